This is an optimization exercise on Yosys and OpenROAD, whose aim is small area, a short achievable clock period and few clock cycles per item, not a production implementation. Only simulation tests tie the RTL to the original design; equivalence was not proved. Runs are listed by start time; runs that overlapped did not see each other's results, and the first one shown may already differ from the original design. Some runs may be left out. An edit can pass the tests and still lose a function that they never use. Power figures rest on the tool's default switching activity, not on a simulated workload.

==> design.v <==
module keccak_round (
    input  wire [1599:0] s,
    input  wire [63:0]   rc,
    output wire [1599:0] y
);
  function integer rotl;
    input integer i;
    begin
      case (i)
        0: rotl = 0;
        1: rotl = 1;
        2: rotl = 62;
        3: rotl = 28;
        4: rotl = 27;
        5: rotl = 36;
        6: rotl = 44;
        7: rotl = 6;
        8: rotl = 55;
        9: rotl = 20;
        10: rotl = 3;
        11: rotl = 10;
        12: rotl = 43;
        13: rotl = 25;
        14: rotl = 39;
        15: rotl = 41;
        16: rotl = 45;
        17: rotl = 15;
        18: rotl = 21;
        19: rotl = 8;
        20: rotl = 18;
        21: rotl = 2;
        22: rotl = 61;
        23: rotl = 56;
        24: rotl = 14;
        default: rotl = 0;
      endcase
    end
  endfunction
  function integer pi;
    input integer i;
    begin
      case (i)
        0: pi = 0;
        1: pi = 10;
        2: pi = 20;
        3: pi = 5;
        4: pi = 15;
        5: pi = 16;
        6: pi = 1;
        7: pi = 11;
        8: pi = 21;
        9: pi = 6;
        10: pi = 7;
        11: pi = 17;
        12: pi = 2;
        13: pi = 12;
        14: pi = 22;
        15: pi = 23;
        16: pi = 8;
        17: pi = 18;
        18: pi = 3;
        19: pi = 13;
        20: pi = 14;
        21: pi = 24;
        22: pi = 9;
        23: pi = 19;
        24: pi = 4;
        default: pi = 0;
      endcase
    end
  endfunction
  wire [63:0] c [0:4];
  wire [63:0] d [0:4];
  wire [63:0] b [0:24];
  genvar x, i;
  generate
    for (x = 0; x < 5; x = x + 1) begin : g_c
      assign c[x] = s[64*x +: 64] ^ s[64*(x+5) +: 64] ^ s[64*(x+10) +: 64]
                  ^ s[64*(x+15) +: 64] ^ s[64*(x+20) +: 64];
    end
    for (x = 0; x < 5; x = x + 1) begin : g_d
      assign d[x] = c[(x+4) % 5] ^ {c[(x+1) % 5][62:0], c[(x+1) % 5][63]};
    end
    for (i = 0; i < 25; i = i + 1) begin : g_rhopi
      wire [63:0] t = s[64*i +: 64] ^ d[i % 5];
      if (rotl(i) == 0) begin : g_r0
        assign b[pi(i)] = t;
      end else begin : g_r
        assign b[pi(i)] = {t[63-rotl(i):0], t[63:64-rotl(i)]};
      end
    end
    for (i = 0; i < 25; i = i + 1) begin : g_chi
      wire [63:0] n1 = b[5*(i/5) + ((i % 5) + 1) % 5];
      wire [63:0] n2 = b[5*(i/5) + ((i % 5) + 2) % 5];
      if (i == 0) begin : g_iota
        assign y[64*i +: 64] = b[i] ^ (~n1 & n2) ^ rc;
      end else begin : g_plain
        assign y[64*i +: 64] = b[i] ^ (~n1 & n2);
      end
    end
  endgenerate
endmodule
module keccak256_core (
    input  wire         clk,
    input  wire         rst,
    input  wire         in_valid,
    output wire         in_ready,
    input  wire [63:0]  in_data,
    input  wire         in_last,
    input  wire [2:0]   in_nbytes,
    output reg          out_valid,
    output reg  [255:0] out_digest
);
  reg [1599:0] st;           
  reg [4:0]    pos;          
  reg          permuting;
  reg          final_blk;    
  reg [4:0]    round;
  assign in_ready = ~permuting;
  wire accept = in_valid & ~permuting;
  reg [63:0] rc;
  always @(*) begin
    case (round)
      5'd0: rc = 64'h0000000000000001;
      5'd1: rc = 64'h0000000000008082;
      5'd2: rc = 64'h800000000000808a;
      5'd3: rc = 64'h8000000080008000;
      5'd4: rc = 64'h000000000000808b;
      5'd5: rc = 64'h0000000080000001;
      5'd6: rc = 64'h8000000080008081;
      5'd7: rc = 64'h8000000000008009;
      5'd8: rc = 64'h000000000000008a;
      5'd9: rc = 64'h0000000000000088;
      5'd10: rc = 64'h0000000080008009;
      5'd11: rc = 64'h000000008000000a;
      5'd12: rc = 64'h000000008000808b;
      5'd13: rc = 64'h800000000000008b;
      5'd14: rc = 64'h8000000000008089;
      5'd15: rc = 64'h8000000000008003;
      5'd16: rc = 64'h8000000000008002;
      5'd17: rc = 64'h8000000000000080;
      5'd18: rc = 64'h000000000000800a;
      5'd19: rc = 64'h800000008000000a;
      5'd20: rc = 64'h8000000080008081;
      5'd21: rc = 64'h8000000000008080;
      5'd22: rc = 64'h0000000080000001;
      5'd23: rc = 64'h8000000080008008;
      default: rc = 64'h0;
    endcase
  end
  wire [1599:0] round_out;
  keccak_round u_round (.s(st), .rc(rc), .y(round_out));
  reg [63:0] lane_in;
  integer k;
  always @(*) begin
    for (k = 0; k < 8; k = k + 1) begin
      if (!in_last || k < in_nbytes)
        lane_in[8*k +: 8] = in_data[63-8*k -: 8];
      else if (k == in_nbytes)
        lane_in[8*k +: 8] = 8'h01;
      else
        lane_in[8*k +: 8] = 8'h00;
    end
  end
  reg [1599:0] absorbed;
  integer l;
  always @(*) begin
    absorbed = st;
    for (l = 0; l < 17; l = l + 1) begin
      if (pos == l)
        absorbed[64*l +: 64] = absorbed[64*l +: 64] ^ lane_in;
    end
    if (in_last)
      absorbed[64*16+56 +: 8] = absorbed[64*16+56 +: 8] ^ 8'h80;
  end
  wire [255:0] digest;
  genvar i;
  generate
    for (i = 0; i < 32; i = i + 1) begin : g_dig
      assign digest[255-8*i -: 8] = round_out[64*(i/8) + 8*(i%8) +: 8];
    end
  endgenerate
  always @(posedge clk) begin
    if (rst) begin
      st        <= 1600'd0;
      pos       <= 5'd0;
      permuting <= 1'b0;
      final_blk <= 1'b0;
      round     <= 5'd0;
      out_valid <= 1'b0;
    end else begin
      out_valid <= 1'b0;
      if (permuting) begin
        if (round == 5'd23) begin
          permuting <= 1'b0;
          round     <= 5'd0;
          if (final_blk) begin
            out_digest <= digest;
            out_valid  <= 1'b1;
            st         <= 1600'd0;
          end else begin
            st <= round_out;
          end
        end else begin
          st    <= round_out;
          round <= round + 5'd1;
        end
      end else if (accept) begin
        st <= absorbed;
        if (in_last || pos == 5'd16) begin
          permuting <= 1'b1;
          final_blk <= in_last;
          round     <= 5'd0;
          pos       <= 5'd0;
        end else begin
          pos <= pos + 5'd1;
        end
      end
    end
  end
endmodule
==> run.sh <==
#!/bin/bash
# synth_recipe.tcl (not shown) runs the flow's synth.tcl, then flattens the netlist and writes it again
# the make line also repeats each setting of config.mk as NAME=value (left out here)
make -C /OpenROAD-flow-scripts/flow DESIGN_CONFIG=/design/flow/config.mk WORK_HOME=/design/flow/orfs CLKGATE_MAP_FILE= SYNTH_SCRIPT=/design/flow/synth_recipe.tcl finish
==> config.mk <==
export PLATFORM = sky130hd
export DESIGN_NAME = keccak256_core
export DESIGN_NICKNAME = keccak256_core
export VERILOG_FILES = /design/flow/design.v
export SDC_FILE = /design/flow/constraint.sdc
export NUM_CORES = 4
export LEC_CHECK = 0
export CAP_MARGIN = 40
export CORE_MARGIN = 2
export CORE_UTILIZATION = 20
export PLACE_DENSITY = 0.3
export SLEW_MARGIN = 40
==> constraint.sdc <==
create_clock -name core_clock -period 5.0 [get_ports {clk}]
set_input_delay 1.0000 -clock core_clock [delete_from_list [all_inputs] [get_ports {clk}]]
set_output_delay 1.0000 -clock core_clock [all_outputs]
set_load 0.01 [all_outputs]
==> flow_summary.json, run 1 <==
{
  "clock_insertion_delay_worst_skew_ps": 1060,
  "maximum_number_of_pins_on_one_net_before_global_route_repair": 98,
  "critPathSlowestCell": "sky130_fd_sc_hd__xnor2_1",
  "yosys_warnings": 2,
  "multiInputGateArea_mm2": 0.09659,
  "slew_violations": 0,
  "cts_num_sinks": 1876,
  "wl_met1_um": 476600,
  "setup_viol": 0,
  "start_util": 0.2005,
  "place_ws_ps": 576.5,
  "cts_setup_buffers": 0,
  "cts_resized": 0,
  "detailedRoute.firstIterationViolations": 16180,
  "crit_path_max_fanout": 5,
  "hold_depth": 2,
  "slowest_cell_delay_on_critical_path_ps": 690,
  "place.detailed.hpwl_um": 982900,
  "clock_skew_ps": 76.69,
  "vias_per_cell": 4.900,
  "setup.worst_path.class": "reg -> reg",
  "cts_hold_buffers": 0,
  "route.antenna.remaining_nets": 0,
  "ys_async_sr_fraction": 0,
  "yosys-top-cells-area": "sky130_fd_sc_hd__dfxtp_1, sky130_fd_sc_hd__xnor2_1, sky130_fd_sc_hd__xor2_1, sky130_fd_sc_hd__xnor3_1, sky130_fd_sc_hd__edfxtp_1",
  "core.rowCount": 294,
  "grt_first_pass_wirelength_um": 1408000,
  "end_kind": "flip-flop",
  "final.period_utilization": 0.7894,
  "hold_wc_startpoint": "rst",
  "postSynthAreaPerCell_um2": 9.247,
  "clk_pin_slew_ps": 60,
  "critical_path_required_ps": 5700,
  "dr_wl_met3_um": 105300,
  "detailroute.wirelength.met2_um": 468400,
  "first_pass_iters": 6,
  "floorplan.die.height_um": 805.2,
  "yosys.area.top_type_share": 0.2526,
  "gp_routability_congestion": 1.069,
  "grt_usage": 0.3461,
  "initial_antenna_violation_count": 175,
  "cts-root-buf": "sky130_fd_sc_hd__clkbuf_16",
  "design.portCount": 329,
  "drc": 0,
  "fin_hold_ws_ps": 326.4,
  "wire_per_inst_um": 48.53,
  "share_of_layout_cells_above_drive_strength_1": 0.2084,
  "cts_tree": "done",
  "grt.overflow.total": 0,
  "core-area_mm2": 0.6404,
  "status": "timing/DRC/antenna clean",
  "regToRegSetupSlack_ps": 1050,
  "clock.fmax_mhz": 253.4,
  "postSynthRegisterBits": 1876,
  "tritoncts.num_buffers": 288,
  "final-hold-violation-count": 0,
  "maxUsedRoutingLayer": "met5",
  "drv.max_cap_violation_count": 0,
  "final.setup.worst_slack_ps": 1053,
  "r2r_cells": 7,
  "synthesis.instances": 13890,
  "critical_path_cell_sequence": "xnor3_1 > xnor2_2 > xor2_2 > xor2_1 > buf_4 > nor2_1 > xnor2_1",
  "worst_hold_check_path_type": "in -> reg",
  "grt_setup_unrepaired": "no",
  "grt_pass1_vias": 107700,
  "final_worst_path_period_need_ps": 3947,
  "ys_types": 64,
  "total_via_count_in_the_routed_design": 117000,
  "critPathArrivalTime_ps": 4650,
  "timing_worst_slew_pin_value_ps": 1026,
  "ys_seq_area_frac": 0.3125,
  "die-area_mm2": 0.6484,
  "yosys.area.top_type": "sky130_fd_sc_hd__dfxtp_1",
  "fillerInstances": 68060,
  "nNetsFinal": 15080,
  "cts_max_level": 5,
  "io_buffers": 328,
  "clock_tree.buffer_depth": 4,
  "layout.area.seq_mm2": 0.04012,
  "timing.max_slew.rel_slack": 0.3129,
  "crit_path_start_kind": "flip-flop",
  "r2r_startpoint": "st[185]$_SDFFE_PP0P_",
  "area.growth.synth_to_final_pct": 33.13,
  "fp.dieW_um": 805.2,
  "post_synth_instance_area_mm2": 0.1284,
  "postSynth.topFlopCell": "sky130_fd_sc_hd__dfxtp_1",
  "reg2reg_to": "out_digest[222]$_DFFE_PP_",
  "synth-edff-count": 256,
  "syn_nets": 13970,
  "postRouteWirelength_um": 1159000,
  "min_delay_worst_endpoint": "st[0]$_SDFFE_PP0P_"
}
## cell families after synthesis
family | share of synthesized area
flip-flops | 0.3125
XOR/XNOR | 0.4268
adder cells (fa/ha/maj) | 0.001267
AND/OR/NAND/NOR | 0.1076
multiplexers | 0.0005359
AO/OA/AOI/OAI | 0.1296
buffers and inverters | 0.02170
## cell type report
class                      instances  share of cell area
clock buffer                     428             0.04863
inverter                          22           0.0005344
timing repair buffer            1534             0.08133
multi-input combinational      11280              0.5651
antenna                           76            0.001113
tap                             8584             0.06284
sequential                      1876              0.2347
clock inverter                    87            0.005710
## critical path, delay by kind of cell (launching register included)
kind / cells / cell delay [ps]
xor+xnor: 5 / 2500
buf+inv: 1 / 360
simple gates: 1 / 110
flops: 1 / 590
## layout by cell type (no fill, tap or decap), types with 44 or more instances in the layout
cell type,Yosys,final
sky130_fd_sc_hd__a21oi_1,494,491
sky130_fd_sc_hd__a31oi_1,44,44
sky130_fd_sc_hd__buf_12,0,107
sky130_fd_sc_hd__buf_4,0,1084
sky130_fd_sc_hd__clkbuf_1,659,91
sky130_fd_sc_hd__clkbuf_16,0,296
sky130_fd_sc_hd__clkdlybuf4s50_1,0,325
sky130_fd_sc_hd__dfxtp_1,1620,1619
sky130_fd_sc_hd__diode_2,0,76
sky130_fd_sc_hd__edfxtp_1,256,256
sky130_fd_sc_hd__nand2_1,1339,1329
sky130_fd_sc_hd__nand2b_1,262,262
sky130_fd_sc_hd__nand3_1,58,55
sky130_fd_sc_hd__nor2_1,1165,1158
sky130_fd_sc_hd__nor2b_1,266,256
sky130_fd_sc_hd__o21ai_0,601,601
sky130_fd_sc_hd__o21ba_2,198,198
sky130_fd_sc_hd__o221a_2,64,64
sky130_fd_sc_hd__o221ai_1,226,226
sky130_fd_sc_hd__o22ai_1,735,735
sky130_fd_sc_hd__xnor2_1,3475,2698
sky130_fd_sc_hd__xnor2_2,142,709
sky130_fd_sc_hd__xnor2_4,1,211
sky130_fd_sc_hd__xnor3_1,355,348
sky130_fd_sc_hd__xor2_1,1385,1210
sky130_fd_sc_hd__xor2_2,105,174
sky130_fd_sc_hd__xor2_4,0,106
## how the worst max path moves through the flow
stage | from | endpoint | slack, ps | cells after the start
CTS | st[1050]$_SDFFE_PP0P_ | out_digest[189]$_DFFE_PP_ | 1160 | 7
global placement | in_nbytes[1] | st[51]$_SDFFE_PP0P_ | 550 | 9
global route | st[1566]$_SDFFE_PP0P_ | st[696]$_SDFFE_PP0P_ | 1160 | 7
floorplan | rst | out_digest[0]$_DFFE_PP_ | -4860 | 3
detailed placement | in_nbytes[1] | st[180]$_SDFFE_PP0P_ | 580 | 9
finish | st[185]$_SDFFE_PP0P_ | out_digest[222]$_DFFE_PP_ | 1050 | 7
## cells in the mapped netlist (all sizes together) (3+ instances only)
cell and n:
xnor2 3618, dfxtp 1620, xor2 1490, nand2 1339, nor2 1166, o22ai 735
clkbuf 660, o21ai 614, a21oi 494, xnor3 355, nor2b 269, nand2b 263
edfxtp 256, o221ai 226, o21ba 218, o221a 64, nand3 58, buf 51
a31oi 44, and2 40, a21o 39, a211oi 38, o21a 36, nor3 35
or3 25, o31ai 23, inv 22, ha 13, and3 12, xor3 8
a2111oi 7, a22oi 7, a32o 7, nor4 5, or2 5, a211o 3
## per-stage QoR
stage	instances	setup TNS [ps]	instance area, um2	utilization
after floorplan	13890	-1243460	128400	-
after global placement	23280	0	155600	0.2430
after detailed placement	23290	0	161000	0.2513
after CTS	23810	0	170200	0.2658
after global routing	23810	0	170700	0.2666
final	23880	0	170900	0.2669
## metal layers
metal / vias up / global-route usage
met5: - / 0
met3: 1446 / 0.1021
met4: 50 / 0.2604
li1: 48570 / -
met2: 6104 / 0.4927
met1: 60850 / 0.4391
## state kept, by name (all words and copies together), names as in the netlist
| signal | cells |
|---|---|
| out_digest | 256 |
| st | 1600 |
| u_round.rc | 7 |
| round | 5 |
| pos | 5 |
| out_valid | 1 |
| permuting | 1 |
| final_blk | 1 |
Testbench counts, summed over its fixed seeds: cycles 9,657, bytes 23,704.
Power of run 1 is left out: the tool's default activity adds up to more than one toggle a clock period on the data nets, which glitch-free logic cannot reach.
==> run 2, diff against run 1 <==
--- a/design.v
+++ b/design.v
@@ -1,6 +1,49 @@
+module k_x2 (
+    input  wire a,
+    input  wire b,
+    output wire y
+);
+  assign y = a ^ b;
+endmodule
+module k_ao22 (
+    input  wire a1,
+    input  wire a2,
+    input  wire b1,
+    input  wire b2,
+    output wire y
+);
+  assign y = (a1 & a2) | (b1 & b2);
+endmodule
+module k_nand3b (
+    input  wire a_n,
+    input  wire b,
+    input  wire c,
+    output wire y
+);
+  assign y = ~(~a_n & b & c);
+endmodule
+module k_and3b (
+    input  wire a_n,
+    input  wire b,
+    input  wire c,
+    output wire y
+);
+  assign y = ~a_n & b & c;
+endmodule
+module k_nand2 (
+    input  wire a,
+    input  wire b,
+    output wire y
+);
+  assign y = ~(a & b);
+endmodule
 module keccak_round (
     input  wire [1599:0] s,
     input  wire [63:0]   rc,
+    input  wire [1087:0] m,        
+    input  wire          run,      
+    input  wire          keep,     
+    input  wire          absorb,   
     output wire [1599:0] y
 );
   function integer rotl;
@@ -69,33 +112,58 @@
       endcase
     end
   endfunction
+  wire [63:0] c01 [0:4];
+  wire [63:0] c014 [0:4];
+  wire [63:0] c23 [0:4];
   wire [63:0] c [0:4];
   wire [63:0] d [0:4];
+  wire [63:0] t [0:24];
   wire [63:0] b [0:24];
-  genvar x, i;
+  genvar x, i, z;
   generate
     for (x = 0; x < 5; x = x + 1) begin : g_c
-      assign c[x] = s[64*x +: 64] ^ s[64*(x+5) +: 64] ^ s[64*(x+10) +: 64]
-                  ^ s[64*(x+15) +: 64] ^ s[64*(x+20) +: 64];
+      for (z = 0; z < 64; z = z + 1) begin : g_z
+        k_x2 u_01 (.a(s[64*x + z]),      .b(s[64*(x+5) + z]),  .y(c01[x][z]));
+        k_x2 u_23 (.a(s[64*(x+10) + z]), .b(s[64*(x+15) + z]), .y(c23[x][z]));
+        k_x2 u_4  (.a(c01[x][z]),        .b(s[64*(x+20) + z]), .y(c014[x][z]));
+        k_x2 u_c  (.a(c014[x][z]),       .b(c23[x][z]),        .y(c[x][z]));
+      end
     end
     for (x = 0; x < 5; x = x + 1) begin : g_d
-      assign d[x] = c[(x+4) % 5] ^ {c[(x+1) % 5][62:0], c[(x+1) % 5][63]};
+      for (z = 0; z < 64; z = z + 1) begin : g_z
+        k_x2 u_d (.a(c[(x+4) % 5][z]), .b(c[(x+1) % 5][(z+63) % 64]), .y(d[x][z]));
+      end
     end
     for (i = 0; i < 25; i = i + 1) begin : g_rhopi
-      wire [63:0] t = s[64*i +: 64] ^ d[i % 5];
+      for (z = 0; z < 64; z = z + 1) begin : g_z
+        k_x2 u_t (.a(s[64*i + z]), .b(d[i % 5][z]), .y(t[i][z]));
+      end
       if (rotl(i) == 0) begin : g_r0
-        assign b[pi(i)] = t;
+        assign b[pi(i)] = t[i];
       end else begin : g_r
-        assign b[pi(i)] = {t[63-rotl(i):0], t[63:64-rotl(i)]};
+        assign b[pi(i)] = {t[i][63-rotl(i):0], t[i][63:64-rotl(i)]};
       end
     end
     for (i = 0; i < 25; i = i + 1) begin : g_chi
-      wire [63:0] n1 = b[5*(i/5) + ((i % 5) + 1) % 5];
-      wire [63:0] n2 = b[5*(i/5) + ((i % 5) + 2) % 5];
-      if (i == 0) begin : g_iota
-        assign y[64*i +: 64] = b[i] ^ (~n1 & n2) ^ rc;
-      end else begin : g_plain
-        assign y[64*i +: 64] = b[i] ^ (~n1 & n2);
+      for (z = 0; z < 64; z = z + 1) begin : g_z
+        wire bb, p, q;
+        wire n1 = b[5*(i/5) + ((i % 5) + 1) % 5][z];
+        wire n2 = b[5*(i/5) + ((i % 5) + 2) % 5][z];
+        if (i == 0 && (z == 0 || z == 1 || z == 3 || z == 7 || z == 15 || z == 31 || z == 63)) begin : g_iota
+          k_x2 u_rc (.a(b[i][z]), .b(rc[z]), .y(bb));
+        end else begin : g_nb
+          assign bb = b[i][z];
+        end
+        k_ao22 u_p (.a1(run), .a2(bb), .b1(keep), .b2(s[64*i + z]), .y(p));
+        if (i < 17) begin : g_rate
+          wire qa_n, qb_n;
+          k_nand3b u_qa (.a_n(n1), .b(n2), .c(run), .y(qa_n));
+          k_nand2  u_qb (.a(absorb), .b(m[64*i + z]), .y(qb_n));
+          k_nand2  u_q  (.a(qa_n), .b(qb_n), .y(q));
+        end else begin : g_cap
+          k_and3b  u_q  (.a_n(n1), .b(n2), .c(run), .y(q));
+        end
+        k_x2 u_y (.a(p), .b(q), .y(y[64*i + z]));
       end
     end
   endgenerate
@@ -109,15 +177,21 @@
     input  wire         in_last,
     input  wire [2:0]   in_nbytes,
     output reg          out_valid,
-    output reg  [255:0] out_digest
+    output wire [255:0] out_digest
 );
   reg [1599:0] st;           
-  reg [4:0]    pos;          
-  reg          permuting;
-  reg          final_blk;    
+  reg [1023:0] bf;           
+  reg [4:0]    cnt;          
+  reg          padding;      
+  reg          run;          
+  reg          fin_run;      
+  reg          fresh;        
   reg [4:0]    round;
-  assign in_ready = ~permuting;
-  wire accept = in_valid & ~permuting;
+  wire full16 = (cnt == 5'd16);
+  assign in_ready = ~padding & (~full16 | ~run);
+  wire accept = in_valid & in_ready;
+  wire absorb = ~run & full16 & (padding | in_valid);
+  wire push   = ~full16 & (padding | accept);
   reg [63:0] rc;
   always @(*) begin
     case (round)
@@ -148,8 +222,10 @@
       default: rc = 64'h0;
     endcase
   end
-  wire [1599:0] round_out;
-  keccak_round u_round (.s(st), .rc(rc), .y(round_out));
+  wire [1087:0] m;
+  wire [1599:0] st_next;
+  keccak_round u_round (.s(st), .rc(rc), .m(m), .run(run), .keep(~run & ~fresh),
+                        .absorb(absorb), .y(st_next));
   reg [63:0] lane_in;
   integer k;
   always @(*) begin
@@ -162,60 +238,55 @@
         lane_in[8*k +: 8] = 8'h00;
     end
   end
-  reg [1599:0] absorbed;
-  integer l;
-  always @(*) begin
-    absorbed = st;
-    for (l = 0; l < 17; l = l + 1) begin
-      if (pos == l)
-        absorbed[64*l +: 64] = absorbed[64*l +: 64] ^ lane_in;
-    end
-    if (in_last)
-      absorbed[64*16+56 +: 8] = absorbed[64*16+56 +: 8] ^ 8'h80;
-  end
-  wire [255:0] digest;
+  wire [63:0] push_lane = padding ? 64'd0 : lane_in;
+  wire        last16 = padding | in_last;
+  wire [63:0] lane16 = {push_lane[63:56] ^ {last16, 7'd0}, push_lane[55:0]};
+  assign m = {lane16, bf};
+  always @(posedge clk) begin
+    st <= st_next;
+  end
+  always @(posedge clk) begin
+    if (push)
+      bf <= {push_lane, bf[1023:64]};
+  end
   genvar i;
   generate
     for (i = 0; i < 32; i = i + 1) begin : g_dig
-      assign digest[255-8*i -: 8] = round_out[64*(i/8) + 8*(i%8) +: 8];
+      assign out_digest[255-8*i -: 8] = st[64*(i/8) + 8*(i%8) +: 8];
     end
   endgenerate
   always @(posedge clk) begin
     if (rst) begin
-      st        <= 1600'd0;
-      pos       <= 5'd0;
-      permuting <= 1'b0;
-      final_blk <= 1'b0;
+      cnt       <= 5'd0;
+      padding   <= 1'b0;
+      run       <= 1'b0;
+      fin_run   <= 1'b0;
+      fresh     <= 1'b1;
       round     <= 5'd0;
       out_valid <= 1'b0;
     end else begin
-      out_valid <= 1'b0;
-      if (permuting) begin
+      out_valid <= run & (round == 5'd23) & fin_run;
+      if (run) begin
         if (round == 5'd23) begin
-          permuting <= 1'b0;
-          round     <= 5'd0;
-          if (final_blk) begin
-            out_digest <= digest;
-            out_valid  <= 1'b1;
-            st         <= 1600'd0;
-          end else begin
-            st <= round_out;
-          end
+          run   <= 1'b0;
+          round <= 5'd0;
+          if (fin_run) fresh <= 1'b1;
         end else begin
-          st    <= round_out;
           round <= round + 5'd1;
         end
-      end else if (accept) begin
-        st <= absorbed;
-        if (in_last || pos == 5'd16) begin
-          permuting <= 1'b1;
-          final_blk <= in_last;
-          round     <= 5'd0;
-          pos       <= 5'd0;
-        end else begin
-          pos <= pos + 5'd1;
-        end
-      end
-    end
-  end
-endmodule
+      end else if (absorb) begin
+        run     <= 1'b1;
+        round   <= 5'd0;
+        fin_run <= last16;
+        fresh   <= 1'b0;
+      end
+      if (absorb) begin
+        cnt     <= 5'd0;
+        padding <= 1'b0;
+      end else if (push) begin
+        cnt <= cnt + 5'd1;
+        if (accept & in_last) padding <= 1'b1;
+      end
+    end
+  end
+endmodule
--- a/config.mk
+++ b/config.mk
@@ -10,3 +10,5 @@
 export CORE_UTILIZATION = 20
 export PLACE_DENSITY = 0.3
 export SLEW_MARGIN = 40
+export SYNTH_HIERARCHICAL = 1
+export SYNTH_MINIMUM_KEEP_SIZE = 0
==> run 2 against run 1 <==
Net effect: register-to-register slack got worse by 130 ps; worst hold slack improved by 91 ps; global-route usage decreased by 6.1 points; utilization decreased by 0.33 points; flip-flop and latch count increased by 770; final cell count increased by 5.1%; clock skew decreased by 2.5 ps; routed wire length decreased by 7.3%.
==> flow_summary.json, run 2 <==
{
  "vdd_drop_max_mv": 0.2927,
  "place.detailed.hpwl_um": 916200,
  "placed_area_mm2": 0.1763,
  "grt_usage": 0.2854,
  "slew_violations": 0,
  "status": "timing/DRC/antenna clean",
  "final_power_mw": 52.02,
  "final_worst_path_period_need_ps": 4072,
  "crit_path_max_fanout": 5,
  "clock_tree.buffer_depth": 4,
  "clock.fmax_mhz": 245.6,
  "most-common-layout-cells": "sky130_fd_sc_hd__xor2_1, sky130_fd_sc_hd__nand2_1, sky130_fd_sc_hd__dfxtp_1, sky130_fd_sc_hd__a22o_1, sky130_fd_sc_hd__buf_4",
  "critPathSlowestCell": "sky130_fd_sc_hd__xor2_1",
  "post_synth_instance_area_mm2": 0.1436,
  "floorplan.die.height_um": 851.2,
  "route.antenna.remaining_nets": 0,
  "largest_register_ffs": 1600,
  "critical_path_cell_sequence": "xor2_1 > xor2_1 > xor2_2 > xor2_1 > xor2_1 > a22o_1 > xor2_1",
  "hold_wc_startpoint": "bf[783]$_DFFE_PP_",
  "r2r_startpoint": "st[532]$_DFF_P_",
  "initial_antenna_violation_count": 185,
  "place_ws_ps": 1076,
  "setup.worst_path.class": "reg -> reg",
  "cts_tree": "done",
  "core-area_mm2": 0.7164,
  "timing_worst_slew_pin_value_ps": 1083,
  "final.period_utilization": 0.8145,
  "synthesis.instances": 13310,
  "fin_hold_ws_ps": 417.8,
  "first_pass_iters": 6,
  "power.static_leakage_nw": 101.5,
  "timing.max_slew.rel_slack": 0.2757,
  "crit_path_start_kind": "flip-flop",
  "critPathArrivalTime_ps": 4950,
  "start_util": 0.2004,
  "io_buffers": 328,
  "gp_routability_congestion": 0.9682,
  "maximum_number_of_pins_on_one_net_before_global_route_repair": 178,
  "cts-root-buf": "sky130_fd_sc_hd__clkbuf_16",
  "cts_hold_buffers": 0,
  "setup.worst_path.start": "st[532]$_DFF_P_",
  "area.growth.synth_to_final_pct": 31.54,
  "worst_hold_check_path_type": "reg -> reg",
  "cts_num_sinks": 2646,
  "dp_cells": 24240,
  "total_via_count_in_the_routed_design": 117700,
  "fillerInstances": 75600,
  "end_kind": "flip-flop",
  "vias_per_cell": 4.689,
  "postSynthAreaPerCell_um2": 10.78,
  "syn_nets": 13390,
  "regToRegSetupSlack_ps": 930,
  "cts_max_level": 5,
  "path_common_cell": "sky130_fd_sc_hd__xor2_1",
  "clock_insertion_delay_worst_skew_ps": 1080,
  "final_cell_area_mm2": 0.1888,
  "fp.dieW_um": 851.2,
  "design.portCount": 329,
  "grt_first_pass_wirelength_um": 1329000,
  "clk_pin_slew_ps": 60,
  "cts_setup_buffers": 0,
  "grt_setup_unrepaired": "no",
  "final.setup.worst_slack_ps": 927.5,
  "cts_resized": 0,
  "max_flop_register": "st",
  "final-hold-violation-count": 0,
  "detailedRoute.firstIterationViolations": 14570,
  "grt_pass1_vias": 111600,
  "slowest_cell_delay_on_critical_path_ps": 760,
  "yosys_warnings": 8,
  "nNetsFinal": 15150,
  "tritoncts.num_buffers": 369,
  "timing.critical_path.max_delay_family": "XOR/XNOR gates",
  "drc": 0,
  "setup_viol": 0,
  "drv.max_cap_violation_count": 0,
  "grt.overflow.total": 0,
  "setup-tns-final_ps": 0,
  "share_of_layout_cells_above_drive_strength_1": 0.1727,
  "critical_path_required_ps": 5880,
  "layout.cells.most_common": "sky130_fd_sc_hd__xor2_1",
  "finish.cell_count_without_fillers": 25100,
  "cp_num_buf_inv": 0,
  "clock_skew_ps": 74.16,
  "postRouteWirelength_um": 1075000,
  "core.rowCount": 311,
  "pwr_density_cell_mw_per_mm2": 275.5,
  "final_core_utilization": 0.2636,
  "die-area_mm2": 0.7246,
  "wire_per_inst_um": 42.82
}
==> run 2: path summary, 6_finish.rpt <==
path                                           to  cells after the start
worst max-delay path              st[128]$_DFF_P_                      7
worst min-delay path            bf[719]$_DFFE_PP_                      0
worst max register to register    st[128]$_DFF_P_                      7
worst min register to register  bf[719]$_DFFE_PP_                      0
==> run 2: routing by layer <==
layer,part of all wire,routed length [um],GRT usage
met1,0.44,473500,0.3850
met2,0.43,457200,0.4254
met3,0.069,73930,0.05983
met4,0.065,69690,0.1554
met5,0.00048,514,0
==> run 2: cell type report <==
cell class	instances	area (um2)	area share
Clock inverter	153	1436	0.007607
Tap cell	9546	11940	0.06325
Timing Repair Buffer	1653	14920	0.07903
Inverter	15	56.30	0.0002982
Multi-Input combinational cell	10380	86390	0.4575
Clock buffer	538	10450	0.05534
Antenna cell	164	410.4	0.002173
Sequential cell	2646	63230	0.3348
==> run 2: where the power goes <==
part / switching (mW) / internal (mW)
clock: 11.9 / 15.4
sequential: 0.483 / 23.4
combinational: 0.535 / 0.183
total: 12.9 / 39.1
Testbench counts for the RTL of run 2, summed over its fixed seeds: cycles 6,961, bytes 23,704.
==> run 3, diff against run 2 <==
--- a/config.mk
+++ b/config.mk
@@ -9,6 +9,7 @@
 export CORE_MARGIN = 2
 export CORE_UTILIZATION = 20
 export PLACE_DENSITY = 0.3
+export SETUP_SLACK_MARGIN = 1.5
 export SLEW_MARGIN = 40
 export SYNTH_HIERARCHICAL = 1
 export SYNTH_MINIMUM_KEEP_SIZE = 0
==> run 3 against run 2 <==
Net effect: still clean; maximum frequency grew 12%; synthesized area unchanged; sequential share of layout area decreased by 0.12 points; non-clock buffer count is 4 higher; critical path type unchanged; largest power group unchanged; highest routed layer unchanged.
==> flow_summary.json, run 3 <==
{
  "fillerInstances": 75500,
  "end_kind": "flip-flop",
  "r2r_startpoint": "st[410]$_DFF_P_",
  "cts_tree": "done",
  "detailedRoute.firstIterationViolations": 14090,
  "floorplan.die.height_um": 851.2,
  "setup.worst_path.class": "reg -> reg",
  "final_worst_path_period_need_ps": 3630,
  "core-area_mm2": 0.7164,
  "most-common-layout-cells": "sky130_fd_sc_hd__xor2_1, sky130_fd_sc_hd__nand2_1, sky130_fd_sc_hd__a22o_1, sky130_fd_sc_hd__dfxtp_1, sky130_fd_sc_hd__buf_4",
  "core.rowCount": 311,
  "share_of_layout_cells_above_drive_strength_1": 0.1787,
  "hold_wc_startpoint": "bf[373]$_DFFE_PP_",
  "final-hold-violation-count": 0,
  "setup_viol": 0,
  "status": "timing/DRC/antenna clean",
  "area.growth.synth_to_final_pct": 32.08,
  "post_synth_instance_area_mm2": 0.1436,
  "finish.cell_count_without_fillers": 25090,
  "gp_routability_congestion": 0.9682,
  "largest_register_ffs": 1600,
  "pwr_density_cell_mw_per_mm2": 274.3,
  "nNetsFinal": 15150,
  "slew_violations": 0,
  "clk_pin_slew_ps": 60,
  "grt.busiest_layer": "met2",
  "synthesis.instances": 13310,
  "crit_path_start_kind": "flip-flop",
  "layout.cells.most_common": "sky130_fd_sc_hd__xor2_1",
  "maximum_number_of_pins_on_one_net_before_global_route_repair": 178,
  "wire_per_inst_um": 42.83,
  "die-area_mm2": 0.7246,
  "grt.met3_usage": 0.06378,
  "clock_insertion_delay_worst_skew_ps": 1080,
  "fp.dieW_um": 851.2,
  "cts_num_sinks": 2646,
  "fin_hold_ws_ps": 425.2,
  "clock_power_share": 0.526,
  "vdd_drop_max_mv": 0.2870,
  "power.switching_mw": 12.94,
  "crit_path_max_fanout": 5,
  "timing_worst_slew_pin_value_ps": 997.3,
  "place.detailed.hpwl_um": 916200,
  "cts-root-buf": "sky130_fd_sc_hd__clkbuf_16",
  "grt_first_pass_wirelength_um": 1330000,
  "postRouteWirelength_um": 1075000,
  "regToRegSetupSlack_ps": 1370,
  "setup-tns-final_ps": 0,
  "io_buffers": 328,
  "hold_depth": 0,
  "vias_per_cell": 4.672,
  "first_pass_iters": 7,
  "max_flop_register": "st",
  "total_via_count_in_the_routed_design": 117200,
  "dp_cells": 24240,
  "use_met2": 0.4227,
  "seq_power_share": 0.460,
  "clock.fmax_mhz": 275.5,
  "power.static_leakage_nw": 101.6,
  "r2r_cells": 8,
  "route.antenna.remaining_nets": 0,
  "grt_usage": 0.2855,
  "initial_antenna_violation_count": 192,
  "min_delay_worst_endpoint": "bf[309]$_DFFE_PP_",
  "reg2reg_to": "st[69]$_DFF_P_",
  "final.period_utilization": 0.7260,
  "combinationalPowerShare": 0.014,
  "start_util": 0.2004,
  "drc": 0,
  "design.portCount": 329,
  "yosys_warnings": 8,
  "clock_skew_ps": 66.48,
  "grt_util_met1": 0.3826,
  "syn_nets": 13390,
  "timing.max_slew.rel_slack": 0.3351,
  "switching_share": 0.2488,
  "grt_setup_unrepaired": "yes",
  "postSynthAreaPerCell_um2": 10.78,
  "grt_pass1_vias": 111700,
  "grt.overflow.total": 0,
  "tritoncts.num_buffers": 369,
  "critPathArrivalTime_ps": 4570,
  "internal_power_mw": 39.07,
  "clock_tree.buffer_depth": 4,
  "cts_max_level": 5,
  "drv.max_cap_violation_count": 0,
  "critical_path_required_ps": 5940,
  "worst_hold_check_path_type": "reg -> reg"
}
==> run 3: worst max path at each step <==
stage                          startpoint          endpoint  slack (ps)  cells after the start
after global placement     st[65]$_DFF_P_   st[108]$_DFF_P_        -200                      8
after detailed placement          in_last  st[1024]$_DFF_P_        1080                      9
after CTS                 st[411]$_DFF_P_    st[70]$_DFF_P_        1410                      8
final                     st[410]$_DFF_P_    st[69]$_DFF_P_        1370                      8
after floorplan            run$_SDFF_PP0_     st[0]$_DFF_P_      -21590                      4
after global routing      st[443]$_DFF_P_   st[641]$_DFF_P_        1390                      9
==> run 3: metal layers <==
| metal | routed length, um | share of wire |
|---|---|---|
| met2 | 454700 | 0.42 |
| met5 | 670 | 0.00062 |
| met4 | 72360 | 0.067 |
| met1 | 469900 | 0.44 |
| met3 | 77000 | 0.072 |
==> run 3: worst max-delay path, cell delays in order (launching register included) <==
cell and delay (ps):
sky130_fd_sc_hd__dfxtp_1 480, sky130_fd_sc_hd__xor2_2 470, sky130_fd_sc_hd__xor2_1 210, sky130_fd_sc_hd__xor2_1 530
sky130_fd_sc_hd__xor2_1 700, sky130_fd_sc_hd__xor2_1 650, sky130_fd_sc_hd__nand3b_1 200, sky130_fd_sc_hd__nand2_1 90
sky130_fd_sc_hd__xor2_1 160
==> run 3: final cells by class <==
| class | count | area [um2] | share of cell area |
|---|---|---|---|
| multi-input cells | 10380 | 87100 | 0.4594 |
| flip-flops and latches | 2646 | 63260 | 0.3336 |
| repair buffers | 1657 | 14990 | 0.07905 |
| well taps | 9546 | 11940 | 0.06299 |
| clock buffers | 538 | 10450 | 0.05512 |
| clock inverters | 153 | 1436 | 0.007576 |
| diodes | 149 | 372.9 | 0.001967 |
| inverters | 15 | 56.30 | 0.0002970 |
==> run 3: timing repair <==
action | CTS | global route
setup buffers | 3 | 1
gates resized for setup | 92 | 37
hold buffers | 0 | 0
pin swaps | 2 | 1
endpoints found under the setup margin | 179 | 83
==> run 3: stage by stage <==
stage	total power, mW	utilization	cell area (um2)	worst slack, ps
global placement	25.09	0.2396	171700	-201.6
CTS	52.55	0.2634	188700	1414
floorplan	24.65	-	143600	-21590
finish	52.01	0.2647	189600	1370
detailed placement	25.10	0.2461	176300	1076
global route	53.38	0.2642	189300	1393
==> run 3: power groups by stage <==
stage | Sequential, mW | Combinational, mW | Clock, mW
after floorplan | 24.4 | 0.241 | 0
after global placement | 24.4 | 0.706 | 0
after detailed placement | 24.4 | 0.723 | 0
after CTS | 23.9 | 0.720 | 27.9
after global routing | 24.0 | 0.737 | 28.6
final | 23.9 | 0.717 | 27.4
==> run 4, diff against run 3 <==
--- a/design.v
+++ b/design.v
@@ -22,13 +22,12 @@
 );
   assign y = ~(~a_n & b & c);
 endmodule
-module k_and3b (
-    input  wire a_n,
+module k_xn2 (
+    input  wire a,
     input  wire b,
-    input  wire c,
-    output wire y
-);
-  assign y = ~a_n & b & c;
+    output wire y
+);
+  assign y = ~(a ^ b);
 endmodule
 module k_nand2 (
     input  wire a,
@@ -146,7 +145,7 @@
     end
     for (i = 0; i < 25; i = i + 1) begin : g_chi
       for (z = 0; z < 64; z = z + 1) begin : g_z
-        wire bb, p, q;
+        wire bb, p;
         wire n1 = b[5*(i/5) + ((i % 5) + 1) % 5][z];
         wire n2 = b[5*(i/5) + ((i % 5) + 2) % 5][z];
         if (i == 0 && (z == 0 || z == 1 || z == 3 || z == 7 || z == 15 || z == 31 || z == 63)) begin : g_iota
@@ -156,14 +155,16 @@
         end
         k_ao22 u_p (.a1(run), .a2(bb), .b1(keep), .b2(s[64*i + z]), .y(p));
         if (i < 17) begin : g_rate
-          wire qa_n, qb_n;
+          wire qa_n, qb_n, q;
           k_nand3b u_qa (.a_n(n1), .b(n2), .c(run), .y(qa_n));
           k_nand2  u_qb (.a(absorb), .b(m[64*i + z]), .y(qb_n));
           k_nand2  u_q  (.a(qa_n), .b(qb_n), .y(q));
+          k_x2     u_y  (.a(p), .b(q), .y(y[64*i + z]));
         end else begin : g_cap
-          k_and3b  u_q  (.a_n(n1), .b(n2), .c(run), .y(q));
+          wire q_n;
+          k_nand3b u_q  (.a_n(n1), .b(n2), .c(run), .y(q_n));
+          k_xn2    u_y  (.a(p), .b(q_n), .y(y[64*i + z]));
         end
-        k_x2 u_y (.a(p), .b(q), .y(y[64*i + z]));
       end
     end
   endgenerate
@@ -187,8 +188,9 @@
   reg          fin_run;      
   reg          fresh;        
   reg [4:0]    round;
+  reg          in_ready_r;   
   wire full16 = (cnt == 5'd16);
-  assign in_ready = ~padding & (~full16 | ~run);
+  assign in_ready = in_ready_r;
   wire accept = in_valid & in_ready;
   wire absorb = ~run & full16 & (padding | in_valid);
   wire push   = ~full16 & (padding | accept);
@@ -255,6 +257,12 @@
       assign out_digest[255-8*i -: 8] = st[64*(i/8) + 8*(i%8) +: 8];
     end
   endgenerate
+  wire       run_n = ~rst & (run ? (round != 5'd23) : absorb);
+  wire [4:0] cnt_n = (rst | absorb) ? 5'd0 : push ? cnt + 5'd1 : cnt;
+  wire       pad_n = ~rst & ~absorb & (padding | (push & accept & in_last));
+  always @(posedge clk) begin
+    in_ready_r <= ~pad_n & ((cnt_n != 5'd16) | ~run_n);
+  end
   always @(posedge clk) begin
     if (rst) begin
       cnt       <= 5'd0;
--- a/config.mk
+++ b/config.mk
@@ -9,7 +9,7 @@
 export CORE_MARGIN = 2
 export CORE_UTILIZATION = 20
 export PLACE_DENSITY = 0.3
-export SETUP_SLACK_MARGIN = 1.5
+export SETUP_SLACK_MARGIN = 2.0
 export SLEW_MARGIN = 40
 export SYNTH_HIERARCHICAL = 1
 export SYNTH_MINIMUM_KEEP_SIZE = 0
==> run 4 against run 3 <==
Net effect: design area rose by 7.6%; synthesized cell count about the same; die area fell by 0.38%; sequential power increased by 3%; via count up 0.22%; utilization up 2.2 points; first-iteration DRC count decreased by 0.77%; largest cell class unchanged; routed wire length down 3.0%; global-route usage is 0.89 points lower; maximum frequency grew 17%.
==> flow_summary.json, run 4 <==
{
  "status": "timing/DRC/antenna clean",
  "syn_nets": 13390,
  "cts-root-buf": "sky130_fd_sc_hd__clkbuf_16",
  "setup.worst_path.start": "st[1215]$_DFF_P_",
  "critPathSlowestCell": "sky130_fd_sc_hd__dfxtp_1",
  "area.growth.synth_to_final_pct": 42.62,
  "detailedRoute.firstIterationViolations": 13980,
  "io_buffers": 328,
  "initial_antenna_violation_count": 184,
  "cts_tree": "done",
  "place_ws_ps": 824.3,
  "seq_power_share": 0.460,
  "tritoncts.num_buffers": 369,
  "grt_util_met1": 0.3738,
  "grt_pass1_vias": 111200,
  "total_via_count_in_the_routed_design": 117500,
  "synthesis.instances": 13310,
  "grt.busiest_layer": "met2",
  "r2r_cells": 7,
  "place.detailed.hpwl_um": 875100,
  "final.period_utilization": 0.6187,
  "power.static_leakage_nw": 98.42,
  "yosys_warnings": 8,
  "critical_path_required_ps": 5980,
  "timing_worst_slew_pin_value_ps": 1007,
  "setup-tns-final_ps": 0,
  "grt_first_pass_wirelength_um": 1294000,
  "drv.max_cap_violation_count": 0,
  "critPathArrivalTime_ps": 4070,
  "fillerInstances": 74270,
  "most-common-layout-cells": "sky130_fd_sc_hd__xor2_1, sky130_fd_sc_hd__nand2_1, sky130_fd_sc_hd__nand3b_1, sky130_fd_sc_hd__a22o_1, sky130_fd_sc_hd__dfxtp_1",
  "vias_per_cell": 4.641,
  "cts_num_sinks": 2647,
  "start_util": 0.2007,
  "vdd_drop_max_mv": 0.3049,
  "timing.max_slew.rel_slack": 0.3286,
  "nNetsFinal": 15400,
  "postSynthAreaPerCell_um2": 10.74,
  "share_of_layout_cells_above_drive_strength_1": 0.2472,
  "grt_setup_unrepaired": "yes",
  "fp.dieW_um": 849.6,
  "switching_share": 0.2492,
  "route.antenna.remaining_nets": 0,
  "crit_path_max_fanout": 5,
  "crit_path_start_kind": "flip-flop",
  "regToRegSetupSlack_ps": 1910,
  "internal_power_mw": 40.05,
  "slowest_cell_delay_on_critical_path_ps": 630,
  "clock_skew_ps": 78.19,
  "end_kind": "flip-flop",
  "cts_hold_buffers": 0,
  "cts_max_level": 5,
  "clock_tree.buffer_depth": 4,
  "floorplan.die.height_um": 849.6,
  "gp_routability_congestion": 0.9807,
  "power.switching_mw": 13.29,
  "layout.cells.most_common": "sky130_fd_sc_hd__xor2_1",
  "critical_path_cell_sequence": "xor2_1 > xor2_2 > xor2_1 > buf_4 > xor2_4 > a22o_1 > xor2_1",
  "maximum_number_of_pins_on_one_net_before_global_route_repair": 185,
  "core.rowCount": 310,
  "grt.overflow.total": 0,
  "first_pass_iters": 8,
  "pwr_density_cell_mw_per_mm2": 261.5,
  "setup.worst_path.class": "reg -> reg",
  "die-area_mm2": 0.7218,
  "r2r_startpoint": "st[1215]$_DFF_P_",
  "clock_insertion_delay_worst_skew_ps": 1080,
  "path_common_cell": "sky130_fd_sc_hd__xor2_1",
  "post_synth_instance_area_mm2": 0.1430,
  "grt_usage": 0.2767,
  "final.setup.worst_slack_ps": 1907,
  "max_flop_register": "st",
  "clk_pin_slew_ps": 60,
  "largest_register_ffs": 1600,
  "clock_power_share": 0.521,
  "core-area_mm2": 0.7125,
  "grt.met3_usage": 0.05566,
  "final_worst_path_period_need_ps": 3093,
  "combinationalPowerShare": 0.020,
  "reg2reg_to": "st[986]$_DFF_P_",
  "design.portCount": 329,
  "drc": 0,
  "slew_violations": 0,
  "critical_path.endpoint": "st[986]$_DFF_P_",
  "final-hold-violation-count": 0,
  "wire_per_inst_um": 41.17,
  "setup_viol": 0,
  "postRouteWirelength_um": 1042000,
  "worst_hold_check_path_type": "reg -> reg",
  "use_met2": 0.4203,
  "clock.fmax_mhz": 323.3
}
-- run 4: layout make-up --
| class | instances | area [um2] | share of cell area |
|---|---|---|---|
| diodes | 160 | 400.4 | 0.001963 |
| clock buffers | 519 | 10390 | 0.05094 |
| clock inverters | 172 | 1739 | 0.008527 |
| inverters | 12 | 71.32 | 0.0003497 |
| multi-input cells | 10390 | 95980 | 0.4706 |
| flip-flops and latches | 2647 | 63820 | 0.3129 |
| well taps | 9516 | 11910 | 0.05838 |
| repair buffers | 1899 | 19650 | 0.09634 |
-- run 4: worst max-delay path: cells and delay by family (launching register included) --
family | cells | cell delay (ps)
flops | 1 | 630
compound gates | 1 | 260
xor+xnor | 5 | 1740
buf+inv | 1 | 330
-- run 4: how the worst min path moves through the flow --
stage                            from                 to  depth (start not counted)
floorplan            bf[64]$_DFFE_PN_    bf[0]$_DFFE_PN_                          0
global placement    bf[880]$_DFFE_PN_  bf[816]$_DFFE_PN_                          0
finish              bf[227]$_DFFE_PN_  bf[163]$_DFFE_PN_                          0
global route        bf[227]$_DFFE_PN_  bf[163]$_DFFE_PN_                          0
CTS                 bf[537]$_DFFE_PN_  bf[473]$_DFFE_PN_                          0
detailed placement  bf[906]$_DFFE_PN_  bf[842]$_DFFE_PN_                          0
-- run 4: through the flow --
step	area (um2)	utilization	hold slack (ps)	instances	total power, mW
after floorplan	143000	-	426.2	13310	25.63
after global placement	169400	0.2378	427.9	23960	26.09
after detailed placement	175200	0.2459	431.2	24010	26.09
after CTS	198600	0.2787	414.1	24930	53.85
after global routing	203700	0.2859	440.1	25210	54.70
final	204000	0.2862	415.2	25310	53.35
-- run 4: power by group through the flow --
stage                     combinational [mW]  sequential [mW]  clock, mW
after global placement                  1.05             25.0          0
final                                   1.06             24.5       27.8
after CTS                               1.06             24.5       28.3
after floorplan                        0.362             25.3          0
after detailed placement                1.07             25.0          0
after global routing                    1.10             24.6       29.0
-- run 4: what timing repair did --
action,4_1_cts,5_1_grt
setup buffers,223,213
endpoints found under the setup margin,1830,860
gates cloned,0,5
pin swaps,143,82
gates resized for setup,1580,260
-- run 4: metal layers --
layer  up-vias  part of all wire
met4        66             0.062
li1      49390                 -
met1     62390              0.43
met5         -           0.00045
met3      1050             0.072
met2      4575              0.43
Testbench counts for the RTL of run 4, summed over its fixed seeds: cycles 6,961, bytes 23,704.
==> run 5, diff against run 4 <==
--- a/config.mk
+++ b/config.mk
@@ -7,8 +7,8 @@
 export LEC_CHECK = 0
 export CAP_MARGIN = 40
 export CORE_MARGIN = 2
-export CORE_UTILIZATION = 20
-export PLACE_DENSITY = 0.3
+export CORE_UTILIZATION = 30
+export PLACE_DENSITY = 0.45
 export SETUP_SLACK_MARGIN = 2.0
 export SLEW_MARGIN = 40
 export SYNTH_HIERARCHICAL = 1
==> run 5 against run 4 <==
Net effect: maximum frequency down 1.0%; routed wire length decreased by 13%; combinational power decreased by 12%; critical path depth is the same; clock power shrank 7.6%; critical endpoint is now st[1537]$_DFF_P_; via count up 1.3%; utilization rose by 12 points; sequential power is essentially flat.
==> flow_summary.json, run 5 <==
{
  "critical_path_required_ps": 5900,
  "crit_path_max_fanout": 5,
  "final.period_utilization": 0.6251,
  "route.antenna.remaining_nets": 0,
  "worst_hold_check_path_type": "reg -> reg",
  "grt_setup_unrepaired": "yes",
  "clock.fmax_mhz": 319.9,
  "maximum_number_of_pins_on_one_net_before_global_route_repair": 208,
  "clock_tree.buffer_depth": 4,
  "io_buffers": 328,
  "final-hold-violation-count": 0,
  "yosys_warnings": 8,
  "most-common-layout-cells": "sky130_fd_sc_hd__xor2_1, sky130_fd_sc_hd__nand2_1, sky130_fd_sc_hd__nand3b_1, sky130_fd_sc_hd__a22o_1, sky130_fd_sc_hd__dfxtp_1",
  "drv.max_cap_violation_count": 0,
  "cts_max_level": 5,
  "fp.dieW_um": 694.4,
  "vdd_drop_max_mv": 0.2771,
  "setup.worst_path.start": "st[458]$_DFF_P_",
  "drc": 0,
  "r2r_cells": 7,
  "cts_hold_buffers": 0,
  "grt_first_pass_wirelength_um": 1140000,
  "synthesis.instances": 13310,
  "grt.overflow.total": 0,
  "detailedRoute.firstIterationViolations": 17340,
  "reg2reg_to": "st[1537]$_DFF_P_",
  "initial_antenna_violation_count": 160,
  "setup.worst_path.class": "reg -> reg",
  "core.rowCount": 253,
  "internal_power_mw": 38.70,
  "cts_tree": "done",
  "layout.area.seq_mm2": 0.06381,
  "wire_per_inst_um": 42.01,
  "timing_worst_slew_pin_value_ps": 1007,
  "grt_pass1_vias": 107000,
  "share_of_layout_cells_above_drive_strength_1": 0.2283,
  "seq_power_share": 0.479,
  "timing.max_slew.rel_slack": 0.3287,
  "multiInputGateArea_mm2": 0.09558,
  "layout.cells.most_common": "sky130_fd_sc_hd__xor2_1",
  "place.detailed.hpwl_um": 749800,
  "switching_share": 0.2434,
  "regToRegSetupSlack_ps": 1870,
  "total_via_count_in_the_routed_design": 119000,
  "max_flop_register": "st",
  "tritoncts.num_buffers": 337,
  "clock_power_share": 0.503,
  "setup-tns-final_ps": 0,
  "fin_hold_ws_ps": 421.5,
  "end_kind": "flip-flop",
  "die-area_mm2": 0.4822,
  "floorplan.die.height_um": 694.4,
  "combinationalPowerShare": 0.018,
  "clock_skew_ps": 61.86,
  "core-area_mm2": 0.4748,
  "fillerInstances": 45710,
  "r2r_startpoint": "st[458]$_DFF_P_",
  "status": "timing/DRC/antenna clean",
  "design.portCount": 329,
  "first_pass_iters": 6,
  "slew_violations": 0,
  "hold_wc_startpoint": "bf[861]$_DFFE_PN_",
  "clk_pin_slew_ps": 60,
  "post_synth_instance_area_mm2": 0.1430,
  "postRouteWirelength_um": 909300,
  "crit_path_start_kind": "flip-flop",
  "clock_insertion_delay_worst_skew_ps": 1040,
  "postSynthAreaPerCell_um2": 10.74,
  "nNetsFinal": 15060,
  "setup_viol": 0,
  "cts-root-buf": "sky130_fd_sc_hd__clkbuf_16",
  "vias_per_cell": 5.500,
  "pwr_density_cell_mw_per_mm2": 262.6,
  "gp_routability_congestion": 1.072,
  "hold_depth": 0,
  "final_worst_path_period_need_ps": 3126,
  "cts_num_sinks": 2647,
  "grt_usage": 0.3632,
  "syn_nets": 13390,
  "critPathArrivalTime_ps": 4030,
  "largest_register_ffs": 1600,
  "area.growth.synth_to_final_pct": 36.21,
  "power.switching_mw": 12.45,
  "min_delay_worst_endpoint": "bf[797]$_DFFE_PN_",
  "start_util": 0.3012,
  "power.static_leakage_nw": 95.94
}
-- run 5: how the worst max path moves through the flow --
stage	end	slack, ps	cells after the start
detailed placement	rc[1]$_DFF_P_	820	10
global route	st[1561]$_DFF_P_	1850	9
CTS	st[549]$_DFF_P_	1800	10
floorplan	st[1088]$_DFF_P_	-22100	4
global placement	st[645]$_DFF_P_	770	8
finish	st[1537]$_DFF_P_	1870	7
-- run 5: worst max-delay path: stages, from the launching register on --
cell	delay, ps
sky130_fd_sc_hd__dfxtp_1	480
sky130_fd_sc_hd__xor2_1	250
sky130_fd_sc_hd__xor2_1	260
sky130_fd_sc_hd__xor2_2	510
sky130_fd_sc_hd__xor2_4	420
sky130_fd_sc_hd__xor2_4	680
sky130_fd_sc_hd__nand3b_1	170
sky130_fd_sc_hd__xnor2_1	170
-- run 5: power groups by stage --
stage / Combinational (mW) / Clock [mW] / Sequential (mW)
6_report: 0.937 / 25.7 / 24.5
5_1_grt: 0.962 / 26.7 / 24.6
4_1_cts: 0.919 / 25.9 / 24.5
3_5_place_dp: 0.922 / 0 / 25.0
3_3_place_gp: 0.911 / 0 / 25.0
2_1_floorplan: 0.362 / 0 / 25.3
-- run 5: what timing repair did --
item                                     CTS  global route
gates cloned                               1             4
setup buffers                            181           188
hold endpoints to repair                   0             0
pin swaps                                138            96
endpoints found under the setup margin  1838           835
resized for setup                       1619           216
-- run 5: cell type report --
cell class	instances	area share
diodes	132	0.001696
flip-flops and latches	2647	0.3276
multi-input cells	10390	0.4907
well taps	6247	0.04013
inverters	12	0.0003661
clock buffers	472	0.04939
repair inverters	1	0.00005781
repair buffers	1591	0.08183
clock inverters	156	0.008261
-- run 5: metal layers --
layer	vias to the layer above	part of all wire	GRT usage
met5	-	0.00059	0
met4	68	0.092	0.2794
met3	1538	0.11	0.1148
met2	7038	0.40	0.4947
met1	61710	0.40	0.4738
li1	48680	-	-
-- run 5: per-stage QoR --
| step | std cells | power [mW] | utilization | setup slack [ps] | cell area, um2 |
|---|---|---|---|---|---|
| floorplan | 13310 | 25.63 | - | -22100 | 143000 |
| global placement | 20490 | 25.91 | 0.3421 | 774.3 | 162400 |
| detailed placement | 20500 | 25.92 | 0.3516 | 817.9 | 166900 |
| CTS | 21310 | 51.33 | 0.3999 | 1799 | 189900 |
| global route | 21520 | 52.30 | 0.4096 | 1851 | 194500 |
| finish | 21650 | 51.15 | 0.4102 | 1874 | 194800 |
==> run 6, diff against run 5 <==
--- a/config.mk
+++ b/config.mk
@@ -7,8 +7,10 @@
 export LEC_CHECK = 0
 export CAP_MARGIN = 40
 export CORE_MARGIN = 2
-export CORE_UTILIZATION = 30
-export PLACE_DENSITY = 0.45
+export CORE_UTILIZATION = 20
+export CTS_CLUSTER_DIAMETER = 120
+export CTS_CLUSTER_SIZE = 24
+export PLACE_DENSITY = 0.3
 export SETUP_SLACK_MARGIN = 2.0
 export SLEW_MARGIN = 40
 export SYNTH_HIERARCHICAL = 1
==> run 6 against run 5 <==
Net effect: via count is 2.6% lower; design area is 1.5% higher; critical path depth did not move; clock skew increased by 30 ps; highest routed layer unchanged; clock power is 34% lower; largest power group is now sequential cells; critical path type unchanged; non-clock buffer count rose by 348.
==> flow_summary.json, run 6 <==
{
  "die-area_mm2": 0.7218,
  "fp.dieW_um": 849.6,
  "maximum_number_of_pins_on_one_net_before_global_route_repair": 185,
  "final_power_mw": 42.44,
  "crit_path_start_kind": "flip-flop",
  "pwr_density_cell_mw_per_mm2": 214.7,
  "synthesis.instances": 13310,
  "most-common-layout-cells": "sky130_fd_sc_hd__xor2_1, sky130_fd_sc_hd__nand2_1, sky130_fd_sc_hd__nand3b_1, sky130_fd_sc_hd__a22o_1, sky130_fd_sc_hd__dfxtp_1",
  "setup_viol": 0,
  "slowest_cell_delay_on_critical_path_ps": 640,
  "timing.critical_path.max_delay_family": "XOR/XNOR gates",
  "critPathSlowestCell": "sky130_fd_sc_hd__dfxtp_1",
  "cts_num_sinks": 2647,
  "end_kind": "flip-flop",
  "clk_pin_slew_ps": 120,
  "worst_hold_check_path_type": "reg -> reg",
  "critical_path_cell_sequence": "xor2_1 > xor2_2 > xor2_1 > buf_4 > xor2_4 > a22o_1 > xor2_1",
  "core-area_mm2": 0.7125,
  "clock.fmax_mhz": 320.5,
  "gp_routability_congestion": 0.9807,
  "cp.depth": 7,
  "core.rowCount": 310,
  "vdd_drop_max_mv": 0.2666,
  "first_pass_iters": 6,
  "clock_skew_ps": 91.52,
  "timing_worst_slew_pin_value_ps": 988.5,
  "cts_max_level": 4,
  "start_util": 0.2007,
  "fin_hold_ws_ps": 410.3,
  "yosys_warnings": 8,
  "largest_register_ffs": 1600,
  "io_buffers": 328,
  "power.static_leakage_nw": 95.29,
  "initial_antenna_violation_count": 202,
  "timing.max_slew.rel_slack": 0.3387,
  "grt_usage": 0.2759,
  "crit_path_max_fanout": 5,
  "grt_first_pass_wirelength_um": 1286000,
  "total_via_count_in_the_routed_design": 115900,
  "share_of_layout_cells_above_drive_strength_1": 0.2407,
  "postRouteWirelength_um": 1037000,
  "hold_depth": 0,
  "final_worst_path_period_need_ps": 3120,
  "nNetsFinal": 15230,
  "area.growth.synth_to_final_pct": 38.20,
  "detailedRoute.firstIterationViolations": 13780,
  "clock_tree.buffer_depth": 4,
  "floorplan.die.height_um": 849.6,
  "critical_path_required_ps": 5970,
  "final-hold-violation-count": 0,
  "cp_num_buf_inv": 1,
  "route.antenna.remaining_nets": 0,
  "design.portCount": 329,
  "drc": 0,
  "post_synth_instance_area_mm2": 0.1430,
  "layout.cells.most_common": "sky130_fd_sc_hd__xor2_1",
  "fillerInstances": 74650,
  "max_flop_register": "st",
  "postSynthAreaPerCell_um2": 10.74,
  "cts_tree": "done",
  "dp_cells": 24010,
  "final.period_utilization": 0.6240,
  "finish.cell_count_without_fillers": 24930,
  "tritoncts.num_buffers": 158,
  "drv.max_cap_violation_count": 0,
  "grt.overflow.total": 0,
  "grt_pass1_vias": 108900,
  "r2r_cells": 7,
  "status": "timing/DRC/antenna clean",
  "wire_per_inst_um": 41.59,
  "slew_violations": 0,
  "grt_setup_unrepaired": "yes",
  "critPathArrivalTime_ps": 4090,
  "place.detailed.hpwl_um": 875100,
  "setup.worst_path.class": "reg -> reg",
  "cts-root-buf": "sky130_fd_sc_hd__clkbuf_16",
  "setup-tns-final_ps": 0,
  "path_common_cell": "sky130_fd_sc_hd__xor2_1",
  "clock_insertion_delay_worst_skew_ps": 1060,
  "syn_nets": 13390,
  "vias_per_cell": 4.650
}
[run 6: path summary, 6_finish.rpt]
check,slack (ps),end,start
setup / recovery,1880,st[986]$_DFF_P_,st[1215]$_DFF_P_
hold / removal,410,bf[393]$_DFFE_PN_,bf[457]$_DFFE_PN_
setup reg to reg,1880,st[986]$_DFF_P_,st[1215]$_DFF_P_
hold reg to reg,410,bf[393]$_DFFE_PN_,bf[457]$_DFFE_PN_
[run 6: layer usage]
| metal | wire [um] | GRT usage | up-vias | share of wire |
|---|---|---|---|---|
| met5 | 578 | 0 | - | 0.00056 |
| met1 | 454200 | 0.3753 | 61690 | 0.44 |
| met4 | 60790 | 0.1308 | 76 | 0.059 |
| li1 | - | - | 48740 | - |
| met2 | 450900 | 0.4216 | 4561 | 0.43 |
| met3 | 70460 | 0.05141 | 867 | 0.068 |
[run 6: final cells by class]
type                            count  area (um2)  share of cell area
Multi-Input combinational cell  10390       96220              0.4868
Tap cell                         9516       11910             0.06024
Clock inverter                     90        1065            0.005388
Sequential cell                  2647       63920              0.3234
Inverter                           12       71.32           0.0003609
Timing Repair Buffer             1939       19750             0.09994
Clock buffer                      199        4349             0.02201
Antenna cell                      142       355.3            0.001798
[run 6: what timing repair did]
action | CTS | global route
hold buffers | 0 | 0
setup endpoints to repair | 1832 | 846
setup buffers | 306 | 173
pin swaps | 155 | 71
gates resized for setup | 1603 | 267
cloned | 0 | 4
[run 6: worst reg2reg max path, cell delays in order, from the launching register on]
cell and delay, ps:
sky130_fd_sc_hd__dfxtp_1 640, sky130_fd_sc_hd__xor2_1 410, sky130_fd_sc_hd__xor2_2 450, sky130_fd_sc_hd__xor2_1 180
sky130_fd_sc_hd__buf_4 320, sky130_fd_sc_hd__xor2_4 610, sky130_fd_sc_hd__a22o_1 280, sky130_fd_sc_hd__xor2_1 160
[run 6: where the power goes]
group | switching, mW | total, mW | internal, mW | leakage, nW
Sequential | 0.672 | 24.5 | 23.8 | 23.3
Clock | 9.96 | 16.9 | 6.96 | 2.62
Combinational | 0.779 | 1.06 | 0.277 | 69.3
Total | 11.4 | 42.4 | 31.0 | 95.3
[run 6: metrics by stage]
stage	util	instance area [um2]	setup slack [ps]
detailed placement	0.2459	175200	824.3
floorplan	-	143000	-22100
finish	0.2774	197600	1880
global route	0.2771	197400	1933
global placement	0.2378	169400	500.4
CTS	0.2710	193100	1800
==> run 7, diff against run 6 <==
--- a/config.mk
+++ b/config.mk
@@ -8,8 +8,8 @@
 export CAP_MARGIN = 40
 export CORE_MARGIN = 2
 export CORE_UTILIZATION = 20
-export CTS_CLUSTER_DIAMETER = 120
-export CTS_CLUSTER_SIZE = 24
+export CTS_CLUSTER_DIAMETER = 80
+export CTS_CLUSTER_SIZE = 20
 export PLACE_DENSITY = 0.3
 export SETUP_SLACK_MARGIN = 2.0
 export SLEW_MARGIN = 40
==> run 7 against run 6 <==
Net effect: power grew 19%; sequential power is essentially flat; still clean; flip-flop and latch count is the same.
==> flow_summary.json, run 7 <==
{
  "status": "timing/DRC/antenna clean",
  "dp_cells": 24010,
  "internal_power_mw": 36.80,
  "hold_wc_startpoint": "bf[863]$_DFFE_PN_",
  "critPathSlowestCell": "sky130_fd_sc_hd__dfxtp_1",
  "pwr_density_cell_mw_per_mm2": 249.8,
  "first_pass_iters": 6,
  "max_flop_register": "st",
  "reg2reg_to": "st[678]$_DFF_P_",
  "cts_tree": "done",
  "post_synth_instance_area_mm2": 0.1430,
  "min_delay_worst_endpoint": "bf[799]$_DFFE_PN_",
  "grt_setup_unrepaired": "yes",
  "final_cell_area_mm2": 0.2023,
  "regToRegSetupSlack_ps": 1920,
  "cts_max_level": 5,
  "slew_violations": 0,
  "largest_register_ffs": 1600,
  "clk_pin_slew_ps": 80,
  "end_kind": "flip-flop",
  "area.growth.synth_to_final_pct": 41.46,
  "core-area_mm2": 0.7125,
  "final.period_utilization": 0.6156,
  "cts-root-buf": "sky130_fd_sc_hd__clkbuf_16",
  "layout.cells.most_common": "sky130_fd_sc_hd__xor2_1",
  "critical_path_required_ps": 5920,
  "postSynthAreaPerCell_um2": 10.74,
  "tritoncts.num_buffers": 298,
  "r2r_startpoint": "st[1183]$_DFF_P_",
  "combinationalPowerShare": 0.021,
  "clock_skew_ps": 91.82,
  "critical_path_cell_sequence": "xor2_1 > xor2_2 > xor2_2 > buf_4 > xor2_2 > buf_4 > nand3b_1 > nand2_1 > xor2_1",
  "core.rowCount": 310,
  "nNetsFinal": 15310,
  "route.antenna.remaining_nets": 0,
  "path_common_cell": "sky130_fd_sc_hd__xor2_2",
  "floorplan.die.height_um": 849.6,
  "grt.overflow.total": 0,
  "total_via_count_in_the_routed_design": 117000,
  "finish.cell_count_without_fillers": 25170,
  "fp.dieW_um": 849.6,
  "placed_area_mm2": 0.1752,
  "grt_pass1_vias": 110400,
  "switching_share": 0.2718,
  "timing_worst_slew_pin_value_ps": 975.6,
  "clock_power_share": 0.495,
  "synthesis.instances": 13310,
  "clock_insertion_delay_worst_skew_ps": 1070,
  "setup_viol": 0,
  "power.static_leakage_nw": 97.47,
  "gp_routability_congestion": 0.9807,
  "most-common-layout-cells": "sky130_fd_sc_hd__xor2_1, sky130_fd_sc_hd__nand2_1, sky130_fd_sc_hd__nand3b_1, sky130_fd_sc_hd__a22o_1, sky130_fd_sc_hd__dfxtp_1",
  "hold_depth": 0,
  "fin_hold_ws_ps": 416.7,
  "start_util": 0.2007,
  "maximum_number_of_pins_on_one_net_before_global_route_repair": 185,
  "final_power_mw": 50.53,
  "timing.max_slew.rel_slack": 0.3496,
  "seq_power_share": 0.484,
  "wire_per_inst_um": 41.29,
  "setup.worst_path.class": "reg -> reg",
  "worst_hold_check_path_type": "reg -> reg",
  "drv.max_cap_violation_count": 0,
  "grt_usage": 0.2767,
  "place.detailed.hpwl_um": 875100,
  "share_of_layout_cells_above_drive_strength_1": 0.2492,
  "slowest_cell_delay_on_critical_path_ps": 720,
  "postRouteWirelength_um": 1039000,
  "initial_antenna_violation_count": 201,
  "critPathArrivalTime_ps": 3990,
  "final-hold-violation-count": 0,
  "power.switching_mw": 13.74,
  "crit_path_max_fanout": 3,
  "clock_tree.buffer_depth": 4,
  "vdd_drop_max_mv": 0.2797,
  "drc": 0,
  "detailedRoute.firstIterationViolations": 13760,
  "setup-tns-final_ps": 0,
  "vias_per_cell": 4.648,
  "yosys_warnings": 8,
  "clock.fmax_mhz": 324.9,
  "die-area_mm2": 0.7218,
  "crit_path_start_kind": "flip-flop",
  "grt_first_pass_wirelength_um": 1293000,
  "cts_num_sinks": 2647,
  "r2r_cells": 9,
  "final_worst_path_period_need_ps": 3078,
  "cts_hold_buffers": 0,
  "design.portCount": 329,
  "syn_nets": 13390,
  "io_buffers": 328
}
## run 7: how the worst max path moves through the flow
stage                      from               end  slack (ps)  cells after the start
2_1_floorplan    run$_SDFF_PP0_  st[1088]$_DFF_P_      -22100                      4
3_3_place_gp    st[354]$_DFF_P_    st[14]$_DFF_P_         500                      8
3_5_place_dp           in_valid     rc[1]$_DFF_P_         820                     10
4_1_cts         st[516]$_DFF_P_   st[176]$_DFF_P_        1760                      7
5_1_grt         st[353]$_DFF_P_   st[176]$_DFF_P_        1900                     11
6_report       st[1183]$_DFF_P_   st[678]$_DFF_P_        1920                      9
## run 7: layout make-up
type | count | area (um2)
diodes | 169 | 422.9
clock buffers | 338 | 7974
clock inverters | 217 | 2466
fillers | 74290 | 510200
inverters | 12 | 71.32
multi-input cells | 10390 | 96130
flip-flops and latches | 2647 | 63850
well taps | 9516 | 11910
repair buffers | 1883 | 19480
## run 7: per-layer routing
layer	wire length, um	share of wire	track usage
met2	442600	0.43	0.4134
met3	73700	0.071	0.05915
met4	69800	0.067	0.1507
met1	452600	0.44	0.3718
met5	548	0.00053	0
## run 7: worst max-delay path: cells and delay by family, from the launching register on
family        cells  cell delay [ps]
buf+inv           2              580
flops             1              720
simple gates      2              220
xor+xnor          5             1390
## run 7: power groups by stage
stage / Sequential [mW] / Combinational [mW] / Clock (mW)
after floorplan: 25.3 / 0.362 / 0
after global placement: 25.0 / 1.05 / 0
after detailed placement: 25.0 / 1.07 / 0
after CTS: 24.5 / 1.06 / 25.5
after global routing: 24.6 / 1.10 / 26.1
final: 24.5 / 1.06 / 25.0
## run 7: repair_timing
action	CTS	global route
setup buffers	235	186
cloned	0	4
pin swaps	148	67
setup endpoints to repair	1831	832
hold endpoints to repair	0	0
resized for setup	1602	255
## run 7: per-stage QoR
stage	setup slack (ps)	utilization
2_1_floorplan	-22100	-
3_3_place_gp	500.4	0.2378
3_5_place_dp	824.3	0.2459
4_1_cts	1758	0.2770
5_1_grt	1895	0.2836
6_report	1922	0.2839
==> run 8, diff against run 7 <==
--- a/config.mk
+++ b/config.mk
@@ -9,7 +9,7 @@
 export CORE_MARGIN = 2
 export CORE_UTILIZATION = 20
 export CTS_CLUSTER_DIAMETER = 80
-export CTS_CLUSTER_SIZE = 20
+export CTS_CLUSTER_SIZE = 16
 export PLACE_DENSITY = 0.3
 export SETUP_SLACK_MARGIN = 2.0
 export SLEW_MARGIN = 40
==> run 8 against run 7 <==
Net effect: highest routed layer unchanged; final cell count hardly changed; still clean; clock skew down 14 ps; count of clock-buffer cells in the layout increased by 6; critical path type unchanged.
==> flow_summary.json, run 8 <==
{
  "gp_routability_congestion": 0.9807,
  "total_via_count_in_the_routed_design": 117100,
  "most-common-layout-cells": "sky130_fd_sc_hd__xor2_1, sky130_fd_sc_hd__nand2_1, sky130_fd_sc_hd__nand3b_1, sky130_fd_sc_hd__a22o_1, sky130_fd_sc_hd__dfxtp_1",
  "slew_violations": 0,
  "final-hold-violation-count": 0,
  "critical_path_required_ps": 5920,
  "route.antenna.remaining_nets": 0,
  "vias_per_cell": 4.656,
  "grt_pass1_vias": 110300,
  "regToRegSetupSlack_ps": 1920,
  "setup_viol": 0,
  "grt_usage": 0.2766,
  "pwr_density_cell_mw_per_mm2": 252.1,
  "fp.dieW_um": 849.6,
  "critPathArrivalTime_ps": 4000,
  "first_pass_iters": 8,
  "dp_cells": 24010,
  "power.static_leakage_nw": 97.54,
  "drc": 0,
  "vdd_drop_max_mv": 0.2521,
  "largest_register_ffs": 1600,
  "place.detailed.hpwl_um": 875100,
  "final_worst_path_period_need_ps": 3080,
  "r2r_startpoint": "st[532]$_DFF_P_",
  "grt_first_pass_wirelength_um": 1291000,
  "tritoncts.num_buffers": 302,
  "reg2reg_to": "st[226]$_DFF_P_",
  "crit_path_start_kind": "flip-flop",
  "floorplan.die.height_um": 849.6,
  "setup.worst_path.start": "st[532]$_DFF_P_",
  "yosys_warnings": 8,
  "max_flop_register": "st",
  "crit_path_max_fanout": 5,
  "timing.max_slew.rel_slack": 0.3224,
  "clk_pin_slew_ps": 80,
  "core-area_mm2": 0.7125,
  "cts_tree": "done",
  "fillerInstances": 74330,
  "die-area_mm2": 0.7218,
  "synthesis.instances": 13310,
  "start_util": 0.2007,
  "status": "timing/DRC/antenna clean",
  "final_cell_area_mm2": 0.2021,
  "io_buffers": 328,
  "cts_num_sinks": 2647,
  "cts_max_level": 5,
  "grt_setup_unrepaired": "yes",
  "cts_hold_buffers": 0,
  "area.growth.synth_to_final_pct": 41.29,
  "maximum_number_of_pins_on_one_net_before_global_route_repair": 185,
  "placed_area_mm2": 0.1752,
  "final_core_utilization": 0.2836,
  "end_kind": "flip-flop",
  "critical_path.endpoint": "st[226]$_DFF_P_",
  "clock.fmax_mhz": 324.7,
  "r2r_cells": 9,
  "timing_worst_slew_pin_value_ps": 1016,
  "wire_per_inst_um": 41.36,
  "postSynthAreaPerCell_um2": 10.74,
  "nNetsFinal": 15320,
  "core.rowCount": 310,
  "share_of_layout_cells_above_drive_strength_1": 0.2501,
  "finish.cell_count_without_fillers": 25150,
  "layout.cells.most_common": "sky130_fd_sc_hd__xor2_1",
  "initial_antenna_violation_count": 200,
  "postRouteWirelength_um": 1040000,
  "grt.overflow.total": 0,
  "design.portCount": 329,
  "post_synth_instance_area_mm2": 0.1430,
  "syn_nets": 13390,
  "worst_hold_check_path_type": "reg -> reg",
  "clock_skew_ps": 77.79,
  "setup-tns-final_ps": 0,
  "detailedRoute.firstIterationViolations": 13970,
  "drv.max_cap_violation_count": 0,
  "clock_insertion_delay_worst_skew_ps": 1060,
  "setup.worst_path.class": "reg -> reg",
  "clock_tree.buffer_depth": 4,
  "final.period_utilization": 0.6160,
  "final_power_mw": 50.93,
  "cts-root-buf": "sky130_fd_sc_hd__clkbuf_16"
}
==> run 8: critical path: stages (launching register included) <==
cell and delay, ps:
sky130_fd_sc_hd__dfxtp_1 520, sky130_fd_sc_hd__xor2_1 250, sky130_fd_sc_hd__xor2_1 240, sky130_fd_sc_hd__xor2_2 430, sky130_fd_sc_hd__xor2_1 190, sky130_fd_sc_hd__buf_4 240, sky130_fd_sc_hd__xor2_4 620, sky130_fd_sc_hd__nand3b_1 190
sky130_fd_sc_hd__nand2_1 80, sky130_fd_sc_hd__xor2_1 150
==> run 8: layout make-up <==
type / instances / area, um2 / area share
multi-input cells: 10390 / 95970 / 0.4749
flip-flops and latches: 2647 / 63840 / 0.3160
repair buffers: 1892 / 19370 / 0.09587
well taps: 9516 / 11910 / 0.05892
clock buffers: 344 / 8059 / 0.03988
clock inverters: 217 / 2502 / 0.01238
diodes: 135 / 337.8 / 0.001672
inverters: 12 / 71.32 / 0.0003530
==> run 8: stage by stage <==
stage	hold WS [ps]	setup WS (ps)
2_1_floorplan	426.2	-22100
3_3_place_gp	427.9	500.4
3_5_place_dp	431.2	824.3
4_1_cts	400.1	1762
5_1_grt	430.3	1904
6_report	408.8	1920
==> run 8: metal layers <==
layer / part of all wire / global-route usage / vias up / wire length, um
met5: 0.00052 / 0 / - / 546
met4: 0.060 / 0.1371 / 72 / 62740
met3: 0.067 / 0.05422 / 993 / 70110
met2: 0.43 / 0.4197 / 4599 / 450700
met1: 0.44 / 0.3746 / 62290 / 456100
li1: - / - / 49150 / -
==> run 8: worst min path at each step <==
stage	startpoint	to	slack, ps	cells past startpoint
4_1_cts	bf[863]$_DFFE_PN_	bf[799]$_DFFE_PN_	400	0
6_report	bf[94]$_DFFE_PN_	bf[30]$_DFFE_PN_	410	0
3_3_place_gp	bf[880]$_DFFE_PN_	bf[816]$_DFFE_PN_	430	0
2_1_floorplan	bf[64]$_DFFE_PN_	bf[0]$_DFFE_PN_	430	0
3_5_place_dp	bf[906]$_DFFE_PN_	bf[842]$_DFFE_PN_	430	0
5_1_grt	bf[863]$_DFFE_PN_	bf[799]$_DFFE_PN_	430	0
==> run 8: report_power, final <==
| part | total (mW) | leakage (nW) | switching (mW) | internal (mW) |
|---|---|---|---|---|
| logic | 1.06 | 69.1 | 0.779 | 0.277 |
| registers | 24.5 | 23.3 | 0.674 | 23.8 |
| clock network | 25.4 | 5.14 | 12.2 | 13.2 |
==> run 8: what timing repair did <==
action | 4_1_cts | 5_1_grt
setup endpoints to repair | 1832 | 808
resized for setup | 1576 | 262
cloned | 0 | 4
pin swaps | 151 | 85
setup buffers | 240 | 190

==> static timing again, ports no longer ideal <==
The results above use ideal ports. As a check the final layouts listed here were re-extracted and re-timed, cells and wires unchanged.
Step 1: set_driving_cell puts a clkbuf_16 on clk and a buf_2 on each other input, an assumption about the parent block.
Step 2 also shifts input and output timing later by t, the mid clock arrival at the registers, as if the neighbouring blocks saw the same clock.
Three values: ideal, step 1, step 2; two values: the first two.
run	t, ns	setup slack, ns	worst register clock-pin slew, ns
run 1	1.155	1.053 / 1.053 / 0.305	0.07 / 0.07
run 2	1.200	0.928 / 0.928 / 0.928	0.07 / 0.07
run 3	1.200	1.370 / 1.370 / 0.981	0.07 / 0.07
run 4	1.180	1.907 / 1.874 / 1.241	0.07 / 0.07
run 5	1.139	1.874 / 1.874 / 1.070	0.07 / 0.07
run 6	1.143	1.880 / 1.880 / 1.132	0.12 / 0.12
run 7	1.158	1.922 / 1.916 / 1.173	0.09 / 0.09
run 8	1.162	1.920 / 1.916 / 1.228	0.09 / 0.09
After both steps setup and hold are still met in every run listed. For run 5, which loses most, drivers alone change the setup slack by 0.000 ns; drivers and shift together by -0.804 ns.
